What follows belongs to an exercise in optimizing a design on an open flow for small area; a production flow would make more cautious choices. In this exercise RTL edits were held to simulation tests only and were not proved equivalent to the original. Runs are listed by start time; runs that overlapped did not see each other's results, and the first one shown may already differ from the original design. Not every run is shown, and edits may drop behaviour that the tests do not exercise. No activity file was given, so power comes from the tool's default toggle rates.

`flow/config.mk`:
```
export PLATFORM = sky130hd
export DESIGN_NAME = edgetimer
export DESIGN_NICKNAME = edgetimer
export VERILOG_FILES = /design/flow/design.v
export SDC_FILE = /design/flow/constraint.sdc
export NUM_CORES = 4
export LEC_CHECK = 0
export CAP_MARGIN = 20
export CORE_MARGIN = 2
export CORE_UTILIZATION = 40
export SLEW_MARGIN = 20
```
`flow/constraint.sdc`:
```
create_clock -name core_clock -period 15.0 [get_ports {clk}]
set_input_delay 3.0000 -clock core_clock [delete_from_list [all_inputs] [get_ports {clk}]]
set_output_delay 3.0000 -clock core_clock [all_outputs]
set_load 0.01 [all_outputs]
```
`flow/design.v`:
```
module edgetimer #(
    parameter integer THRESH_DHT   = 40,
    parameter integer THRESH_IR    = 100,
    parameter integer T_START_LOW  = 200,
    parameter integer T_START_HIGH = 30
) (
    input  wire        clk,
    input  wire        rst,
    input  wire        cmd_valid,
    output wire        cmd_ready,
    input  wire [15:0] cmd,
    input  wire [7:0]  din_a,
    input  wire [7:0]  din_b,
    output reg         rsp_valid,
    output reg  [7:0]  rsp_data,
    output reg         rsp_flag,
    output reg  [1:0]  rsp_status,
    output reg         rsp_ill,
    input  wire        dht_in,
    output reg         dht_out,
    output reg         dht_oe,
    input  wire        ir_in
);
    localparam [7:0] MAX_TICKS = 8'hFF;
    localparam [1:0] ST_OK       = 2'd0;
    localparam [1:0] ST_TIMEOUT  = 2'd1;
    localparam [1:0] ST_CHECKSUM = 2'd2;
    localparam [1:0] ST_OVERWR   = 2'd3;
    localparam [3:0] S_IDLE        = 4'd0;
    localparam [3:0] S_START_LOW   = 4'd1;    
    localparam [3:0] S_START_HIGH  = 4'd2;    
    localparam [3:0] S_START_DET   = 4'd1;    
    localparam [3:0] S_AWAIT       = 4'd3;    
    localparam [3:0] S_SAMPLE_LOW  = 4'd4;
    localparam [3:0] S_SAMPLE_HIGH = 4'd5;
    localparam [3:0] S_DONE        = 4'd7;
    localparam [3:0] S_FAILED      = 4'd8;
    localparam [1:0] OP_NONE = 2'd0;
    localparam [1:0] OP_MEAS = 2'd1;
    localparam [1:0] OP_DHT  = 2'd2;
    localparam [1:0] OP_IR   = 2'd3;
    reg  [7:0]  cnt;
    reg  [7:0]  limit;
    reg  [39:0] frame;           
    reg  [5:0]  frame_len;
    reg  [5:0]  frame_wr;
    reg         busy;
    reg  [1:0]  op;
    reg         meas_level;      
    reg         meas_sel;
    reg  [3:0]  dht_major;
    reg  [1:0]  dht_phase;       
    reg  [7:0]  dht_hum;
    reg  [7:0]  dht_temp;
    reg  [7:0]  dht_par;
    reg  [3:0]  ir_major;
    reg         ir_offset;
    reg         ir_unread;
    reg  [7:0]  ir_addr;
    reg  [7:0]  ir_cmd;
    reg  [7:0]  ir_edge_ticks;
    wire [3:0] unit = cmd[15:12];
    wire [3:0] func = cmd[11:8];
    wire [7:0] imm  = cmd[7:0];
    wire is_cnt_reset   = (cmd == 16'h0000);
    wire is_cnt_arm     = (cmd == 16'h0100);
    wire is_cnt_expired = (cmd == 16'h0200);
    wire is_cnt_ticks   = (cmd == 16'h0300);
    wire is_et_arm      = (cmd == 16'h1000);
    wire is_et_measure  = (unit == 4'd1) && (func == 4'd1) && (imm[7:2] == 6'd0);
    wire is_et_count    = (cmd == 16'h1200);
    wire is_pc_classify = (cmd == 16'h2000);
    wire is_fa_clear    = (unit == 4'd3) && (func == 4'd0) && (imm[7:6] == 2'd0);
    wire is_fa_push     = (unit == 4'd3) && (func == 4'd1) && (imm[7:1] == 7'd0);
    wire is_fa_pack     = (unit == 4'd3) && (func == 4'd2) && (imm[7:6] == 2'd0);
    wire is_dht_acquire = (cmd == 16'h4000);
    wire is_dht_temp    = (cmd == 16'h4100);
    wire is_dht_hum     = (cmd == 16'h4200);
    wire is_ir_avail    = (cmd == 16'h5000);
    wire is_ir_wait     = (cmd == 16'h5100);
    wire is_ir_read_cmd = (cmd == 16'h5200);
    wire is_ir_read_adr = (cmd == 16'h5300);
    wire is_ir_edge     = (cmd == 16'h5400);
    wire is_ir_clr_edge = (cmd == 16'h5500);
    assign cmd_ready = !rst && !busy;
    wire accept = cmd_valid && cmd_ready;
    wire expired = (cnt >= limit);
    function [7:0] pack8;
        input [39:0] f;
        input [5:0]  s;
        integer i;
        begin
            for (i = 0; i < 8; i = i + 1)
                pack8[7 - i] = f[{26'd0, s} + i];
        end
    endfunction
    wire [5:0] fa_n        = imm[5:0];
    wire       fa_clear_ok = (fa_n != 6'd0) && (fa_n <= 6'd40);
    wire       fa_push_ok  = (frame_wr < frame_len);
    wire       fa_full     = (frame_len != 6'd0) && (frame_wr == frame_len);
    wire       fa_pack_ok  = fa_full && ({1'b0, imm[5:0]} + 7'd8 <= {1'b0, frame_len});
    reg cur_level;
    reg cur_line;
    always @(*) begin
        cur_level = 1'b0;
        cur_line  = 1'b0;
        case (op)
            OP_MEAS: begin
                cur_level = meas_level;
                cur_line  = meas_sel ? ir_in : dht_in;
            end
            OP_DHT: begin
                cur_level = (dht_major == S_AWAIT) ? dht_phase[0]
                          : (dht_major == S_SAMPLE_HIGH);
                cur_line  = dht_in;
            end
            OP_IR: begin
                cur_level = (ir_major == S_SAMPLE_HIGH);
                cur_line  = ir_in;
            end
            default: ;
        endcase
    end
    wire meas_end = !expired && (cur_line != cur_level);
    wire dht_bit  = (cnt > THRESH_DHT[7:0]);
    wire ir_bit   = (cnt > THRESH_IR[7:0]);
    reg [39:0] frame_byp;
    always @(*) begin
        frame_byp = frame;
        frame_byp[frame_wr] = (op == OP_IR) ? ir_bit : dht_bit;
    end
    wire [7:0] v_hum   = pack8(frame_byp, 6'd0);
    wire [7:0] v_temp  = pack8(frame_byp, 6'd16);
    wire [7:0] v_par   = pack8(frame_byp, 6'd32);
    wire       v_sumok = ((v_temp + v_hum) == v_par);
    wire [7:0] v_addr  = ir_offset ? pack8(frame_byp, 6'd1) : pack8(frame_byp, 6'd0);
    wire [7:0] v_w16   = pack8(frame_byp, 6'd16);
    wire [7:0] v_cmd   = ir_offset ? {v_w16[6:0], 1'b0} : v_w16;
    reg  [7:0]  cnt_w, limit_w;          
    reg  [7:0]  cnt_n;                   
    reg  [39:0] frame_n;
    reg  [5:0]  frame_len_n, frame_wr_n;
    reg         busy_n;
    reg  [1:0]  op_n;
    reg         meas_level_n, meas_sel_n;
    reg  [3:0]  dht_major_n;
    reg  [1:0]  dht_phase_n;
    reg  [7:0]  dht_hum_n, dht_temp_n, dht_par_n;
    reg         dht_oe_n, dht_out_n;
    reg  [3:0]  ir_major_n;
    reg         ir_offset_n, ir_unread_n;
    reg  [7:0]  ir_addr_n, ir_cmd_n, ir_edge_ticks_n;
    reg         line_sel;
    always @(*) begin
        cnt_w           = cnt;
        limit_w         = limit;
        frame_n         = frame;
        frame_len_n     = frame_len;
        frame_wr_n      = frame_wr;
        busy_n          = busy;
        op_n            = op;
        meas_level_n    = meas_level;
        meas_sel_n      = meas_sel;
        dht_major_n     = dht_major;
        dht_phase_n     = dht_phase;
        dht_hum_n       = dht_hum;
        dht_temp_n      = dht_temp;
        dht_par_n       = dht_par;
        dht_oe_n        = dht_oe;
        dht_out_n       = dht_out;
        ir_major_n      = ir_major;
        ir_offset_n     = ir_offset;
        ir_unread_n     = ir_unread;
        ir_addr_n       = ir_addr;
        ir_cmd_n        = ir_cmd;
        ir_edge_ticks_n = ir_edge_ticks;
        rsp_valid  = 1'b0;
        rsp_data   = 8'd0;
        rsp_flag   = 1'b0;
        rsp_status = ST_OK;
        rsp_ill    = 1'b0;
        line_sel   = imm[1] ? ir_in : dht_in;
        if (accept) begin
            rsp_valid = 1'b1;
            if (is_cnt_reset) begin
                cnt_w = 8'd0;
            end else if (is_cnt_arm) begin
                limit_w = din_a;
            end else if (is_cnt_expired) begin
                rsp_data = {7'd0, expired};
            end else if (is_cnt_ticks || is_et_count) begin
                rsp_data = cnt;
            end else if (is_et_arm) begin
                cnt_w   = 8'd0;
                limit_w = MAX_TICKS;
            end else if (is_et_measure) begin
                if (expired) begin
                    rsp_data = cnt;
                    rsp_flag = 1'b1;
                end else if (line_sel != imm[0]) begin
                    rsp_data = cnt;
                end else begin
                    rsp_valid    = 1'b0;
                    busy_n       = 1'b1;
                    op_n         = OP_MEAS;
                    meas_level_n = imm[0];
                    meas_sel_n   = imm[1];
                end
            end else if (is_pc_classify) begin
                rsp_data = {7'd0, (din_a > din_b)};
            end else if (is_fa_clear) begin
                if (fa_clear_ok) begin
                    frame_len_n = fa_n;
                    frame_wr_n  = 6'd0;
                end else begin
                    rsp_ill = 1'b1;
                end
            end else if (is_fa_push) begin
                if (fa_push_ok) begin
                    frame_n[frame_wr] = imm[0];
                    frame_wr_n        = frame_wr + 6'd1;
                end else begin
                    rsp_ill = 1'b1;
                end
            end else if (is_fa_pack) begin
                if (fa_pack_ok)
                    rsp_data = pack8(frame, imm[5:0]);
                else
                    rsp_ill = 1'b1;
            end else if (is_dht_acquire) begin
                rsp_valid   = 1'b0;
                busy_n      = 1'b1;
                op_n        = OP_DHT;
                dht_major_n = S_START_LOW;
                dht_phase_n = 2'd0;
                dht_oe_n    = 1'b1;
                dht_out_n   = 1'b0;
                cnt_w       = 8'd0;
                limit_w     = T_START_LOW[7:0];
            end else if (is_dht_temp) begin
                rsp_data = dht_temp;
            end else if (is_dht_hum) begin
                rsp_data = dht_hum;
            end else if (is_ir_avail) begin
                rsp_data = {7'd0, (ir_major == S_START_DET)};
            end else if (is_ir_wait) begin
                if (ir_major == S_START_DET) begin
                    rsp_valid   = 1'b0;
                    busy_n      = 1'b1;
                    op_n        = OP_IR;
                    frame_len_n = 6'd32;
                    frame_wr_n  = 6'd0;
                    cnt_w       = 8'd0;
                    limit_w     = MAX_TICKS;
                    ir_major_n  = ir_in ? S_SAMPLE_HIGH : S_SAMPLE_LOW;
                end else begin
                    rsp_ill = 1'b1;
                end
            end else if (is_ir_read_cmd) begin
                rsp_data    = ir_cmd;
                ir_unread_n = 1'b0;
            end else if (is_ir_read_adr) begin
                rsp_data    = ir_addr;
                ir_unread_n = 1'b0;
            end else if (is_ir_edge) begin
                ir_major_n      = S_START_DET;
                ir_edge_ticks_n = cnt;
            end else if (is_ir_clr_edge) begin
                if (ir_major == S_START_DET)
                    ir_major_n = S_IDLE;
            end else begin
                rsp_ill = 1'b1;           
            end
        end else if (busy && !rst) begin
            case (op)
                OP_MEAS: begin
                    if (expired || meas_end) begin
                        rsp_valid = 1'b1;
                        rsp_data  = cnt;
                        rsp_flag  = expired;
                        busy_n    = 1'b0;
                        op_n      = OP_NONE;
                    end
                end
                OP_DHT: begin
                    case (dht_major)
                        S_START_LOW: begin
                            if (expired) begin
                                dht_major_n = S_START_HIGH;
                                dht_out_n   = 1'b1;
                                cnt_w       = 8'd0;
                                limit_w     = T_START_HIGH[7:0];
                            end
                        end
                        S_START_HIGH: begin
                            if (expired) begin
                                dht_oe_n    = 1'b0;
                                frame_len_n = 6'd40;
                                frame_wr_n  = 6'd0;
                                cnt_w       = 8'd0;
                                limit_w     = MAX_TICKS;
                                dht_major_n = S_AWAIT;
                                dht_phase_n = dht_in ? 2'd1 : 2'd0;
                            end
                        end
                        default: begin    
                            if (expired) begin
                                rsp_valid   = 1'b1;
                                rsp_status  = ST_TIMEOUT;
                                busy_n      = 1'b0;
                                op_n        = OP_NONE;
                                dht_major_n = S_FAILED;
                                frame_len_n = 6'd0;
                                frame_wr_n  = 6'd0;
                            end else if (meas_end) begin
                                if (!(dht_major == S_SAMPLE_HIGH && frame_wr == 6'd39)) begin
                                    cnt_w   = 8'd0;
                                    limit_w = MAX_TICKS;
                                end
                                if (dht_major == S_AWAIT) begin
                                    if (dht_phase == 2'd3)
                                        dht_major_n = S_SAMPLE_LOW;
                                    else
                                        dht_phase_n = dht_phase + 2'd1;
                                end else if (dht_major == S_SAMPLE_LOW) begin
                                    dht_major_n = S_SAMPLE_HIGH;
                                end else begin
                                    frame_n[frame_wr] = dht_bit;
                                    frame_wr_n        = frame_wr + 6'd1;
                                    if (frame_wr == 6'd39) begin
                                        rsp_valid   = 1'b1;
                                        busy_n      = 1'b0;
                                        op_n        = OP_NONE;
                                        frame_len_n = 6'd0;
                                        frame_wr_n  = 6'd0;
                                        if (v_sumok) begin
                                            rsp_status  = ST_OK;
                                            dht_major_n = S_DONE;
                                            dht_hum_n   = v_hum;
                                            dht_temp_n  = v_temp;
                                            dht_par_n   = v_par;
                                        end else begin
                                            rsp_status  = ST_CHECKSUM;
                                            dht_major_n = S_FAILED;
                                        end
                                    end else begin
                                        dht_major_n = S_SAMPLE_LOW;
                                    end
                                end
                            end
                        end
                    endcase
                end
                OP_IR: begin
                    if (expired) begin
                        rsp_valid   = 1'b1;
                        rsp_status  = ST_TIMEOUT;
                        busy_n      = 1'b0;
                        op_n        = OP_NONE;
                        ir_major_n  = S_FAILED;
                        frame_len_n = 6'd0;
                        frame_wr_n  = 6'd0;
                    end else if (meas_end) begin
                        if (!(ir_major == S_SAMPLE_HIGH && frame_wr == 6'd31)) begin
                            cnt_w   = 8'd0;
                            limit_w = MAX_TICKS;
                        end
                        if (ir_major == S_SAMPLE_LOW) begin
                            ir_major_n = S_SAMPLE_HIGH;
                        end else begin
                            frame_n[frame_wr] = ir_bit;
                            frame_wr_n        = frame_wr + 6'd1;
                            if (frame_wr == 6'd31) begin
                                rsp_valid   = 1'b1;
                                busy_n      = 1'b0;
                                op_n        = OP_NONE;
                                frame_len_n = 6'd0;
                                frame_wr_n  = 6'd0;
                                if (v_addr == 8'hFF) begin
                                    rsp_status = ST_CHECKSUM;
                                    ir_major_n = S_FAILED;
                                end else if (ir_unread) begin
                                    rsp_status = ST_OVERWR;
                                    ir_major_n = S_FAILED;
                                end else begin
                                    rsp_status  = ST_OK;
                                    ir_major_n  = S_DONE;
                                    ir_addr_n   = v_addr;
                                    ir_cmd_n    = v_cmd;
                                    ir_unread_n = 1'b1;
                                    ir_offset_n = 1'b1;
                                end
                            end else begin
                                ir_major_n = S_SAMPLE_LOW;
                            end
                        end
                    end
                end
                default: ;
            endcase
        end
        cnt_n = (cnt_w < limit_w) ? cnt_w + 8'd1 : cnt_w;
    end
    always @(posedge clk) begin
        frame <= frame_n;
        if (rst) begin
            cnt           <= 8'd0;
            limit         <= MAX_TICKS;
            frame_len     <= 6'd0;
            frame_wr      <= 6'd0;
            busy          <= 1'b0;
            op            <= OP_NONE;
            meas_level    <= 1'b0;
            meas_sel      <= 1'b0;
            dht_major     <= S_IDLE;
            dht_phase     <= 2'd0;
            dht_hum       <= 8'd0;
            dht_temp      <= 8'd0;
            dht_par       <= 8'd0;
            dht_oe        <= 1'b0;
            dht_out       <= 1'b1;
            ir_major      <= S_IDLE;
            ir_offset     <= 1'b0;
            ir_unread     <= 1'b0;
            ir_addr       <= 8'd0;
            ir_cmd        <= 8'd0;
            ir_edge_ticks <= 8'd0;
        end else begin
            cnt           <= cnt_n;
            limit         <= limit_w;
            frame_len     <= frame_len_n;
            frame_wr      <= frame_wr_n;
            busy          <= busy_n;
            op            <= op_n;
            meas_level    <= meas_level_n;
            meas_sel      <= meas_sel_n;
            dht_major     <= dht_major_n;
            dht_phase     <= dht_phase_n;
            dht_hum       <= dht_hum_n;
            dht_temp      <= dht_temp_n;
            dht_par       <= dht_par_n;
            dht_oe        <= dht_oe_n;
            dht_out       <= dht_out_n;
            ir_major      <= ir_major_n;
            ir_offset     <= ir_offset_n;
            ir_unread     <= ir_unread_n;
            ir_addr       <= ir_addr_n;
            ir_cmd        <= ir_cmd_n;
            ir_edge_ticks <= ir_edge_ticks_n;
        end
    end
endmodule
```
`flow/run.sh`:
```
#!/bin/bash
# synth_recipe.tcl (not shown) runs the flow's synth.tcl, then flattens the netlist and writes it again
# the make line also repeats each setting of config.mk as NAME=value (left out here)
make -C /OpenROAD-flow-scripts/flow DESIGN_CONFIG=/design/flow/config.mk WORK_HOME=/design/flow/orfs CLKGATE_MAP_FILE= SYNTH_SCRIPT=/design/flow/synth_recipe.tcl finish
```
==> summary.txt, run 1 <==
Power and ir drop:
- Of the total power, the clock network draws 0.466.
- The leakage power figure is 0.00446 µW.
- Of the total power, the share spent switching nets is 0.289.
- The total power is ~850 µW.
- The switching power of the nets is about 250 µW.
- The power density over the cells is a little under 70 nW/µm².
- Cell internal power was estimated by the tool at approximately 600 µW.
- The maximum vdd drop is 0.0834 mV.
- The share of power burned in registers is 0.396.
- Of the total power, combinational logic draws 0.138.

Synth:
- Sorting the synthesized cells by area gives the leading types as sky130_fd_sc_hd__dfxtp_1 14%, sky130_fd_sc_hd__edfxtp_1 11%, sky130_fd_sc_hd__mux4_2 7.9%.
- After synthesis the cells add up to about 11,000 µm².
- The synthesized netlist net count is 1,466.
- Of all flip-flops after synthesis, the portion carrying an async set or reset was 0.
- In the synthesized netlist the dominant register cell turns out to be sky130_fd_sc_hd__dfxtp_1.
- The distinct cell type count after synthesis is 99.
- The sequential element share of the synthesized area is 0.250.
- The most frequent cell after synthesis is sky130_fd_sc_hd__nor2_1.
- The count of synthesis-stage warnings from yosys is 1.
- The share of synthesized area in the top cell type comes to 0.142.
- The largest area contributor in the netlist is sky130_fd_sc_hd__dfxtp_1.
- The commonest cells after synthesis are 125 x sky130_fd_sc_hd__nor2_1, 123 x sky130_fd_sc_hd__nand2_1, 116 x sky130_fd_sc_hd__o21ai_0, 106 x sky130_fd_sc_hd__a21oi_1, 79 x sky130_fd_sc_hd__dfxtp_1.
- Yosys mapped a number of flops with a built-in enable equal to 40.
- Counting every instance in the synthesized netlist gives about 1,400.
- The synthesized design contains between 100 and 150 register bits.
- The per-instance average area after synthesis is slightly above 8 µm².

Global route:
- The wire length of the first global-routing pass is a little over 60 mm.
- The largest net degree at the start of global routing is between 70 and 80.
- For this run, the total global-route usage over all layers was measured as 0.278.
- The number of global-route vias before repair is between 10,000 and 15,000.
- The total overflow left after global routing is 0.
- The initial antenna violation count is 0.

Clock tree:
- The clock drives between 100 and 150 sinks.
- The clock tree synthesis step divided the H-tree into 4 levels.
- The number of buffers inserted by post-CTS setup repair is 0.
- The insertion delay of the later-clocked pin in the worst-skew pair is roughly 0.44 ns.
- The number of gates resized after CTS was 0.
- The root buffer cell chosen for the clock tree is sky130_fd_sc_hd__clkbuf_16.
- The number of buffers inserted during clock tree synthesis is 17.
- The TritonCTS clock tree is done.
- The clock passes through at most 2 buffers.
- The clock transition at the registers of the reported paths is around 0.060 ns.
- The post-cts hold buffer count is 0.

STA:
- The worst pin sits at a relative slew slack of 0.261.
- In the final timing run, aggregate negative setup slack is 0 ns.
- The final setup violation count is 0.
- At the pin with the least slew margin, the transition time is about 1.1 ns.
- Setup repair after global routing left no endpoint under its margin.
- The count of final hold-check violations is 0.
- The final critical-path required period is 10.56 ns.
- Hold is met by 0.478 ns.
- The final max-slew violation count was 0.
- Static timing analysis puts the maximum clock frequency at between 0.09 and 0.1 GHz.
- Dividing the final minimum period by the clock period gives 0.704.
- Clock skew on the completed layout was measured at 0.0101 ns.

Setup path:
- The type of element capturing the critical path is a primary output.
- STA classifies the critical path startpoint as an input port.
- The worst setup path is of the input port to primary output kind.
- The delay of the slowest cell on the worst path is roughly 0.9 ns.
- Traced cell by cell, the critical path runs through clkdlybuf4s50_1, nor4_4, nand2_1, nor3b_2, nand2_1, nor3_1, a21oi_1, o211ai_1, a21o_1, a22o_1, clkdlybuf4s50_1.
- The biggest fanout along the worst timing path is 19.
- The data arrival time of the critical path is ~7.6 ns.
- The critical path's slowest cell is sky130_fd_sc_hd__clkdlybuf4s50_1.
- STA puts the critical path data required time at approximately 12 ns.

Cells and area:
- For this run, the post-layout net count is 1,468.
- The count of inserted antenna diode cells is 0.
- Compared with the post-synthesis result, the final layout area differs by 11.8%.
- Of the cells placed in the final design, the portion with a size suffix greater than 1 is 0.101.
- The number of fillers in the final layout is 2,724.

Route:
- Dividing the detail-routed wire length by the instance count gives around 23 µm.
- The routed design has between 40 and 50 mm of wire.
- The residual DRC count is 0.
- The first detailed-routing pass ran for 6 iterations.
- After detailed routing, the number of vias per cell comes to 6.34.
- In this run, the number of DRC markers left after iteration 0 of detailed routing was 1,337.
- The final antenna-violating net count is 0.
- The final route contains between 10,000 and 15,000 vias.

Floorplanning:
- In this run the count of I/O pins placed on the die edge is 53.
- The die is around 170 µm wide.
- The starting density of the core is 0.403.
- The die covers a little under 30,000 µm².
- The core area is between 20,000 and 30,000 µm².
- The row count is 61.
- In this run the vertical extent of the chip is around 170 µm.

Run:
- The max-cap check violation count is 0.

Place:
- The weighted congestion reported at the end of routability-driven placement is a little under 1.
- The placed wire-length estimate is between 30 and 40 mm.
- Buffers placed on the I/O ports in this run total 52.

Outcome:
- The flow ran to the end and the layout has no timing, DRC or antenna violations.

Worst hold path:
- The worst hold path class is flip-flop to flip-flop.
-- metrics by stage --
step | utilization | instances | cell area (µm²) | setup WS, ns
global route | 0.451 | 1766 | 12400 | 4.20
global placement | 0.431 | 1734 | 11900 | 4.70
CTS | 0.451 | 1766 | 12400 | 4.58
detailed placement | 0.431 | 1734 | 11900 | 4.59
finish | 0.451 | 1766 | 12400 | 4.44
floorplan | - | 1373 | 11100 | 6.09
-- per-layer routing --
metal  global-route usage  up-vias  share of wire
met1                0.409     5408           0.46
met5                    0        -              0
li1                     -     5176              -
met3               0.0560       62          0.098
met4               0.0806        0          0.024
met2                0.410      553           0.42
-- layout make-up --
type                    count  area (µm²)  share of cell area
multi-input cells        1098        7720               0.621
flip-flops and latches    119        2780               0.224
repair buffers             70         641              0.0516
well taps                 378         473              0.0381
clock buffers              19         454              0.0366
inverters                  69         259              0.0208
clock inverters            13        96.3             0.00775
-- power groups by stage --
stage | clock (µW) | sequential, µW | combinational (µW)
floorplan | 0 | 341 | 79.2
global placement | 0 | 342 | 115
detailed placement | 0 | 342 | 115
CTS | 398 | 335 | 115
global route | 411 | 336 | 127
finish | 395 | 335 | 117
-- path summary, 6_finish.rpt --
kind / end / depth (start not counted) / start / slack (ns)
setup / recovery: rsp_data[0] / 11 / cmd[3] / 4.44
hold / removal: dht_phase[1] / 2 / dht_phase[1] / 0.48
setup reg to reg: dht_major[1] / 21 / frame_wr[0] / 9.11
hold reg to reg: dht_phase[1] / 2 / dht_phase[1] / 0.48
-- critical path, delay by kind of cell --
kind,cells,cell delay [ns]
AO/OA/AOI/OAI,4,0.66
buffers and inverters,2,1.43
AND/OR/NAND/NOR,5,2.44
-- state kept, by name, indices dropped and copies added, names as in the netlist --
register and cells:
op 2, meas_sel 1, frame_wr 6, dht_hum 8, dht_out 1, dht_major 4, dht_oe 1, frame 40
ir_offset 1, ir_cmd 8, dht_phase 2, meas_level 1, ir_major 4, ir_addr 8, ir_unread 1, busy 1
cnt 8, frame_len 6, dht_temp 8, limit 8
-- cells in the final DEF, fill, tap and decap left out, types with 19 or more instances in the layout --
cell	n
sky130_fd_sc_hd__nor2_1	125
sky130_fd_sc_hd__nand2_1	123
sky130_fd_sc_hd__o21ai_0	116
sky130_fd_sc_hd__a21oi_1	106
sky130_fd_sc_hd__dfxtp_1	79
sky130_fd_sc_hd__inv_1	64
sky130_fd_sc_hd__ha_1	55
sky130_fd_sc_hd__clkdlybuf4s50_1	49
sky130_fd_sc_hd__nor3_1	43
sky130_fd_sc_hd__edfxtp_1	40
sky130_fd_sc_hd__mux4_2	39
sky130_fd_sc_hd__mux2i_1	38
sky130_fd_sc_hd__nand3_1	22
sky130_fd_sc_hd__and2_1	20
sky130_fd_sc_hd__a31oi_1	20
sky130_fd_sc_hd__nand4_1	20
sky130_fd_sc_hd__nand2b_1	19
sky130_fd_sc_hd__xnor2_1	19
-- cells by family (layout without fill, tap and decap cells) --
group,Yosys count,in the layout,synth area share
and+or+nand+nor,473,473,0.214
AOI/OAI and AO/OA,451,451,0.266
buffers and inverters,156,171,0.0565
DFF,119,119,0.250
muxes,91,91,0.128
adders and majority gates,57,57,0.0646
xor gates and xnor gates,26,26,0.0205
==> run 2: changes to the inputs <==
==> flow/design.v (replaced) <==
module edgetimer #(
    parameter integer THRESH_DHT   = 40,
    parameter integer THRESH_IR    = 100,
    parameter integer T_START_LOW  = 200,
    parameter integer T_START_HIGH = 30
) (
    input  wire        clk,
    input  wire        rst,
    input  wire        cmd_valid,
    output wire        cmd_ready,
    input  wire [15:0] cmd,
    input  wire [7:0]  din_a,
    input  wire [7:0]  din_b,
    output reg         rsp_valid,
    output reg  [7:0]  rsp_data,
    output reg         rsp_flag,
    output reg  [1:0]  rsp_status,
    output reg         rsp_ill,
    input  wire        dht_in,
    output reg         dht_out,
    output reg         dht_oe,
    input  wire        ir_in
);
    reg  [7:0]  cnt;
    reg  [7:0]  limit;
    reg  [39:0] frame;
    reg  [5:0]  len;             
    reg  [5:0]  rem;             
    reg         busy;
    reg         meas;            
    reg         sel;             
    reg         lvl;             
    reg         ir_start;        
    reg         ir_offset;
    reg         ir_unread;
    reg         dht_valid;
    reg  [7:0]  dht_hum;
    reg  [7:0]  dht_temp;
    reg  [7:0]  ir_addr;
    reg  [7:0]  ir_cmd;
    wire [3:0] unit = cmd[15:12];
    wire [3:0] func = cmd[11:8];
    wire [7:0] imm  = cmd[7:0];
    wire imm_z  = (imm == 8'd0);
    wire imm_z6 = (imm[7:6] == 2'd0);
    wire c_cnt_reset = (unit == 4'd0) && (func == 4'd0) && imm_z;
    wire c_cnt_arm   = (unit == 4'd0) && (func == 4'd1) && imm_z;
    wire c_cnt_exp   = (unit == 4'd0) && (func == 4'd2) && imm_z;
    wire c_cnt_ticks = (unit == 4'd0) && (func == 4'd3) && imm_z;
    wire c_et_arm    = (unit == 4'd1) && (func == 4'd0) && imm_z;
    wire c_et_meas   = (unit == 4'd1) && (func == 4'd1) && (imm[7:2] == 6'd0);
    wire c_et_count  = (unit == 4'd1) && (func == 4'd2) && imm_z;
    wire c_classify  = (unit == 4'd2) && (func == 4'd0) && imm_z;
    wire c_fa_clear  = (unit == 4'd3) && (func == 4'd0) && imm_z6;
    wire c_fa_push   = (unit == 4'd3) && (func == 4'd1) && (imm[7:1] == 7'd0);
    wire c_fa_pack   = (unit == 4'd3) && (func == 4'd2) && imm_z6;
    wire c_dht_acq   = (unit == 4'd4) && (func == 4'd0) && imm_z;
    wire c_dht_temp  = (unit == 4'd4) && (func == 4'd1) && imm_z;
    wire c_dht_hum   = (unit == 4'd4) && (func == 4'd2) && imm_z;
    wire c_ir_avail  = (unit == 4'd5) && (func == 4'd0) && imm_z;
    wire c_ir_wait   = (unit == 4'd5) && (func == 4'd1) && imm_z;
    wire c_ir_rcmd   = (unit == 4'd5) && (func == 4'd2) && imm_z;
    wire c_ir_raddr  = (unit == 4'd5) && (func == 4'd3) && imm_z;
    wire c_ir_edge   = (unit == 4'd5) && (func == 4'd4) && imm_z;
    wire c_ir_clr    = (unit == 4'd5) && (func == 4'd5) && imm_z;
    wire c_any = c_cnt_reset | c_cnt_arm | c_cnt_exp | c_cnt_ticks |
                 c_et_arm | c_et_meas | c_et_count | c_classify |
                 c_fa_clear | c_fa_push | c_fa_pack |
                 c_dht_acq | c_dht_temp | c_dht_hum |
                 c_ir_avail | c_ir_wait | c_ir_rcmd | c_ir_raddr |
                 c_ir_edge | c_ir_clr;
    assign cmd_ready = !rst && !busy;
    wire acc = cmd_valid && !busy;           
    wire       do_arm  = acc && c_cnt_arm;
    wire [7:0] bound   = do_arm ? din_a : limit;
    wire       lt      = (cnt < bound);
    wire       expired = !lt;                
    wire [7:0] inc     = cnt + 8'd1;
    wire [5:0] fa_n     = imm[5:0];
    wire       clear_ok = (fa_n != 6'd0) && (fa_n <= 6'd40);
    wire       len_nz   = (len != 6'd0);
    wire       rem_z    = (rem == 6'd0);
    wire       push_ok  = len_nz && !rem_z;
    wire [7:0] dd       = {2'b0, len} - {2'b0, imm[5:0]} - 8'd8;
    wire       pack_ok  = rem_z && !dd[7];
    wire [5:0] d        = dd[5:0];
    wire [22:0] w16 = d[4] ? frame[38:16] : frame[22:0];
    wire [14:0] w8  = d[3] ? w16[22:8]   : w16[14:0];
    wire [10:0] w4  = d[2] ? w8[14:4]    : w8[10:0];
    wire [8:0]  w2  = d[1] ? w4[10:2]    : w4[8:0];
    wire [7:0]  w1  = d[0] ? w2[8:1]     : w2[7:0];
    wire [7:0]  win = d[5] ? frame[39:32] : w1;
    wire line     = sel ? ir_in : dht_in;
    wire diff     = (line != lvl);
    wire eng      = busy && !meas;                
    wire dstart   = eng && dht_oe;                
    wire em       = eng && !dht_oe;               
    wire mend     = em && !expired && diff;       
    wire ebit     = sel ? (cnt > THRESH_IR[7:0]) : (cnt > THRESH_DHT[7:0]);
    wire rem_one  = (rem == 6'd1);
    wire hi_end   = mend && lvl;                  
    wire last     = hi_end && rem_one;
    wire x_shift  = mend && !lvl && sel && ir_offset && (rem == 6'd8);
    wire [7:0] v_hum  = frame[38:31];
    wire [7:0] v_temp = frame[22:15];
    wire [7:0] v_par  = {frame[6:0], ebit};
    wire       sumok  = ((v_hum + v_temp) == v_par);
    wire [7:0] v_addr = frame[30:23];
    wire [7:0] v_cmd  = {frame[14:8], frame[7] & !ir_offset};
    wire       addr_ff = &v_addr;
    wire meas_ret = busy && meas && (expired || diff);
    wire eng_ret  = em && (expired || last);
    wire lsel      = imm[1] ? ir_in : dht_in;
    wire meas_blk  = c_et_meas && !expired && (lsel == imm[0]);
    wire ir_go     = c_ir_wait && ir_start;
    wire blocks    = meas_blk || c_dht_acq || ir_go;
    always @(*) begin
        rsp_valid  = !rst && ((acc && !blocks) || meas_ret || eng_ret);
        rsp_flag   = expired && (busy ? meas : c_et_meas);
        rsp_status = 2'd0;
        if (eng) begin
            if (expired)
                rsp_status = 2'd1;
            else if (!sel)
                rsp_status = sumok ? 2'd0 : 2'd2;
            else
                rsp_status = addr_ff ? 2'd2 : (ir_unread ? 2'd3 : 2'd0);
        end
        rsp_ill = !busy && (!c_any ||
                            (c_fa_clear && !clear_ok) ||
                            (c_fa_push && !push_ok) ||
                            (c_fa_pack && !pack_ok) ||
                            (c_ir_wait && !ir_start));
        rsp_data = 8'd0;
        if (busy) begin
            if (meas) rsp_data = cnt;
        end else begin
            if (c_cnt_ticks || c_et_count || c_et_meas) rsp_data = cnt;
            if (c_cnt_exp)  rsp_data = {7'd0, expired};
            if (c_classify) rsp_data = {7'd0, (din_a > din_b)};
            if (c_fa_pack && pack_ok) rsp_data = win;
            if (c_dht_temp && dht_valid) rsp_data = dht_temp;
            if (c_dht_hum && dht_valid)  rsp_data = dht_hum;
            if (c_ir_avail) rsp_data = {7'd0, ir_start};
            if (c_ir_rcmd && ir_offset)  rsp_data = ir_cmd;
            if (c_ir_raddr && ir_offset) rsp_data = ir_addr;
        end
    end
    wire a_dht   = acc && c_dht_acq;
    wire a_ir    = acc && ir_go;
    wire st_low  = dstart && !dht_out && expired;
    wire st_high = dstart && dht_out && expired;
    wire restart = mend && !last;                 
    wire zero    = (acc && (c_cnt_reset || c_et_arm || c_dht_acq || ir_go)) ||
                   st_low || st_high || restart;
    wire set255  = (acc && (c_et_arm || ir_go)) || st_high || restart;
    wire one     = !(acc && c_cnt_reset) || (limit != 8'd0);
    wire shift   = (acc && c_fa_push && push_ok) || hi_end || x_shift;
    wire sbit    = busy ? ebit : imm[0];
    always @(posedge clk) begin
        if (shift)
            frame <= {frame[38:0], sbit};
        if (acc && c_fa_clear && clear_ok)
            rem <= fa_n;
        else if (a_dht)
            rem <= 6'd42;
        else if (a_ir)
            rem <= 6'd32;
        else if ((acc && c_fa_push && push_ok) || hi_end)
            rem <= rem - 6'd1;
        if (acc && c_et_meas) begin
            meas <= 1'b1;
            sel  <= imm[1];
            lvl  <= imm[0];
        end else if (a_dht) begin
            meas <= 1'b0;
            sel  <= 1'b0;
        end else if (a_ir) begin
            meas <= 1'b0;
            sel  <= 1'b1;
            lvl  <= ir_in;
        end else if (st_high) begin
            lvl  <= dht_in;
        end else if (mend) begin
            lvl  <= !lvl;
        end
        if (a_dht)
            dht_out <= 1'b0;
        else if (st_low)
            dht_out <= 1'b1;
        if (last && !sel && sumok) begin
            dht_hum  <= v_hum;
            dht_temp <= v_temp;
        end
        if (last && sel && !addr_ff && !ir_unread) begin
            ir_addr <= v_addr;
            ir_cmd  <= v_cmd;
        end
        if (rst) begin
            cnt       <= 8'd0;
            limit     <= 8'hFF;
            len       <= 6'd0;
            busy      <= 1'b0;
            dht_oe    <= 1'b0;
            ir_start  <= 1'b0;
            ir_offset <= 1'b0;
            ir_unread <= 1'b0;
            dht_valid <= 1'b0;
        end else begin
            if (zero)
                cnt <= {7'd0, one};
            else if (lt)
                cnt <= inc;
            if (do_arm)
                limit <= din_a;
            else if (a_dht)
                limit <= T_START_LOW[7:0];
            else if (st_low)
                limit <= T_START_HIGH[7:0];
            else if (set255)
                limit <= 8'hFF;
            if (acc && c_fa_clear && clear_ok)
                len <= fa_n;
            else if (a_dht || a_ir)
                len <= 6'd0;
            if (acc && blocks)
                busy <= 1'b1;
            else if (meas_ret || eng_ret)
                busy <= 1'b0;
            if (a_dht)
                dht_oe <= 1'b1;
            else if (st_high)
                dht_oe <= 1'b0;
            if (acc && (c_ir_edge))
                ir_start <= 1'b1;
            else if (acc && (c_ir_clr || c_ir_wait))
                ir_start <= 1'b0;
            if (acc && (c_ir_rcmd || c_ir_raddr))
                ir_unread <= 1'b0;
            else if (last && sel && !addr_ff && !ir_unread) begin
                ir_unread <= 1'b1;
                ir_offset <= 1'b1;
            end
            if (last && !sel && sumok)
                dht_valid <= 1'b1;
        end
    end
endmodule
==> run 2 against run 1 <==
Against the previous run: worst setup slack lost 1.0 ns; critical path depth grew 6; largest cell class unchanged; clock skew grew 0.0031 ns; highest routed layer unchanged; sequential share of layout area grew 14 points.
==> summary.txt, run 2 <==
Setup path:
- The signal on the critical path passes through clkdlybuf4s50_1, inv_1, ha_1, nor2b_1, o22ai_1, xnor2_2, inv_2, ha_1, and3_1, o211a_1, a211oi_1, o311ai_0, nor3_1, o21ai_0, a31o_2, a21oi_1, clkdlybuf4s50_1.
- For this design, the slowest cell found on the critical path is sky130_fd_sc_hd__nor3_1.
- In this run the worst setup path begins at cmd[1].
- The most critical setup path has its endpoint at rsp_data[6].
- The reg-to-reg startpoint is busy.
- The critical path class is input port to primary output.
- The endpoint identified for the worst register-to-register timing path is ir_addr[4].
- The depth of the worst register-to-register path is 13 (-38%).
- The worst setup path is launched from an input port.
- The critical path data required time came to 12.00 ns (about the same).
- The delay of the slowest cell on the worst path came to 0.74 ns (-0.15 ns).
- The worst setup path is captured at a primary output.
- The data arrival time of the critical path is 8.57 ns (+1.01 ns).
- The register-to-register path setup slack came to 9.84 ns (+0.73 ns).
- The biggest fanout along the worst timing path is 11 (-8).

STA:
- The final critical-path required period came to 11.57 ns (+1.01 ns).
- The worst setup slack after layout came to 3.43 ns (-1.01 ns).
- The maximum achievable frequency is 0.0864 GHz (-8.7%).
- The count of final hold-check violations is 0 (unchanged).
- The actual transition at the worst max-transition pin is 1.01 ns (-0.0929 ns).
- The relative slew slack is 0.323 (+0.0620).
- The share of the cycle needed by the critical path after routing came to 0.771 (+0.0675).
- The final max-slew violation count is 0 (unchanged).
- Setup repair after global routing left no endpoint under its margin.
- The setup total negative slack is 0 ns (unchanged).
- The clock skew after layout is 0.0131 ns (+0.00305 ns).
- The final setup violation count is 0 (unchanged).

Cells and area:
- The number of fillers in the final layout is 1,676 (-38%).
- The flip-flop count of the largest register, all copies and words added is 40 (unchanged).
- frame holds more flip-flops than any other register.
- From synthesis to final layout, the design area changed by 14.7%.
- The area taken by flip-flops and latches came to 3000 µm² (+7.9%).
- Leaving out fill and tap cells, the most frequent cells in the layout are 80 x sky130_fd_sc_hd__nand2_1, 80 x sky130_fd_sc_hd__edfxtp_1, 52 x sky130_fd_sc_hd__clkdlybuf4s50_1, 51 x sky130_fd_sc_hd__nor2_1, 46 x sky130_fd_sc_hd__a21oi_1.
- The share of cells above drive strength 1 is 0.0903 (-0.0105).
- The multi-input gate area in the final layout is 3990 µm² (-48%).
- The count of nets after finishing is 842 (-43%).
- The count of inserted antenna diode cells is 0 (unchanged).

Clock tree:
- The clock root buffer master is sky130_fd_sc_hd__clkbuf_16.
- The deepest clock path buffer count is 2 (unchanged).
- The TritonCTS sink count was 110 (-7.6%).
- The number of buffers inserted by post-CTS setup repair is 0 (unchanged).
- The post-cts hold buffer count is 0 (unchanged).
- The clock transition at the registers of the reported paths came to 0.08 ns (+0.02 ns).
- The insertion delay of the later-clocked pin in the worst-skew pair is 0.37 ns (-0.07 ns).
- The count of cells resized by post-cts repair is 0 (unchanged).
- TritonCTS built the clock tree.
- The number of buffers inserted during clock tree synthesis was 9 (-8).
- The H-tree depth reported by CTS is 3 (-1).

Floorplanning:
- The row count came to 49 (-20%).
- The starting density of the core is 0.406 (+0.00274).
- The die extent in y was 139 µm (-19%).
- The core area is 17,800 µm² (-35%).
- The die width is 139 µm (-19%).
- The die area is 19,200 µm² (-34%).
- The count of boundary I/O pins came to 53 (unchanged).

Power and ir drop:
- The power density over the cells came to 81.5 nW/µm² (+20%).
- The part of the power in the clock network was 0.391 (-0.075).
- The relative contribution of combinational cells to total power is 0.131 (-0.007).
- The switching power of the nets is 168 µW (-31%).
- The leakage power figure was 0.00303 µW (-32%).
- The design internal power is 509 µW (-15%).
- The maximum vdd drop is 0.0645 mV (-23%).
- The share of power burned in registers is 0.478 (+0.082).
- The net switching fraction of the power is 0.248 (-0.0411).

Synth:
- The count of flip-flops with a built-in enable after synthesis is 80 (+100%).
- The distinct cell type count after synthesis came to 80 (-19%).
- The area fraction of the dominant cell type after synthesis was 0.332 (+0.189).
- In the synthesized netlist the dominant register cell turns out to be sky130_fd_sc_hd__edfxtp_1.
- The number of standard cells after synthesis is 732 (-47%).
- Sorting the synthesized cells by how often they occur yields 80 x sky130_fd_sc_hd__edfxtp_1, 80 x sky130_fd_sc_hd__nand2_1, 51 x sky130_fd_sc_hd__nor2_1, 46 x sky130_fd_sc_hd__a21oi_1, 36 x sky130_fd_sc_hd__inv_1.
- The summed instance area of the synthesized netlist came to 7250 µm² (-35%).
- The share of synthesized flip-flops with an asynchronous set or reset is 0 (unchanged).
- The number of flip-flops and latches in the synthesized netlist is 110 (-7.6%).
- The count of synthesis-stage warnings from yosys was 1 (unchanged).
- The sequential element share of the synthesized area is 0.414 (+0.164).
- The synthesized netlist net count is 804 (-45%).
- In the post-synthesis netlist, the biggest area contributors are sky130_fd_sc_hd__edfxtp_1 33%, sky130_fd_sc_hd__dfxtp_1 8.3%, sky130_fd_sc_hd__ha_1 5.7%.
- The per-instance average area after synthesis is 9.90 µm² (+22%).
- The largest area contributor in the netlist is sky130_fd_sc_hd__edfxtp_1.

Route:
- The initial detailed-routing violation count is 497 (-63%).
- The final antenna-violating net count is 0 (unchanged).
- The total number of vias is 6,238 (-44%).
- The total wirelength of the detailed-routed design is 22.2 mm (-45%).
- The wire length per cell came to 22.1 µm (-2.7%).
- The residual DRC count is 0 (unchanged).
- The number of vias per cell was 6.21 (-2.0%).
- The number of detailed-routing iterations run before antenna repair is 5 (-1).

Place:
- The setup slack after placement is 3.59 ns (-1.00 ns).
- The placed wire-length estimate was 16.7 mm (-44%).
- The count of buffers from port buffering is 52 (unchanged).
- The weighted congestion reported at the end of routability-driven placement is 0.964 (-1.3%).

Global route:
- The initial antenna violation count was 0 (unchanged).
- The global-route usage over all layers is 0.228 (-0.0500).
- The wire length of the first global-routing pass is 34.5 mm (-44%).
- The largest net degree at the start of global routing is 41 (-42%).
- The number of global-route vias before repair is 6,059 (-41%).
- The total global routing overflow is 0 (unchanged).

Run:
- The max-cap check violation count is 0 (unchanged).

Worst hold path:
- In this run the worst hold path is classified as flip-flop to flip-flop.

Outcome:
- The flow ran to the end and the layout has no timing, DRC or antenna violations.
run 2: worst min path at each step:
stage / startpoint / endpoint / slack [ns] / cells past startpoint
finish: dht_valid / dht_valid / 0.48 / 1
global route: ir_unread / ir_unread / 0.51 / 2
CTS: dht_valid / dht_valid / 0.48 / 1
detailed placement: dht_valid / dht_valid / 0.47 / 1
global placement: dht_valid / dht_valid / 0.45 / 1
floorplan: dht_valid / dht_valid / 0.43 / 1
run 2: stage by stage:
| stage | cell area (µm²) | util | instances | hold slack (ns) | total power, µW |
|---|---|---|---|---|---|
| after floorplan | 7250 | - | 732 | 0.433 | 388 |
| after global placement | 7980 | 0.447 | 988 | 0.454 | 416 |
| after detailed placement | 7980 | 0.447 | 988 | 0.470 | 417 |
| after CTS | 8300 | 0.465 | 1004 | 0.483 | 679 |
| after global routing | 8310 | 0.466 | 1004 | 0.513 | 699 |
| final | 8310 | 0.466 | 1004 | 0.483 | 677 |
run 2: layout make-up:
type	count	area share
multi-input cells	552	0.480
clock buffers	9	0.0271
repair buffers	58	0.0680
well taps	229	0.0345
flip-flops and latches	110	0.361
inverters	39	0.0176
clock inverters	7	0.0114
run 2: cell families (layout without fill, tap and decap cells):
kind of cell    after synthesis  count (layout)  share of synthesized area
simple gates                266             266                      0.189
compound gates              175             175                      0.168
flops                       110             110                      0.414
buf+inv                      70             113                     0.0371
mux                          44              44                     0.0882
fa+ha+maj                    35              35                     0.0625
xor+xnor                     32              32                     0.0408
run 2: metal layers:
| layer | GRT usage | share of wire | wire length [µm] |
|---|---|---|---|
| met1 | 0.312 | 0.44 | 9750 |
| met2 | 0.361 | 0.45 | 9980 |
| met3 | 0.0280 | 0.066 | 1470 |
| met4 | 0.112 | 0.044 | 973 |
| met5 | 0 | 0 | 0 |
run 2: worst max-delay path, delay by kind of cell:
family / cells / cell delay, ns
buf+inv: 4 / 1.68
compound gates: 7 / 1.57
simple gates: 3 / 1.20
xor+xnor: 1 / 0.46
fa+ha+maj: 2 / 0.66
run 2: power groups by stage:
stage          registers (µW)  clock network, µW  logic, µW
2_1_floorplan             330                  0       58.1
3_3_place_gp              330                  0       85.5
5_1_grt                   324                279       95.6
3_5_place_dp              330                  0       86.6
6_report                  324                265       88.7
4_1_cts                   324                269       87.1
==> run 3: changes to the inputs <==
==> flow/flow/run.sh (new file) <==
#!/bin/bash
# Own layout flow: the standard synthesis, then a stronger area-oriented ABC
# re-mapping of the combinational logic only (every register instance is kept
# as the standard synthesis made it), then the standard layout steps with
# small port buffers.
set -euo pipefail
HERE=$PWD
R=$HERE/orfs/results/sky130hd/edgetimer/base
export BUFFER_PORTS_ARGS="-buffer_cell sky130_fd_sc_hd__buf_1"

# 1. standard synthesis (the standard flow's own script)
bash standard.sh synth > $HERE/synth_std.log 2>&1
cp $R/1_2_yosys.v $HERE/std_synth.v

# 2. re-map the combinational logic
REMAP_IN=$HERE/std_synth.v REMAP_OUT=$HERE/remapped.v REMAP_ABC=$HERE/flow/deep.abc \
REMAP_DONTUSE=$HERE/flow/dont_use.txt \
  yosys -c $HERE/flow/remap.tcl > $HERE/remap.log 2>&1
cp $HERE/remapped.v $R/1_2_yosys.v
touch $R/1_2_yosys.v

# 3. the rest of the standard flow (1_synth.odb is rebuilt from the new netlist)
bash standard.sh finish > $HERE/layout.log 2>&1
==> flow/flow/deep.abc (new file) <==
strash
&get -n
&st
&deepsyn -T 60
&dch -f
&nf -a -R 1000
&st
&deepsyn -T 60
&dch -f
&nf -a -R 1000
&put
topo
==> flow/flow/dont_use.txt (new file) <==
sky130_fd_sc_hd__lpflow_bleeder_1
sky130_fd_sc_hd__lpflow_clkbufkapwr_1
sky130_fd_sc_hd__lpflow_clkbufkapwr_16
sky130_fd_sc_hd__lpflow_clkbufkapwr_2
sky130_fd_sc_hd__lpflow_clkbufkapwr_4
sky130_fd_sc_hd__lpflow_clkbufkapwr_8
sky130_fd_sc_hd__lpflow_clkinvkapwr_1
sky130_fd_sc_hd__lpflow_clkinvkapwr_16
sky130_fd_sc_hd__lpflow_clkinvkapwr_2
sky130_fd_sc_hd__lpflow_clkinvkapwr_4
sky130_fd_sc_hd__lpflow_clkinvkapwr_8
sky130_fd_sc_hd__lpflow_decapkapwr_12
sky130_fd_sc_hd__lpflow_decapkapwr_3
sky130_fd_sc_hd__lpflow_decapkapwr_4
sky130_fd_sc_hd__lpflow_decapkapwr_6
sky130_fd_sc_hd__lpflow_decapkapwr_8
sky130_fd_sc_hd__lpflow_inputiso0n_1
sky130_fd_sc_hd__lpflow_inputiso0p_1
sky130_fd_sc_hd__lpflow_inputiso1n_1
sky130_fd_sc_hd__lpflow_inputiso1p_1
sky130_fd_sc_hd__lpflow_inputisolatch_1
sky130_fd_sc_hd__lpflow_isobufsrc_1
sky130_fd_sc_hd__lpflow_isobufsrc_16
sky130_fd_sc_hd__lpflow_isobufsrc_2
sky130_fd_sc_hd__lpflow_isobufsrc_4
sky130_fd_sc_hd__lpflow_isobufsrc_8
sky130_fd_sc_hd__lpflow_isobufsrckapwr_16
sky130_fd_sc_hd__lpflow_lsbuf_lh_hl_isowell_tap_1
sky130_fd_sc_hd__lpflow_lsbuf_lh_hl_isowell_tap_2
sky130_fd_sc_hd__lpflow_lsbuf_lh_hl_isowell_tap_4
sky130_fd_sc_hd__lpflow_lsbuf_lh_isowell_4
sky130_fd_sc_hd__lpflow_lsbuf_lh_isowell_tap_1
sky130_fd_sc_hd__lpflow_lsbuf_lh_isowell_tap_2
sky130_fd_sc_hd__lpflow_lsbuf_lh_isowell_tap_4
sky130_fd_sc_hd__probe_p_8
sky130_fd_sc_hd__probec_p_8
==> flow/flow/remap.tcl (new file) <==
# Re-map the combinational cells of a mapped netlist with a stronger ABC
# script. Sequential cells and tie cells stay as they are (same instances,
# names and cell types).
set lib $::env(FLOW_HOME)/platforms/sky130hd/lib/sky130_fd_sc_hd__tt_025C_1v80.lib
set fh [open $::env(REMAP_DONTUSE) r]
set du {}
foreach c [split [string trim [read $fh]]] { if {$c ne ""} { lappend du -dont_use $c } }
close $fh

yosys read_verilog $::env(REMAP_IN)
yosys read_liberty -ignore_miss_func $lib
yosys hierarchy -top edgetimer
yosys blackbox sky130_fd_sc_hd__*df* sky130_fd_sc_hd__*dl* sky130_fd_sc_hd__conb_*
yosys tee -o remap_before.txt stat
yosys flatten
yosys opt_clean -purge
yosys abc -script $::env(REMAP_ABC) -liberty $lib {*}$du
yosys opt_clean -purge
yosys hilomap -singleton -hicell sky130_fd_sc_hd__conb_1 HI -locell sky130_fd_sc_hd__conb_1 LO
yosys insbuf -buf sky130_fd_sc_hd__buf_4 A X
yosys opt_clean -purge
yosys read_liberty -lib $lib
yosys tee -o remap_stat.txt stat -liberty $lib
yosys check -assert -mapped
yosys write_verilog -noattr -nohex -nodec $::env(REMAP_OUT)
==> flow/standard.sh (new file) <==
#!/bin/bash
# synth_recipe.tcl (not shown) runs the flow's synth.tcl, then flattens the netlist and writes it again
# the make line also repeats each setting of config.mk as NAME=value (left out here)
make -C /OpenROAD-flow-scripts/flow DESIGN_CONFIG=/design/flow/config.mk WORK_HOME=/design/flow/orfs CLKGATE_MAP_FILE= SYNTH_SCRIPT=/design/flow/synth_recipe.tcl "${@:-finish}"
removed: flow/run.sh
==> run 3 against run 2 <==
Against the previous run: still clean; power is 10% lower; critical path depth is 2 higher; via count is 11% lower; non-clock buffer count is 1 higher; register-to-register slack better by 0.26 ns; combinational power is 37% lower.
==> summary.txt, run 3 <==
Place:
- The weighted congestion reported at the end of routability-driven placement is 0.961 (-0.35%).
- The placed wire-length estimate came to 15.0 mm (-10%).
- The cell total after placement is 879 (-11%).
- The count of buffers from port buffering is 52 (unchanged).

Setup path:
- The delay of the slowest cell on the worst path is 0.58 ns (-0.16 ns).
- The slowest stage of the critical path belongs to the cell sky130_fd_sc_hd__or2_0.
- The critical path data required time is 12.00 ns (about the same).
- Walking the worst path, the cells encountered are buf_1, xnor2_1, nand3b_1, o21ai_0, a21oi_1, xnor2_1, or2_0, clkinv_1, nand2_1, o2111ai_1, nor4_1, and2_0, nand2_1, nor2_1, a21oi_1, o21ai_0, a21oi_1, o41ai_1, buf_1.
- The type of element capturing the critical path is a primary output.
- By startpoint and endpoint, the worst setup path is classified as input port to primary output.
- The critical path launch point type is an input port.
- The biggest fanout along the worst timing path is 11 (unchanged).
- The data arrival time of the critical path is 8.10 ns (-0.47 ns).
- The cell with the most instances on the worst path is sky130_fd_sc_hd__a21oi_1.

Floorplanning:
- The die area is 16,000 µm² (-17%).
- The core area is 14,600 µm² (-18%).
- The count of boundary I/O pins is 53 (unchanged).
- The die extent in y is 126 µm (-8.8%).
- The die width is 126 µm (-8.8%).
- The starting density of the core was 0.411 (+0.00493).
- The row count was 44 (-10%).

Clock tree:
- The deepest clock path buffer count was 2 (unchanged).
- The H-tree depth reported by CTS was 3 (unchanged).
- The clock root buffer master is sky130_fd_sc_hd__clkbuf_16.
- The TritonCTS sink count is 110 (unchanged).
- The number of buffers inserted during clock tree synthesis was 9 (unchanged).
- The insertion delay of the later-clocked pin in the worst-skew pair is 0.36 ns (about the same).
- The count of cells resized by post-cts repair came to 0 (unchanged).
- The TritonCTS clock tree is done.
- The number of buffers inserted by post-CTS setup repair came to 0 (unchanged).
- The post-cts hold buffer count is 0 (unchanged).
- The clock transition at the registers of the reported paths is 0.07 ns (about the same).

Worst hold path:
- The worst hold path class is flip-flop to flip-flop.

STA:
- The final critical-path required period is 11.10 ns (-0.471 ns).
- The setup total negative slack is 0 ns (unchanged).
- Setup repair after global routing left no endpoint under its margin.
- The maximum achievable frequency came to 0.0901 GHz (+4.2%).
- The final max-slew violation count is 0 (unchanged).
- The relative slew slack is 0.317 (-0.00570).
- The actual transition at the worst max-transition pin is 1.01 ns (-0.000772 ns).
- The clock skew after layout is 0.0144 ns (+0.00132 ns).
- The share of the cycle needed by the critical path after routing is 0.740 (-0.0314).
- The count of final hold-check violations came to 0 (unchanged).
- The final setup violation count is 0 (unchanged).

Global route:
- The wire length of the first global-routing pass was 30.9 mm (-11%).
- The largest net degree at the start of global routing is 41 (unchanged).
- The number of global-route vias before repair was 5,254 (-13%).
- The global-route usage over all layers is 0.253 (+0.0251).
- The initial antenna violation count was 0 (unchanged).
- The total global routing overflow was 0 (unchanged).

Route:
- The total number of vias came to 5,542 (-11%).
- The wire length per cell is 22.3 µm (+0.71%).
- The total wirelength of the detailed-routed design is 19.9 mm (-10%).
- The residual DRC count is 0 (unchanged).
- The final antenna-violating net count is 0 (unchanged).
- The number of vias per cell was 6.19 (-0.34%).
- The number of detailed-routing iterations run before antenna repair is 6 (+1).
- The initial detailed-routing violation count is 563 (+13%).

Synth:
- The per-instance average area after synthesis is 9.43 µm² (-4.7%).
- The summed instance area of the synthesized netlist was 6000 µm² (-17%).
- The number of standard cells after synthesis is 636 (-13%).
- The count of synthesis-stage warnings from yosys came to 1 (unchanged).
- The synthesized netlist net count is 673 (-16%).

Power and ir drop:
- The leakage power figure is 0.00214 µW (-29%).
- The maximum vdd drop is 0.0677 mV (+5.0%).
- The power density over the cells came to 89.7 nW/µm² (+10%).

Cells and area:
- The top cell types in the final layout, fill and taps aside, are 83 x sky130_fd_sc_hd__nor2_1, 80 x sky130_fd_sc_hd__edfxtp_1, 58 x sky130_fd_sc_hd__nand2_1, 53 x sky130_fd_sc_hd__a21oi_1, 52 x sky130_fd_sc_hd__buf_1.
- The number of fillers in the final layout is 1,368 (-18%).
- The area taken by flip-flops and latches came to 3000 µm² (unchanged).
- The synthesis-to-finish area growth is 12.7%.
- The number of standard cells in the layout, taps in and fillers out is 895 (-11%).
- The count of inserted antenna diode cells was 0 (unchanged).
- Counting flops per register, the top entry is frame.
- The share of cells above drive strength 1 is 0.0323 (-0.0580).
- The multi-input gate area in the final layout was 2910 µm² (-27%).
- The count of nets after finishing came to 743 (-12%).
- The library cell used most frequently in the layout, excluding fill and tap cells, is sky130_fd_sc_hd__nor2_1.
- The flip-flop count of the largest register, all copies and words added is 40 (unchanged).

Outcome:
- The flow ran to the end and the layout has no timing, DRC or antenna violations.

Run:
- The max-cap check violation count is 0 (unchanged).
[run 3: report_power, final]
group / leakage (µW) / internal [µW] / switching (µW)
combinational: 0.00103 / 17.8 / 38.1
sequential: 0.000973 / 322 / 1.54
clock: 0.000135 / 114 / 113
[run 3: path summary, 6_finish.rpt]
kind | from | slack, ns | cells after the start | to
min reg2reg | dht_valid | 0.47 | 2 | dht_valid
max | cmd[1] | 3.90 | 19 | rsp_data[6]
max reg2reg | busy | 10.10 | 16 | cnt[4]
min | dht_valid | 0.47 | 2 | dht_valid
[run 3: final cells by class]
class | count | area share
Clock buffer | 10 | 0.0339
Tap cell | 184 | 0.0340
Sequential cell | 110 | 0.444
Clock inverter | 6 | 0.00648
Inverter | 25 | 0.0139
Timing Repair Buffer | 59 | 0.0366
Multi-Input combinational cell | 501 | 0.431
[run 3: stage by stage]
step	cell area, µm²	total power, µW	util	hold WS [ns]	setup WS, ns
5_1_grt	6760	630	0.463	0.518	3.29
3_3_place_gp	6490	386	0.445	0.455	4.30
3_5_place_dp	6490	385	0.445	0.461	4.13
6_report	6760	607	0.463	0.472	3.90
2_1_floorplan	6000	363	-	0.441	4.95
4_1_cts	6760	610	0.463	0.477	4.11
[run 3: critical path: cells and delay by family]
family / cells / cell delay, ns
AO/OA/AOI/OAI: 7 / 1.47
XOR/XNOR: 2 / 0.93
buffers and inverters: 3 / 0.69
AND/OR/NAND/NOR: 7 / 2.00
[run 3: per-layer routing]
metal | track usage | wire length (µm)
met1 | 0.360 | 8900
met2 | 0.398 | 9270
met3 | 0.0468 | 1350
met4 | 0.0737 | 403
met5 | 0 | 0
==> run 4: changes to the inputs <==
--- a/flow/design.v
+++ b/flow/design.v
@@ -31,3 +31,2 @@
     reg         sel;             
-    reg         lvl;             
     reg         ir_start;        
@@ -93,3 +92,3 @@
     wire line     = sel ? ir_in : dht_in;
-    wire diff     = (line != lvl);
+    wire diff     = (line != dht_out);
     wire eng      = busy && !meas;                
@@ -100,5 +99,5 @@
     wire rem_one  = (rem == 6'd1);
-    wire hi_end   = mend && lvl;                  
+    wire hi_end   = mend && dht_out;          
     wire last     = hi_end && rem_one;
-    wire x_shift  = mend && !lvl && sel && ir_offset && (rem == 6'd8);
+    wire x_shift  = mend && !dht_out && sel && ir_offset && (rem == 6'd8);
     wire [7:0] v_hum  = frame[38:31];
@@ -106,3 +105,6 @@
     wire [7:0] v_par  = {frame[6:0], ebit};
-    wire       sumok  = ((v_hum + v_temp) == v_par);
+    wire [7:0] np     = ~v_par;
+    wire [7:0] cs_s   = v_hum ^ v_temp ^ np;
+    wire [7:0] cs_c   = (v_hum & v_temp) | (v_hum & np) | (v_temp & np);
+    wire       sumok  = &(cs_s ^ {cs_c[6:0], 1'b0});
     wire [7:0] v_addr = frame[30:23];
@@ -173,3 +175,2 @@
             sel  <= imm[1];
-            lvl  <= imm[0];
         end else if (a_dht) begin
@@ -180,7 +181,2 @@
             sel  <= 1'b1;
-            lvl  <= ir_in;
-        end else if (st_high) begin
-            lvl  <= dht_in;
-        end else if (mend) begin
-            lvl  <= !lvl;
         end
@@ -188,4 +184,12 @@
             dht_out <= 1'b0;
+        else if (acc && c_et_meas)
+            dht_out <= imm[0];
+        else if (a_ir)
+            dht_out <= ir_in;
         else if (st_low)
             dht_out <= 1'b1;
+        else if (st_high)
+            dht_out <= dht_in;
+        else if (mend)
+            dht_out <= !dht_out;
         if (last && !sel && sumok) begin
--- a/flow/flow/run.sh
+++ b/flow/flow/run.sh
@@ -4,3 +4,3 @@
 # as the standard synthesis made it), then the standard layout steps with
-# small port buffers.
+# small port buffers and a clock tree of mid-size buffers.
 set -euo pipefail
@@ -9,2 +9,3 @@
 export BUFFER_PORTS_ARGS="-buffer_cell sky130_fd_sc_hd__buf_1"
+export CTS_ARGS="-sink_clustering_enable -repair_clock_nets -buf_list sky130_fd_sc_hd__clkbuf_8 -dont_use_dummy_load"
 
==> run 4 against run 3 <==
Against the previous run: still clean on timing, DRC and antenna; count of clock-buffer cells in the layout fell by 1; clock skew grew 0.0081 ns; clock power down 35%; synthesized cell count decreased by 0.31%; core utilization decreased by 1.0 points; routed wire length is 6.9% lower; die area decreased by 0.36%; first-iteration DRC count rose by 7.5%; final cell count down 0.56%; maximum frequency down 7.5%; largest power group unchanged.
==> summary.txt, run 4 <==
Outcome:
- The flow ran to the end and the layout has no timing, DRC or antenna violations.

Synth:
- The synthesized netlist net count was 671 (-0.30%).
- The count of synthesis-stage warnings from yosys is 1 (unchanged).
- The number of standard cells after synthesis is 634 (-0.31%).
- The summed instance area of the synthesized netlist is 5970 µm² (-0.38%).
- The per-instance average area after synthesis is 9.42 µm² (about the same).

Floorplanning:
- The starting density of the core came to 0.410 (-0.00154).
- The die extent in y is 126 µm (-0.18%).
- The die width is 126 µm (-0.18%).
- The core area is 14,600 µm² (unchanged).
- The row count is 44 (unchanged).
- The die area is 15,900 µm² (-0.36%).
- The count of boundary I/O pins is 53 (unchanged).

Setup path:
- On the critical path the largest part of the delay comes from simple AND/OR/NAND/NOR gates.
- The number of cells on the critical path is 27 (+8).
- In this run the critical register-to-register path is captured at limit[6].
- The critical path launch point type is an input port.
- The worst setup path is of the input port to primary output kind.
- The delay of the slowest cell on the worst path is 0.56 ns (-0.02 ns).
- The total buffers and inverters traversed by the critical path is 3 (unchanged).
- The register-to-register path setup slack is 10.10 ns (about the same).
- The critical path data required time was 12.00 ns (about the same).
- The depth of the worst register-to-register path was 21 (+5).
- The data arrival time of the critical path is 8.99 ns (+0.89 ns).
- The critical path's slowest cell is sky130_fd_sc_hd__a21oi_1.
- STA classifies the critical path endpoint as a primary output.
- The startpoint identified for the worst register-to-register timing path is busy.
- The biggest fanout along the worst timing path is 14 (+3).
- The cell with the most instances on the worst path is sky130_fd_sc_hd__or3_1.

Place:
- The placed wire-length estimate came to 13.7 mm (-8.3%).
- The setup slack after placement was 3.07 ns (-1.06 ns).
- The count of buffers from port buffering came to 52 (unchanged).
- The weighted congestion reported at the end of routability-driven placement is 0.888 (-7.6%).

Clock tree:
- The number of buffers inserted by post-CTS setup repair is 0 (unchanged).
- The count of cells resized by post-cts repair came to 0 (unchanged).
- Clock tree synthesis selected as its root buffer the cell sky130_fd_sc_hd__clkbuf_8.
- TritonCTS built the clock tree.
- The post-cts hold buffer count is 0 (unchanged).
- The number of buffers inserted during clock tree synthesis came to 9 (unchanged).
- The clock transition at the registers of the reported paths is 0.09 ns (+0.02 ns).
- The TritonCTS sink count was 109 (-0.91%).
- The insertion delay of the later-clocked pin in the worst-skew pair is 0.39 ns (+0.03 ns).
- The deepest clock path buffer count is 2 (unchanged).
- The H-tree depth reported by CTS is 3 (unchanged).

Route:
- The number of vias per cell is 6.19 (about the same).
- The wire length per cell is 20.8 µm (-6.4%).
- The number of detailed-routing iterations run before antenna repair is 5 (-1).
- The total number of vias is 5,508 (-0.61%).
- The initial detailed-routing violation count is 605 (+7.5%).
- The final antenna-violating net count is 0 (unchanged).
- The total wirelength of the detailed-routed design is 18.5 mm (-6.9%).
- The residual DRC count is 0 (unchanged).

STA:
- The actual transition at the worst max-transition pin is 1.09 ns (+0.0715 ns).
- The final setup violation count is 0 (unchanged).
- The worst hold-check slack is 0.504 ns (+0.0313 ns).
- The clock skew after layout is 0.0226 ns (+0.00811 ns).
- Setup repair after global routing left no endpoint under its margin.
- The setup total negative slack is 0 ns (unchanged).
- The final critical-path required period is 11.99 ns (+0.898 ns).
- The final max-slew violation count was 0 (unchanged).
- The count of final hold-check violations is 0 (unchanged).
- The worst setup slack after layout came to 3.01 ns (-0.898 ns).
- The relative slew slack came to 0.270 (-0.0472).
- The maximum achievable frequency is 0.0834 GHz (-7.5%).
- The share of the cycle needed by the critical path after routing is 0.800 (+0.0599).

Worst hold path:
- The depth of the worst hold-timing path is 2 (unchanged).
- The endpoint of the worst hold-timing path is dht_valid.
- The min-delay analysis places its worst path in the category flip-flop to flip-flop.
- In this run the most critical hold path is launched from dht_valid.

Global route:
- The global-route usage over all layers is 0.234 (-0.0199).
- The largest net degree at the start of global routing came to 41 (unchanged).
- The number of global-route vias before repair was 5,181 (-1.4%).
- The initial antenna violation count is 0 (unchanged).
- The most used routing layer is met2.
- The total global routing overflow is 0 (unchanged).
- The met3 track demand over resource in global routing is 0.0493 (+0.00246).
- The met2 demand-to-capacity share in global routing is 0.378 (-0.0200).
- The met1 track utilization from global routing is 0.321 (-0.0390).
- The wire length of the first global-routing pass is 29.2 mm (-5.6%).

Power and ir drop:
- The switching power of the nets is 131 µW (-14%).
- The net switching fraction of the power is 0.250 (-0.00170).
- The relative contribution of combinational cells to total power is 0.107 (+0.015).
- The leakage power figure came to 0.00222 µW (+3.6%).
- The power density over the cells was 79.3 nW/µm² (-12%).
- The maximum vdd drop came to 0.0389 mV (-43%).
- The part of the power in the clock network was 0.280 (-0.094).
- The design internal power was 394 µW (-13%).
- The share of power burned in registers is 0.613 (+0.080).

Cells and area:
- The count of inserted antenna diode cells was 0 (unchanged).
- The number of fillers in the final layout is 1,400 (+2.3%).
- The most common cell after layout, fill and taps aside is sky130_fd_sc_hd__nor2_1.
- Counting flops per register, the top entry is frame.
- The area growth from synthesis to layout is 10.7%.
- The flip-flop count of the largest register, all copies and words added is 40 (unchanged).
- The multi-input gate area in the final layout is 2910 µm² (-0.21%).
- The area taken by flip-flops and latches is 2970 µm² (-1.0%).
- The count of nets after finishing is 745 (+0.27%).
- The share of cells above drive strength 1 was 0.0312 (-0.00119).
- In the layout the commonest cells are 91 x sky130_fd_sc_hd__nor2_1, 79 x sky130_fd_sc_hd__edfxtp_1, 60 x sky130_fd_sc_hd__nand2_1, 59 x sky130_fd_sc_hd__a21oi_1, 52 x sky130_fd_sc_hd__buf_1.

Run:
- The max-cap check violation count is 0 (unchanged).
run 4: cell type report:
class | count | area share
sequential | 109 | 0.449
multi-input combinational | 498 | 0.440
timing repair buffer | 63 | 0.0420
tap | 184 | 0.0348
clock buffer | 9 | 0.0187
inverter | 27 | 0.0153
run 4: layer usage:
metal | share of wire | up-vias
li1 | - | 2547
met1 | 0.44 | 2653
met2 | 0.47 | 277
met3 | 0.078 | 31
met4 | 0.020 | 0
met5 | 0 | -
run 4: how the worst max path moves through the flow:
stage / startpoint / slack [ns] / end
3_3_place_gp: cmd[4] / 3.23 / rsp_valid
3_5_place_dp: cmd[4] / 3.07 / rsp_valid
2_1_floorplan: cmd[4] / 4.09 / rsp_valid
4_1_cts: cmd[4] / 3.05 / rsp_valid
6_report: cmd[4] / 3.01 / rsp_valid
5_1_grt: cmd[4] / 2.43 / rsp_valid
run 4: power groups by stage:
stage | Combinational [µW] | Clock [µW] | Sequential, µW
6_report | 56.3 | 147 | 322
5_1_grt | 61.7 | 162 | 322
4_1_cts | 55.2 | 150 | 322
3_5_place_dp | 54.9 | 0 | 329
3_3_place_gp | 54.3 | 0 | 329
2_1_floorplan | 34.6 | 0 | 328
run 4: through the flow:
stage	std cells	total power, µW	utilization	area (µm²)
global route	890	546	0.453	6610
finish	890	525	0.453	6610
detailed placement	881	383	0.445	6490
CTS	890	527	0.453	6610
floorplan	634	363	-	5970
global placement	881	383	0.445	6480
run 4: worst reg2reg max path, delay by kind of cell (launching register included):
family	cells	cell delay, ns
simple gates	12	2.51
compound gates	7	1.65
flops	1	0.31
mux	1	0.25
buf+inv	1	0.10
==> run 5: changes to the inputs <==
--- a/flow/config.mk
+++ b/flow/config.mk
@@ -10,2 +10,3 @@
 export CORE_UTILIZATION = 40
+export GPL_TIMING_DRIVEN = 0
 export SLEW_MARGIN = 20
==> run 5 against run 4 <==
Against the previous run: sequential power barely moved; combinational power barely moved; largest power group unchanged; power rose by 0.37%; first-iteration DRC count fell by 6.4%; count of clock-buffer cells in the layout did not move; critical path type unchanged; critical path depth rose by 1; design area fell by 0.47%; worst setup slack got worse by 0.37 ns; maximum frequency fell by 3.0%; non-clock buffer count fell by 9; hold slack got worse by 0.015 ns.
==> summary.txt, run 5 <==
Route:
- The residual DRC count was 0 (unchanged).
- The wire length per cell is 19.7 µm (-5.2%).
- The number of detailed-routing iterations run before antenna repair is 5 (unchanged).
- The initial detailed-routing violation count is 566 (-6.4%).
- The total number of vias is 5,281 (-4.1%).
- The total wirelength of the detailed-routed design is 17.4 mm (-6.1%).
- The final antenna-violating net count was 0 (unchanged).
- The number of vias per cell is 5.99 (-3.1%).

STA:
- Setup repair after global routing left no endpoint under its margin.
- The actual transition at the worst max-transition pin is 1.08 ns (-0.00371 ns).
- The final setup violation count came to 0 (unchanged).
- The worst setup slack after layout came to 2.63 ns (-0.374 ns).
- The final critical-path required period was 12.37 ns (+0.374 ns).
- The relative slew slack came to 0.274 (+0.00360).
- The setup total negative slack came to 0 ns (unchanged).
- The clock skew after layout is 0.0318 ns (+0.00930 ns).
- The count of final hold-check violations is 0 (unchanged).
- The share of the cycle needed by the critical path after routing is 0.825 (+0.0249).
- The final max-slew violation count is 0 (unchanged).
- The maximum achievable frequency came to 0.0808 GHz (-3.0%).

Global route:
- The initial antenna violation count is 0 (unchanged).
- The wire length of the first global-routing pass is 27.3 mm (-6.4%).
- The number of global-route vias before repair is 5,027 (-3.0%).
- The total global routing overflow was 0 (unchanged).
- The largest net degree at the start of global routing is 33 (-20%).
- The global-route usage over all layers came to 0.218 (-0.0157).

Synth:
- The count of synthesis-stage warnings from yosys is 1 (unchanged).
- The number of standard cells after synthesis is 634 (unchanged).
- The per-instance average area after synthesis is 9.42 µm² (unchanged).
- The synthesized netlist net count is 671 (unchanged).
- The summed instance area of the synthesized netlist is 5970 µm² (unchanged).

Cells and area:
- The number of fillers in the final layout is 1,431 (+2.2%).
- The most common cell after layout, fill and taps aside is sky130_fd_sc_hd__nor2_1.
- The flip-flop count of the largest register, all copies and words added is 40 (unchanged).
- The count of inserted antenna diode cells is 0 (unchanged).
- The count of nets after finishing is 736 (-1.2%).
- The design area is 6580 µm² (-0.47%).
- In the layout the commonest cells are 90 x sky130_fd_sc_hd__nor2_1, 79 x sky130_fd_sc_hd__edfxtp_1, 59 x sky130_fd_sc_hd__nand2_1, 59 x sky130_fd_sc_hd__a21oi_1, 52 x sky130_fd_sc_hd__buf_1.
- frame holds more flip-flops than any other register.
- The number of standard cells in the layout, taps in and fillers out is 881 (-1.0%).
- Compared with the post-synthesis result, the final layout area differs by 10.2%.
- The share of cells above drive strength 1 came to 0.0244 (-0.00677).

Place:
- The area of placed instances is 6460 µm² (-0.48%).
- The placed wire-length estimate is 13.0 mm (-5.4%).
- The setup slack after placement is 2.71 ns (-0.355 ns).
- The weighted congestion reported at the end of routability-driven placement came to 0.889 (about the same).
- The cell total after placement was 872 (-1.0%).
- The count of buffers from port buffering is 52 (unchanged).

Floorplanning:
- The core area is 14,600 µm² (unchanged).
- The die area came to 15,900 µm² (unchanged).
- The die width is 126 µm (unchanged).
- The count of boundary I/O pins came to 53 (unchanged).
- The die extent in y is 126 µm (unchanged).
- The row count came to 44 (unchanged).
- The starting density of the core is 0.410 (unchanged).

Clock tree:
- The H-tree depth reported by CTS is 3 (unchanged).
- The number of buffers inserted by post-CTS setup repair is 0 (unchanged).
- The root buffer cell chosen for the clock tree is sky130_fd_sc_hd__clkbuf_8.
- The TritonCTS sink count is 109 (unchanged).
- The deepest clock path buffer count came to 2 (unchanged).
- The post-cts hold buffer count is 0 (unchanged).
- The clock transition at the registers of the reported paths is 0.07 ns (-0.02 ns).
- The number of buffers inserted during clock tree synthesis was 9 (unchanged).
- TritonCTS built the clock tree.
- The insertion delay of the later-clocked pin in the worst-skew pair is 0.40 ns (about the same).
- The count of cells resized by post-cts repair is 0 (unchanged).

Setup path:
- STA classifies the critical path startpoint as an input port.
- The register-to-register path setup slack is 9.14 ns (-0.96 ns).
- STA classifies the critical path endpoint as a primary output.
- The worst register-to-register path ends at limit[6].
- In this run the worst setup path begins at cmd[4].
- The depth of the worst register-to-register path is 22 (+4.8%).
- The critical path data required time is 12.00 ns (about the same).
- The data arrival time of the critical path is 9.37 ns (+0.38 ns).
- The setup path with the least slack is of type input port to primary output.
- The startpoint identified for the worst register-to-register timing path is busy.
- The biggest fanout along the worst timing path came to 14 (unchanged).

Worst hold path:
- The depth of the worst hold-timing path is 2 (unchanged).
- The worst hold path class is flip-flop to flip-flop.
- The launch instance of the worst min-delay path is dht_valid.
- The path with the worst hold slack has its endpoint at dht_valid.

Power and ir drop:
- The power density over the cells is 80.0 nW/µm² (+0.85%).
- The leakage power figure is 0.00217 µW (-2.0%).
- The maximum vdd drop is 0.0408 mV (+4.9%).

Run:
- The max-cap check violation count is 0 (unchanged).

Outcome:
- The run finished with no timing, DRC or antenna violations.
[run 5: final cells by class]
cell class	count	area [µm²]	share of cell area
Clock buffer	9	124	0.0188
Sequential cell	109	2970	0.452
Tap cell	184	230	0.0350
Multi-Input combinational cell	498	2930	0.445
Timing Repair Buffer	54	226	0.0344
Inverter	27	101	0.0154
[run 5: worst max-delay path by stage]
stage	slack, ns	end
2_1_floorplan	4.09	rsp_valid
3_3_place_gp	2.83	rsp_valid
3_5_place_dp	2.71	rsp_valid
4_1_cts	2.70	rsp_valid
5_1_grt	2.00	rsp_valid
6_report	2.63	rsp_valid
[run 5: routing by layer]
metal  global-route usage  share of wire  vias to the layer above
li1                     -              -                     2531
met4               0.0847          0.023                        0
met2                0.353           0.47                      200
met3               0.0293          0.061                       27
met5                    0              0                        -
met1                0.298           0.45                     2523
[run 5: through the flow]
stage	utilization	hold slack (ns)	power, µW
after detailed placement	0.443	0.464	383
after floorplan	-	0.436	363
after global routing	0.451	0.506	544
after global placement	0.439	0.461	381
final	0.451	0.488	527
after CTS	0.451	0.486	528
[run 5: worst max-delay path, cell delays in order]
cell	delay, ns
sky130_fd_sc_hd__buf_1	0.18
sky130_fd_sc_hd__or3_1	0.43
sky130_fd_sc_hd__or4_1	0.48
sky130_fd_sc_hd__or3_1	0.43
sky130_fd_sc_hd__or3_1	0.34
sky130_fd_sc_hd__or3_1	0.43
sky130_fd_sc_hd__nor2_1	0.15
sky130_fd_sc_hd__nand2_1	0.33
sky130_fd_sc_hd__clkinv_1	0.24
sky130_fd_sc_hd__nand2_1	0.11
sky130_fd_sc_hd__a221oi_1	0.26
sky130_fd_sc_hd__o21ai_0	0.13
sky130_fd_sc_hd__o221ai_1	0.09
sky130_fd_sc_hd__a21oi_1	0.09
sky130_fd_sc_hd__a221oi_1	0.24
sky130_fd_sc_hd__nor3_1	0.07
sky130_fd_sc_hd__a21oi_1	0.73
sky130_fd_sc_hd__nand2_1	0.15
sky130_fd_sc_hd__nor2_1	0.21
sky130_fd_sc_hd__and3_1	0.21
sky130_fd_sc_hd__nand3_1	0.19
sky130_fd_sc_hd__clkinv_1	0.11
sky130_fd_sc_hd__o21ai_0	0.09
sky130_fd_sc_hd__a22o_1	0.24
sky130_fd_sc_hd__nand2_1	0.08
sky130_fd_sc_hd__nand3_1	0.09
sky130_fd_sc_hd__nor2_1	0.09
sky130_fd_sc_hd__buf_1	0.17
[run 5: where the power goes]
| part | switching, µW | total, µW | internal [µW] |
|---|---|---|---|
| Clock | 95.0 | 149 | 54.2 |
| Sequential | 2.07 | 321 | 319 |
| Combinational | 36.0 | 56.0 | 19.9 |
| Total | 133 | 527 | 394 |
==> run 6: changes to the inputs <==
--- a/flow/config.mk
+++ b/flow/config.mk
@@ -7,6 +7,6 @@
 export LEC_CHECK = 0
-export CAP_MARGIN = 20
+export CAP_MARGIN = 0
 export CORE_MARGIN = 2
-export CORE_UTILIZATION = 40
+export CORE_UTILIZATION = 60
 export GPL_TIMING_DRIVEN = 0
-export SLEW_MARGIN = 20
+export SLEW_MARGIN = 0
==> run 6 against run 5 <==
Against the previous run: design area fell by 1.4%; routed wire length fell by 1.3%; count of clock-buffer cells in the layout did not move; global-route usage rose by 10 points; sequential power barely moved; hold slack improved by 0.0036 ns; synthesized cell count did not move; combinational power rose by 0.7%; worst setup slack improved by 0.15 ns; first-iteration DRC count fell by 24%.
==> summary.txt, run 6 <==
Global route:
- The total global routing overflow is 0 (unchanged).
- The layer flagged by global routing as most heavily used is met2.
- The global-route usage over all layers came to 0.318 (+0.100).
- The met2 demand-to-capacity share in global routing is 0.514 (+0.161).
- The met1 track utilization from global routing is 0.430 (+0.132).
- The number of global-route vias before repair came to 5,041 (+0.28%).
- The met3 track demand over resource in global routing is 0.0447 (+0.0154).
- The wire length of the first global-routing pass is 26.7 mm (-2.2%).
- The initial antenna violation count was 0 (unchanged).
- The largest net degree at the start of global routing is 41 (+24%).

Cells and area:
- From synthesis to final layout, the design area changed by 8.63%.
- The count of nets after finishing came to 735 (-0.14%).
- The most common cell after layout, fill and taps aside is sky130_fd_sc_hd__nor2_1.
- The area taken by flip-flops and latches is 2970 µm² (unchanged).
- The multi-input gate area in the final layout was 2920 µm² (-0.43%).
- Leaving out fill and tap cells, the most frequent cells in the layout are 90 x sky130_fd_sc_hd__nor2_1, 79 x sky130_fd_sc_hd__edfxtp_1, 59 x sky130_fd_sc_hd__nand2_1, 59 x sky130_fd_sc_hd__a21oi_1, 52 x sky130_fd_sc_hd__buf_1.
- The share of cells above drive strength 1 was 0.0201 (-0.00428).
- The flip-flop count of the largest register, all copies and words added is 40 (unchanged).
- The number of fillers in the final layout is 831 (-42%).
- The design area came to 6490 µm² (-1.4%).
- The largest register by flop count is frame.
- The count of inserted antenna diode cells came to 0 (unchanged).
- The utilization after layout is 0.667 (+0.216).

Clock tree:
- The clock transition at the registers of the reported paths is 0.11 ns (+0.04 ns).
- The H-tree depth reported by CTS is 3 (unchanged).
- The post-cts hold buffer count is 0 (unchanged).
- The TritonCTS sink count is 109 (unchanged).
- The clock root buffer master is sky130_fd_sc_hd__clkbuf_8.
- The number of buffers inserted during clock tree synthesis is 9 (unchanged).
- The insertion delay of the later-clocked pin in the worst-skew pair is 0.38 ns (-0.02 ns).
- The count of cells resized by post-cts repair came to 0 (unchanged).
- The TritonCTS clock tree is done.
- The number of buffers inserted by post-CTS setup repair is 0 (unchanged).
- The deepest clock path buffer count is 2 (unchanged).

Power and ir drop:
- The power density over the cells is 81.1 nW/µm² (+1.4%).
- The share of power burned in registers is 0.611 (about the same).
- The net switching fraction of the power is 0.252 (-0.000917).
- The leakage power figure is 0.00217 µW (-0.34%).
- The part of the power in the clock network is 0.282 (about the same).
- The maximum vdd drop is 0.0677 mV (+66%).
- The switching power of the nets came to 133 µW (-0.39%).
- The design internal power is 394 µW (+0.10%).
- The relative contribution of combinational cells to total power is 0.107 (about the same).

Route:
- The final antenna-violating net count is 0 (unchanged).
- The total number of vias was 5,436 (+2.9%).
- The residual DRC count is 0 (unchanged).
- The number of detailed-routing iterations run before antenna repair is 5 (unchanged).
- The wire length per cell is 20.7 µm (+4.8%).
- The initial detailed-routing violation count came to 430 (-24%).
- The total wirelength of the detailed-routed design is 17.2 mm (-1.3%).
- The number of vias per cell came to 6.56 (+9.4%).

Synth:
- The synthesized netlist net count is 671 (unchanged).
- The per-instance average area after synthesis is 9.42 µm² (unchanged).
- The number of standard cells after synthesis was 634 (unchanged).
- The summed instance area of the synthesized netlist came to 5970 µm² (unchanged).
- The count of synthesis-stage warnings from yosys is 1 (unchanged).

Floorplanning:
- The die area is 10,800 µm² (-32%).
- The core area is 9730 µm² (-33%).
- The row count was 36 (-18%).
- The die extent in y is 104 µm (-18%).
- The die width is 104 µm (-18%).
- The count of boundary I/O pins was 53 (unchanged).
- The starting density of the core is 0.614 (+0.205).

STA:
- The relative slew slack is 0.157 (-0.117).
- The final setup violation count is 0 (unchanged).
- The setup total negative slack is 0 ns (unchanged).
- The actual transition at the worst max-transition pin is 1.26 ns (+0.179 ns).
- The clock skew after layout is 0.0437 ns (+0.0118 ns).
- The final critical-path required period is 12.22 ns (-0.151 ns).
- The final max-slew violation count is 0 (unchanged).
- The maximum achievable frequency came to 0.0818 GHz (+1.2%).
- Setup repair after global routing left no endpoint under its margin.
- The share of the cycle needed by the critical path after routing is 0.815 (-0.0101).
- The count of final hold-check violations is 0 (unchanged).

Place:
- The placed wire-length estimate is 12.6 mm (-3.0%).
- The area of placed instances is 6360 µm² (-1.5%).
- The count of buffers from port buffering is 52 (unchanged).
- The weighted congestion reported at the end of routability-driven placement was 0.946 (+6.4%).

Setup path:
- The worst setup path is launched from an input port.
- Broken down by cell family, the worst path's largest delay share belongs to simple AND/OR/NAND/NOR gates.
- The critical path data required time is 12.00 ns (about the same).
- The delay of the slowest cell on the worst path came to 0.60 ns (-0.13 ns).
- The type of element capturing the critical path is a primary output.
- The critical path's slowest cell is sky130_fd_sc_hd__a21oi_1.
- The worst setup path is of the input port to primary output kind.
- The total buffers and inverters traversed by the critical path was 4 (unchanged).
- The biggest fanout along the worst timing path is 14 (unchanged).
- The data arrival time of the critical path is 9.22 ns (-0.15 ns).

Run:
- The max-cap check violation count is 0 (unchanged).

Worst hold path:
- The path class of the tightest hold or removal check is flip-flop to flip-flop.

Outcome:
- The run finished with no timing, DRC or antenna violations.
-- run 6: changes by cell type in the layout (fill, tap and decap cells not counted) --
cell / previous run / this run
sky130_fd_sc_hd__nor3_1: 24 / 25
sky130_fd_sc_hd__nor3_2: 1 / 0
sky130_fd_sc_hd__buf_6: 1 / 0
sky130_fd_sc_hd__buf_8: 0 / 1
sky130_fd_sc_hd__o32ai_1: 0 / 1
sky130_fd_sc_hd__buf_12: 1 / 0
sky130_fd_sc_hd__o32ai_2: 1 / 0
-- run 6: per-stage QoR --
step | setup slack (ns) | instances | hold slack [ns] | power [µW]
global placement | 3.01 | 819 | 0.454 | 381
finish | 2.78 | 829 | 0.492 | 527
global route | 2.29 | 829 | 0.514 | 542
CTS | 2.87 | 829 | 0.494 | 523
floorplan | 4.09 | 634 | 0.436 | 363
detailed placement | 2.88 | 820 | 0.475 | 383
-- run 6: path summary, 6_finish.rpt --
kind,from,endpoint,slack (ns),depth (start not counted)
setup reg to reg,busy,limit[7],9.25,22
hold reg to reg,limit[1],limit[1],0.49,2
setup / recovery,cmd[4],rsp_valid,2.78,28
hold / removal,limit[1],limit[1],0.49,2
-- run 6: final cells by class --
| cell class | count | share of cell area |
|---|---|---|
| sequential | 109 | 0.458 |
| timing repair buffer | 53 | 0.0324 |
| inverter | 27 | 0.0156 |
| tap | 133 | 0.0256 |
| clock buffer | 9 | 0.0191 |
| multi-input combinational | 498 | 0.449 |
-- run 6: routing by layer --
layer  up-vias  share of wire  wire length (µm)
li1       2538              -                 -
met2       281           0.47              8140
met4         0          0.038               646
met3        47          0.078              1350
met5         -              0                 0
met1      2570           0.41              7030
-- run 6: worst min-delay path: cells and delay by family, from the launching register on --
family          cells  cell delay [ns]
compound gates      1             0.05
flops               1             0.34
simple gates        1             0.06
-- run 6: power by group through the flow --
stage          Sequential (µW)  Clock (µW)  Combinational, µW
3_5_place_dp               328           0               54.9
3_3_place_gp               328           0               52.6
4_1_cts                    322         146               55.1
5_1_grt                    322         158               61.7
6_report                   322         149               56.4
2_1_floorplan              328           0               34.6
==> run 7: changes to the inputs <==
--- a/flow/design.v
+++ b/flow/design.v
@@ -35,2 +35,3 @@
     reg         dht_valid;
+    reg         dht_ck;          
     reg  [7:0]  dht_hum;
@@ -104,7 +105,9 @@
     wire [7:0] v_temp = frame[22:15];
-    wire [7:0] v_par  = {frame[6:0], ebit};
-    wire [7:0] np     = ~v_par;
-    wire [7:0] cs_s   = v_hum ^ v_temp ^ np;
-    wire [7:0] cs_c   = (v_hum & v_temp) | (v_hum & np) | (v_temp & np);
-    wire       sumok  = &(cs_s ^ {cs_c[6:0], 1'b0});
+    wire       pn_lo  = !ebit;
+    wire       pn_hi  = !frame[0];
+    wire       c_lo   = (frame[31] & frame[15]) | (frame[31] & pn_lo) | (frame[15] & pn_lo);
+    wire       s_hi   = frame[32] ^ frame[16] ^ pn_hi;
+    wire       s_lo   = frame[31] ^ frame[15] ^ pn_lo;
+    wire       ck_bit = s_hi ^ c_lo;                
+    wire       sumok  = dht_ck && ck_bit && s_lo;   
     wire [7:0] v_addr = frame[30:23];
@@ -194,2 +197,6 @@
             dht_out <= !dht_out;
+        if (hi_end && rem == 6'd8)
+            dht_ck <= 1'b1;
+        else if (hi_end && !ck_bit)
+            dht_ck <= 1'b0;
         if (last && !sel && sumok) begin
--- a/flow/config.mk
+++ b/flow/config.mk
@@ -7,6 +7,6 @@
 export LEC_CHECK = 0
-export CAP_MARGIN = 0
+export CAP_MARGIN = 20
 export CORE_MARGIN = 2
-export CORE_UTILIZATION = 60
+export CORE_UTILIZATION = 50
 export GPL_TIMING_DRIVEN = 0
-export SLEW_MARGIN = 0
+export SLEW_MARGIN = 20
==> run 7 against run 6 <==
Against the previous run: critical endpoint unchanged; largest power group unchanged; routed wire length is 5.4% lower; synthesized cell count is 10% lower; power is 0.76% lower; critical path type unchanged.
==> summary.txt, run 7 <==
Outcome:
- The flow ran to the end and the layout has no timing, DRC or antenna violations.

Setup path:
- The critical path data required time is 12.00 ns (about the same).
- The delay of the slowest cell on the worst path came to 0.57 ns (-0.03 ns).
- The worst setup path is captured at a primary output.
- Among cell families on the critical path, the largest total delay comes from simple AND/OR/NAND/NOR gates.
- The critical path class is input port to primary output.
- The data arrival time of the critical path came to 8.44 ns (-0.78 ns).
- The total buffers and inverters traversed by the critical path is 2 (-2).
- The worst setup path is launched from an input port.
- The biggest fanout along the worst timing path is 10 (-4).
- Traced cell by cell, the critical path runs through buf_1, or4_1, nor3_1, nand2_1, nor4_1, nand2_1, mux2i_1, a211oi_1, o21ai_0, o21ai_0, a21oi_1, a221oi_1, o21ai_0, o21ai_1, nand2_1, nor2_1, and3_1, nand4_1, nand2b_1, nand2b_1, nor3b_1, buf_1.
- The critical path's slowest cell is sky130_fd_sc_hd__or4_1.

Global route:
- The initial antenna violation count was 0 (unchanged).
- The wire length of the first global-routing pass was 25.9 mm (-3.1%).
- The total global routing overflow is 0 (unchanged).
- The largest net degree at the start of global routing is 26 (-37%).
- The global-route usage over all layers is 0.272 (-0.0461).
- The number of global-route vias before repair is 4,733 (-6.1%).

Cells and area:
- The register with the most flip-flops in the final layout is frame.
- The utilization after layout is 0.570 (-0.0968).
- Compared with the post-synthesis result, the final layout area differs by 10.2%.
- The flip-flop count of the largest register, all copies and words added came to 40 (unchanged).
- The design area is 6260 µm² (-3.5%).
- The share of cells above drive strength 1 is 0.0283 (+0.00823).
- The library cell used most frequently in the layout, excluding fill and tap cells, is sky130_fd_sc_hd__edfxtp_1.
- The count of nets after finishing was 674 (-8.3%).
- The count of inserted antenna diode cells is 0 (unchanged).
- The number of standard cells in the layout, taps in and fillers out is 775 (-6.5%).
- The library cells used most frequently in the layout, excluding fill and tap cells, are 79 x sky130_fd_sc_hd__edfxtp_1, 62 x sky130_fd_sc_hd__nor2_1, 62 x sky130_fd_sc_hd__nand2_1, 52 x sky130_fd_sc_hd__buf_1, 42 x sky130_fd_sc_hd__a21oi_1.

Route:
- The number of vias per cell came to 6.38 (-2.7%).
- The total wirelength of the detailed-routed design came to 16.2 mm (-5.4%).
- The wire length per cell is 20.9 µm (+1.2%).
- The residual DRC count is 0 (unchanged).
- The final antenna-violating net count is 0 (unchanged).
- The total number of vias was 4,944 (-9.1%).
- The number of detailed-routing iterations run before antenna repair is 5 (unchanged).
- The initial detailed-routing violation count is 531 (+23%).

Clock tree:
- The TritonCTS clock tree is done.
- The insertion delay of the later-clocked pin in the worst-skew pair was 0.39 ns (about the same).
- The TritonCTS sink count is 110 (+0.92%).
- The clock root buffer master is sky130_fd_sc_hd__clkbuf_8.
- The deepest clock path buffer count is 2 (unchanged).
- The H-tree depth reported by CTS is 3 (unchanged).
- The number of buffers inserted by post-CTS setup repair is 0 (unchanged).
- The clock transition at the registers of the reported paths came to 0.08 ns (-0.03 ns).
- The number of buffers inserted during clock tree synthesis is 9 (unchanged).
- The post-cts hold buffer count was 0 (unchanged).
- The count of cells resized by post-cts repair came to 0 (unchanged).

Worst hold path:
- The path class of the tightest hold or removal check is flip-flop to flip-flop.

STA:
- The worst setup slack after layout is 3.56 ns (+0.776 ns).
- Setup repair after global routing left no endpoint under its margin.
- The count of final hold-check violations is 0 (unchanged).
- The final max-slew violation count is 0 (unchanged).
- The final setup violation count is 0 (unchanged).
- The actual transition at the worst max-transition pin was 1.09 ns (-0.169 ns).
- The final critical-path required period is 11.44 ns (-0.776 ns).
- The maximum achievable frequency is 0.0874 GHz (+6.8%).
- The clock skew after layout is 0.0161 ns (-0.0276 ns).
- The share of the cycle needed by the critical path after routing came to 0.763 (-0.0518).
- The relative slew slack is 0.266 (+0.109).
- The setup total negative slack is 0 ns (unchanged).

Floorplanning:
- The starting density of the core is 0.517 (-0.0968).
- The die extent in y was 111 µm (+6.6%).
- The count of boundary I/O pins is 53 (unchanged).
- The row count was 38 (+5.6%).
- The core area is 11,000 µm² (+13%).
- The die area is 12,200 µm² (+14%).
- The die width is 111 µm (+6.6%).

Synth:
- The synthesized netlist net count is 607 (-9.5%).
- The summed instance area of the synthesized netlist is 5680 µm² (-4.9%).
- The count of synthesis-stage warnings from yosys came to 1 (unchanged).
- The number of standard cells after synthesis is 570 (-10%).
- The per-instance average area after synthesis is 9.97 µm² (+5.8%).

Place:
- The placed wire-length estimate is 12.4 mm (-1.8%).
- The cell total after placement is 766 (-6.6%).
- The count of buffers from port buffering was 52 (unchanged).
- The weighted congestion reported at the end of routability-driven placement is 0.961 (+1.7%).
- The setup slack after placement is 3.65 ns (+0.774 ns).
- The area of placed instances is 6140 µm² (-3.5%).

Power and ir drop:
- The leakage power figure is 0.00206 µW (-4.7%).
- The power density over the cells is 83.4 nW/µm² (+2.8%).
- The maximum vdd drop is 0.0733 mV (+8.4%).

Run:
- The max-cap check violation count is 0 (unchanged).
[run 7: per-stage QoR]
step / hold slack [ns] / power, µW
floorplan: 0.426 / 361
global placement: 0.443 / 380
detailed placement: 0.449 / 382
CTS: 0.469 / 524
global route: 0.478 / 540
finish: 0.461 / 523
[run 7: final timing paths]
path                            startpoint        end  slack (ns)  depth (start not counted)
worst max-delay path                cmd[1]  rsp_valid        3.56                         22
worst min-delay path              frame[1]   frame[2]        0.46                          0
worst max register to register        busy   limit[5]        9.27                         20
worst min register to register    frame[1]   frame[2]        0.46                          0
[run 7: routing by layer]
layer / up-vias / part of all wire / wire, µm / track usage
met5: - / 0 / 0 / 0
met4: 0 / 0.015 / 242 / 0.0908
met3: 20 / 0.077 / 1250 / 0.0527
met2: 247 / 0.46 / 7400 / 0.411
met1: 2364 / 0.45 / 7340 / 0.394
li1: 2313 / - / - / -
[run 7: layout make-up]
| cell class | count | area [µm²] |
|---|---|---|
| sequential | 110 | 2990 |
| timing repair buffer | 56 | 260 |
| fill | 995 | 4720 |
| multi-input combinational | 444 | 2650 |
| clock buffer | 9 | 124 |
| tap | 140 | 175 |
| inverter | 16 | 60.1 |
[run 7: power breakdown]
part | internal [µW] | leakage (µW) | switching, µW
combinational | 18.2 | 0.00103 | 35.3
clock | 54.1 | 0.0000647 | 92.0
sequential | 322 | 0.000969 | 1.37
==> run 8: changes to the inputs <==
--- a/flow/design.v
+++ b/flow/design.v
@@ -138,16 +138,11 @@
                             (c_ir_wait && !ir_start));
-        rsp_data = 8'd0;
-        if (busy) begin
-            if (meas) rsp_data = cnt;
-        end else begin
-            if (c_cnt_ticks || c_et_count || c_et_meas) rsp_data = cnt;
-            if (c_cnt_exp)  rsp_data = {7'd0, expired};
-            if (c_classify) rsp_data = {7'd0, (din_a > din_b)};
-            if (c_fa_pack && pack_ok) rsp_data = win;
-            if (c_dht_temp && dht_valid) rsp_data = dht_temp;
-            if (c_dht_hum && dht_valid)  rsp_data = dht_hum;
-            if (c_ir_avail) rsp_data = {7'd0, ir_start};
-            if (c_ir_rcmd && ir_offset)  rsp_data = ir_cmd;
-            if (c_ir_raddr && ir_offset) rsp_data = ir_addr;
-        end
+        rsp_data = ({8{busy ? meas : (c_cnt_ticks || c_et_count || c_et_meas)}} & cnt)
+                 | ({8{!busy && c_fa_pack && pack_ok}} & win)
+                 | ({8{!busy && c_dht_temp && dht_valid}} & dht_temp)
+                 | ({8{!busy && c_dht_hum && dht_valid}} & dht_hum)
+                 | ({8{!busy && c_ir_rcmd && ir_offset}} & ir_cmd)
+                 | ({8{!busy && c_ir_raddr && ir_offset}} & ir_addr)
+                 | {7'd0, !busy && ((c_cnt_exp && expired) ||
+                                    (c_classify && (din_a > din_b)) ||
+                                    (c_ir_avail && ir_start))};
     end
@@ -160,3 +155,3 @@
                    st_low || st_high || restart;
-    wire set255  = (acc && (c_et_arm || ir_go)) || st_high || restart;
+    wire set255  = (acc && (c_et_arm || ir_go)) || st_high;    
     wire one     = !(acc && c_cnt_reset) || (limit != 8'd0);
==> run 8 against run 7 <==
Against the previous run: critical endpoint is now rsp_data[0]; final cell count is 1.8% lower; count of clock-buffer cells in the layout did not move; design area decreased by 1.6%; largest cell class unchanged; sequential power about the same; register-to-register slack better by 0.46 ns; synthesized cell count decreased by 2.6%; clock skew increased by 0.015 ns.
==> summary.txt, run 8 <==
Outcome:
- The flow ran to the end and the layout has no timing, DRC or antenna violations.

Cells and area:
- The flip-flop count of the largest register, all copies and words added is 40 (unchanged).
- The area taken by flip-flops and latches was 2990 µm² (unchanged).
- The share of cells above drive strength 1 came to 0.0322 (+0.00386).
- The count of inserted antenna diode cells was 0 (unchanged).
- The number of fillers in the final layout is 988 (-0.70%).
- The synthesis-to-finish area growth is 10.5%.
- In the layout the commonest cells are 79 x sky130_fd_sc_hd__edfxtp_1, 70 x sky130_fd_sc_hd__nor2_1, 53 x sky130_fd_sc_hd__nand2_1, 52 x sky130_fd_sc_hd__buf_1, 35 x sky130_fd_sc_hd__a21oi_1.
- The largest register by flop count is frame.
- The count of nets after finishing is 660 (-2.1%).
- Leaving out fill and tap cells, the most frequent cell in the layout is sky130_fd_sc_hd__edfxtp_1.
- The multi-input gate area in the final layout was 2550 µm² (-4.0%).

Synth:
- The summed instance area of the synthesized netlist is 5580 µm² (-1.8%).
- The number of standard cells after synthesis was 555 (-2.6%).
- The synthesized netlist net count is 592 (-2.5%).
- The per-instance average area after synthesis came to 10.1 µm² (+0.83%).
- The count of synthesis-stage warnings from yosys was 1 (unchanged).

Clock tree:
- The number of buffers inserted during clock tree synthesis is 9 (unchanged).
- The insertion delay of the later-clocked pin in the worst-skew pair is 0.40 ns (about the same).
- The deepest clock path buffer count was 2 (unchanged).
- The TritonCTS clock tree is done.
- The post-cts hold buffer count is 0 (unchanged).
- The cell sitting at the root of the clock tree is a sky130_fd_sc_hd__clkbuf_8.
- The H-tree depth reported by CTS is 3 (unchanged).
- The TritonCTS sink count is 110 (unchanged).
- The count of cells resized by post-cts repair is 0 (unchanged).
- The clock transition at the registers of the reported paths is 0.10 ns (+0.02 ns).
- The number of buffers inserted by post-CTS setup repair came to 0 (unchanged).

STA:
- The final setup violation count is 0 (unchanged).
- The count of final hold-check violations was 0 (unchanged).
- The final max-slew violation count is 0 (unchanged).
- The final critical-path required period is 11.19 ns (-0.256 ns).
- The clock skew after layout is 0.0308 ns (+0.0147 ns).
- The actual transition at the worst max-transition pin is 1.09 ns (-0.00109 ns).
- The relative slew slack is 0.271 (+0.00587).
- The share of the cycle needed by the critical path after routing came to 0.746 (-0.0171).
- The maximum achievable frequency is 0.0894 GHz (+2.3%).
- The worst hold-check slack is 0.473 ns (+0.0125 ns).
- Setup repair after global routing left no endpoint under its margin.
- The setup total negative slack is 0 ns (unchanged).

Run:
- The max-cap check violation count came to 0 (unchanged).

Floorplanning:
- The core area is 10,800 µm² (-1.3%).
- The row count is 38 (unchanged).
- The die extent in y is 110 µm (-0.89%).
- The starting density of the core is 0.515 (-0.00277).
- The count of boundary I/O pins was 53 (unchanged).
- The die area is 12,000 µm² (-1.8%).
- The die width came to 110 µm (-0.89%).

Worst hold path:
- The depth of the worst hold-timing path is 0 (unchanged).
- In this run the worst hold path is classified as flip-flop to flip-flop.

Global route:
- The largest net degree at the start of global routing is 22 (-15%).
- The initial antenna violation count is 0 (unchanged).
- The global-route usage over all layers is 0.267 (-0.00469).
- The total global routing overflow was 0 (unchanged).
- The number of global-route vias before repair is 4,418 (-6.7%).
- The wire length of the first global-routing pass is 23.9 mm (-7.7%).

Power and ir drop:
- The leakage power figure was 0.00193 µW (-6.5%).
- The power density over the cells is 84.7 nW/µm² (+1.6%).
- The maximum vdd drop is 0.0688 mV (-6.1%).
- The total power was 522 µW (about the same).

Route:
- The highest metal layer with signal wires is met4.
- The total met3 wirelength after detailed routing is 1.39 mm (+11%).
- The residual DRC count is 0 (unchanged).
- The wire length per cell was 20.7 µm (-0.99%).
- The initial detailed-routing violation count is 671 (+26%).
- The number of vias per cell is 6.42 (+0.64%).
- The wire length on met1 is 7.11 mm (-3.2%).
- The final antenna-violating net count was 0 (unchanged).
- The total wirelength of the detailed-routed design was 15.8 mm (-2.8%).
- The number of detailed-routing iterations run before antenna repair is 5 (unchanged).
- The total number of vias is 4,886 (-1.2%).
- The wire length on met2 was 7.03 mm (-5.0%).

Setup path:
- STA classifies the critical path startpoint as an input port.
- The type of element capturing the critical path is a primary output.
- The biggest fanout along the worst timing path came to 9 (-1).
- The critical path data required time came to 12.00 ns (about the same).
- The depth of the worst register-to-register path came to 18 (-10%).
- By startpoint and endpoint, the worst setup path is classified as input port to primary output.
- The data arrival time of the critical path is 8.19 ns (-0.25 ns).

Place:
- The weighted congestion reported at the end of routability-driven placement is 0.915 (-4.8%).
- The placed wire-length estimate is 11.9 mm (-4.0%).
- The count of buffers from port buffering is 52 (unchanged).
[run 8: final timing paths]
kind,end,slack (ns),startpoint
max,rsp_data[0],3.81,cmd[2]
min,frame[6],0.47,frame[5]
max reg2reg,cnt[6],9.73,busy
min reg2reg,frame[6],0.47,frame[5]
[run 8: where the power goes]
part | switching [µW] | total (µW) | leakage [µW] | internal (µW)
combinational | 35.9 | 53.5 | 0.000896 | 17.6
sequential | 0.940 | 323 | 0.000969 | 322
clock | 92.1 | 146 | 0.0000647 | 54.1
total | 129 | 522 | 0.00193 | 393
[run 8: critical path: stages]
cell,delay (ns)
sky130_fd_sc_hd__buf_1,0.14
sky130_fd_sc_hd__nor4_1,0.63
sky130_fd_sc_hd__nand2_1,0.22
sky130_fd_sc_hd__or2_0,0.28
sky130_fd_sc_hd__nor2b_1,0.23
sky130_fd_sc_hd__nand2b_1,0.22
sky130_fd_sc_hd__nor3_2,0.52
sky130_fd_sc_hd__buf_4,0.28
sky130_fd_sc_hd__mux2i_1,0.30
sky130_fd_sc_hd__a22oi_1,0.13
sky130_fd_sc_hd__a21oi_1,0.17
sky130_fd_sc_hd__a221oi_1,0.07
sky130_fd_sc_hd__nor2_1,0.16
sky130_fd_sc_hd__a221oi_1,0.06
sky130_fd_sc_hd__o21ai_0,0.76
sky130_fd_sc_hd__clkinv_1,0.33
sky130_fd_sc_hd__o41ai_1,0.48
sky130_fd_sc_hd__buf_1,0.19
[run 8: through the flow]
| step | instance area, µm² | setup WS, ns | instances | util |
|---|---|---|---|---|
| floorplan | 5580 | 4.93 | 555 | - |
| global placement | 5950 | 2.34 | 747 | 0.549 |
| detailed placement | 6040 | 3.92 | 752 | 0.557 |
| CTS | 6160 | 3.91 | 761 | 0.569 |
| global route | 6160 | 3.53 | 761 | 0.569 |
| finish | 6160 | 3.81 | 761 | 0.569 |
[run 8: layout make-up]
class | count | share of cell area
repair buffers | 57 | 0.0402
inverters | 21 | 0.0128
multi-input cells | 424 | 0.413
clock buffers | 9 | 0.0201
flip-flops and latches | 110 | 0.485
well taps | 140 | 0.0284
[run 8: metal layers]
| layer | vias to the layer above | global-route usage |
|---|---|---|
| met2 | 243 | 0.396 |
| met5 | - | 0 |
| li1 | 2278 | - |
| met1 | 2342 | 0.395 |
| met4 | 0 | 0.0949 |
| met3 | 23 | 0.0445 |
==> run 9: changes to the inputs <==
--- a/flow/design.v
+++ b/flow/design.v
@@ -150,8 +150,8 @@
     wire a_ir    = acc && ir_go;
-    wire st_low  = dstart && !dht_out && expired;
-    wire st_high = dstart && dht_out && expired;
+    wire st_low  = dstart && !dht_out && (cnt == T_START_LOW[7:0]);
+    wire st_high = dstart && dht_out && (cnt == T_START_LOW[7:0] + T_START_HIGH[7:0]);
     wire restart = mend && !last;                 
     wire zero    = (acc && (c_cnt_reset || c_et_arm || c_dht_acq || ir_go)) ||
-                   st_low || st_high || restart;
-    wire set255  = (acc && (c_et_arm || ir_go)) || st_high;    
+                   st_high || restart;
+    wire set255  = acc && (c_et_arm || c_dht_acq || ir_go);   
     wire one     = !(acc && c_cnt_reset) || (limit != 8'd0);
@@ -221,6 +221,2 @@
                 limit <= din_a;
-            else if (a_dht)
-                limit <= T_START_LOW[7:0];
-            else if (st_low)
-                limit <= T_START_HIGH[7:0];
             else if (set255)
--- a/flow/flow/run.sh
+++ b/flow/flow/run.sh
@@ -4,3 +4,4 @@
 # as the standard synthesis made it), then the standard layout steps with
-# small port buffers and a clock tree of mid-size buffers.
+# small port buffers, area recovery after placement and a clock tree of
+# mid-size buffers.
 set -euo pipefail
@@ -22,3 +23,9 @@
 
-# 3. the rest of the standard flow (1_synth.odb is rebuilt from the new netlist)
+# 3. placement with the standard flow (1_synth.odb is rebuilt from the new
+#    netlist), then area recovery on the placed design
+bash standard.sh place > $HERE/place.log 2>&1
+RESULTS=$R FLOW_HOME_V=$HERE/flow openroad -no_init -exit $HERE/flow/recover.tcl > $HERE/recover.log 2>&1
+touch $R/3_place.odb
+
+# 4. the rest of the standard flow
 bash standard.sh finish > $HERE/layout.log 2>&1
==> flow/flow/recover.tcl (new file) <==
# Downsize cells off the critical paths (area recovery) on the placed
# design, then re-legalize. Reads and rewrites 3_place.odb.
set R $::env(RESULTS)
read_liberty $::env(FLOW_HOME)/platforms/sky130hd/lib/sky130_fd_sc_hd__tt_025C_1v80.lib
read_db $R/3_place.odb
read_sdc $R/3_place.sdc
source $::env(FLOW_HOME)/platforms/sky130hd/setRC.tcl
set fh [open $::env(FLOW_HOME_V)/dont_use.txt r]
set_dont_use [split [string trim [read $fh]]]
close $fh
estimate_parasitics -placement
report_check_types -max_slew -max_capacitance -violators
repair_timing -recover_power 100
detailed_placement
check_placement -verbose
estimate_parasitics -placement
report_check_types -max_slew -max_capacitance -violators
report_worst_slack
write_db $R/3_place.odb
==> run 9 against run 8 <==
Against the previous run: still clean on timing, DRC and antenna; routed wire length grew 2.5%; synthesized area shrank 1.3%; register-to-register slack got worse by 0.20 ns; via count fell by 3.3%; power is 0.47% lower; count of clock-buffer cells in the layout is the same; clock skew is 0.0042 ns higher; sequential power barely moved; highest routed layer unchanged.
==> summary.txt, run 9 <==
Outcome:
- The run finished with no timing, DRC or antenna violations.

Clock tree:
- The number of buffers inserted during clock tree synthesis was 9 (unchanged).
- The number of buffers inserted by post-CTS setup repair is 0 (unchanged).
- CTS placed an instance of sky130_fd_sc_hd__clkbuf_8 at the clock tree root.
- The deepest clock path buffer count is 2 (unchanged).
- The insertion delay of the later-clocked pin in the worst-skew pair is 0.38 ns (-0.02 ns).
- TritonCTS built the clock tree.
- The clock transition at the registers of the reported paths is 0.09 ns (about the same).
- The post-cts hold buffer count is 0 (unchanged).
- The count of cells resized by post-cts repair is 0 (unchanged).
- The H-tree depth reported by CTS is 3 (unchanged).
- The TritonCTS sink count is 110 (unchanged).

Floorplanning:
- The count of boundary I/O pins is 53 (unchanged).
- The die width is 109 µm (-0.62%).
- The die area was 11,900 µm² (-1.2%).
- The core area came to 10,800 µm² (-0.44%).
- The row count is 38 (unchanged).
- The starting density of the core is 0.510 (-0.00434).
- The die extent in y is 109 µm (-0.62%).

Worst hold path:
- The depth of the worst hold-timing path is 2 (+2).
- The worst hold path belongs to the class flip-flop to flip-flop.

Cells and area:
- The flip-flop count of the largest register, all copies and words added is 40 (unchanged).
- The number of fillers in the final layout is 984 (-0.40%).
- The multi-input gate area in the final layout is 2470 µm² (-3.1%).
- The area taken by flip-flops and latches is 2990 µm² (unchanged).
- The synthesis-to-finish area growth is 10.1%.
- In the layout the commonest cells are 79 x sky130_fd_sc_hd__edfxtp_1, 71 x sky130_fd_sc_hd__nor2_1, 69 x sky130_fd_sc_hd__nand2_1, 49 x sky130_fd_sc_hd__buf_1, 31 x sky130_fd_sc_hd__dfxtp_1.
- The share of cells above drive strength 1 was 0.0246 (-0.00758).
- The count of nets after finishing is 648 (-1.8%).
- The library cell used most frequently in the layout, excluding fill and tap cells, is sky130_fd_sc_hd__edfxtp_1.
- The utilization after layout is 0.562 (-0.00712).
- The count of inserted antenna diode cells was 0 (unchanged).
- The largest register by flop count is frame.

Power and ir drop:
- The design internal power came to 394 µW (about the same).
- The part of the power in the clock network is 0.278 (-0.002).
- The net switching fraction of the power is 0.243 (-0.00399).
- The maximum vdd drop is 0.0481 mV (-30%).
- The relative contribution of combinational cells to total power was 0.101 (-0.002).
- The leakage power figure is 0.00191 µW (-0.86%).
- The share of power burned in registers is 0.621 (+0.004).
- The power density over the cells was 85.8 nW/µm² (+1.2%).
- The switching power of the nets is 126 µW (-2.1%).

Global route:
- The number of global-route vias before repair came to 4,473 (+1.2%).
- The global-route usage over all layers was 0.283 (+0.0165).
- The wire length of the first global-routing pass is 25.0 mm (+4.7%).
- The largest net degree at the start of global routing is 25 (+14%).
- The total global routing overflow is 0 (unchanged).
- The initial antenna violation count was 0 (unchanged).

Route:
- The initial detailed-routing violation count is 491 (-27%).
- The total number of vias is 4,725 (-3.3%).
- The highest metal layer with signal wires is met4.
- The wire length on met1 is 6.99 mm (-1.6%).
- The residual DRC count is 0 (unchanged).
- The number of detailed-routing iterations run before antenna repair is 6 (+1).
- The number of vias per cell is 6.31 (-1.7%).
- The wire length on met2 is 7.61 mm (+8.3%).
- The total met3 wirelength after detailed routing is 1.17 mm (-16%).
- The total wirelength of the detailed-routed design came to 16.2 mm (+2.5%).
- The final antenna-violating net count is 0 (unchanged).
- The wire length per cell is 21.6 µm (+4.1%).

Place:
- The placed wire-length estimate was 12.0 mm (+1.4%).
- The count of buffers from port buffering was 52 (unchanged).
- The weighted congestion reported at the end of routability-driven placement is 0.990 (+8.2%).
- The setup slack after placement is 4.01 ns (+0.0910 ns).

STA:
- Setup repair after global routing left no endpoint under its margin.
- The setup total negative slack came to 0 ns (unchanged).
- The final critical-path required period is 11.13 ns (-0.0602 ns).
- The share of the cycle needed by the critical path after routing is 0.742 (-0.00401).
- The maximum achievable frequency is 0.0899 GHz (+0.54%).
- The actual transition at the worst max-transition pin is 1.03 ns (-0.0588 ns).
- The final setup violation count is 0 (unchanged).
- The relative slew slack is 0.310 (+0.0383).
- The clock skew after layout is 0.0350 ns (+0.00423 ns).
- The worst setup slack after layout is 3.87 ns (+0.0602 ns).
- The final max-slew violation count is 0 (unchanged).
- The worst hold-check slack is 0.467 ns (-0.00621 ns).
- The count of final hold-check violations is 0 (unchanged).

Synth:
- The count of synthesis-stage warnings from yosys was 1 (unchanged).
- The synthesized netlist net count is 577 (-2.5%).
- The per-instance average area after synthesis is 10.2 µm² (+1.5%).
- The number of standard cells after synthesis is 540 (-2.7%).
- The summed instance area of the synthesized netlist was 5510 µm² (-1.3%).

Setup path:
- The critical path in this run is classified as input port to primary output.
- The data arrival time of the critical path is 8.13 ns (-0.06 ns).
- The critical path launch point type is an input port.
- The critical path data required time was 12.00 ns (about the same).
- The type of element capturing the critical path is a primary output.
- Walking the worst path, the cells encountered are clkbuf_1, xnor2_1, a21oi_1, nor2_1, or3_1, o22ai_1, clkbuf_1, a21oi_1, a2111oi_0, o21ai_0, or3_1, nand2b_1, nor3_1, nand2_1, o311ai_0, buf_1.
- The biggest fanout along the worst timing path is 9 (unchanged).
- The register-to-register path setup slack is 9.53 ns (-0.20 ns).
- The depth of the worst register-to-register path came to 14 (-4).
- The delay of the slowest cell on the worst path is 0.73 ns (-0.03 ns).
- The slowest stage of the critical path belongs to the cell sky130_fd_sc_hd__nor3_1.

Run:
- The max-cap check violation count is 0 (unchanged).
## run 9: worst max-delay path, delay by kind of cell
family	cells	cell delay (ns)
buffers and inverters	3	1.06
XOR/XNOR	1	0.24
AND/OR/NAND/NOR	6	2.05
AO/OA/AOI/OAI	6	1.75
## run 9: cell type report
cell class                 instances  area share
multi-input combinational        413       0.407
tap                              140      0.0289
inverter                          17      0.0105
timing repair buffer              60      0.0392
sequential                       110       0.494
clock buffer                       9      0.0204
## run 9: final timing paths
| path | start | to |
|---|---|---|
| worst min-delay path | meas | meas |
| worst max-delay path | cmd[1] | rsp_data[0] |
| worst min register to register | meas | meas |
| worst max register to register | busy | ir_addr[5] |
## run 9: power groups by stage
stage	combinational, µW	clock (µW)	sequential (µW)
floorplan	32.7	0	329
global placement	49.9	0	330
detailed placement	50.9	0	330
CTS	51.2	146	323
global route	57.7	155	323
finish	52.5	144	323
## run 9: routing by layer
layer  GRT usage  vias to the layer above
met4       0.103                        0
met3      0.0436                       29
met5           0                        -
li1            -                     2237
met2       0.460                      213
met1       0.386                     2246
## run 9: per-stage QoR
stage          std cells  instance area (µm²)  total power, µW
2_1_floorplan        540                 5510              362
3_3_place_gp         732                 5880              380
3_5_place_dp         739                 5980              381
6_report             749                 6060              520
4_1_cts              748                 6040              520
5_1_grt              749                 6060              536
==> run 10: changes to the inputs <==
--- a/flow/config.mk
+++ b/flow/config.mk
@@ -9,3 +9,3 @@
 export CORE_MARGIN = 2
-export CORE_UTILIZATION = 50
+export CORE_UTILIZATION = 65
 export GPL_TIMING_DRIVEN = 0
==> run 10 against run 9 <==
Against the previous run: routed wire length decreased by 8.8%; via count rose by 3.3%; die area decreased by 23%; still clean.
==> summary.txt, run 10 <==
Clock tree:
- The cell sitting at the root of the clock tree is a sky130_fd_sc_hd__clkbuf_8.
- The deepest clock path buffer count was 2 (unchanged).
- The TritonCTS sink count is 110 (unchanged).
- The clock transition at the registers of the reported paths came to 0.08 ns (about the same).
- TritonCTS built the clock tree.
- The H-tree depth reported by CTS is 3 (unchanged).
- The number of buffers inserted during clock tree synthesis is 9 (unchanged).
- The insertion delay of the later-clocked pin in the worst-skew pair was 0.38 ns (about the same).
- The post-cts hold buffer count is 0 (unchanged).
- The number of buffers inserted by post-CTS setup repair was 0 (unchanged).
- The count of cells resized by post-cts repair is 0 (unchanged).

Global route:
- The largest net degree at the start of global routing was 24 (-4.0%).
- The wire length of the first global-routing pass is 22.7 mm (-9.3%).
- The initial antenna violation count is 0 (unchanged).
- The met1 track utilization from global routing is 0.479 (+0.0927).
- The met3 track demand over resource in global routing came to 0.0525 (+0.00883).
- The total global routing overflow is 0 (unchanged).
- The met2 demand-to-capacity share in global routing came to 0.515 (+0.0549).
- The global-route usage over all layers is 0.332 (+0.0481).
- met2 is the most crowded layer.
- The number of global-route vias before repair is 4,318 (-3.5%).

Place:
- The weighted congestion reported at the end of routability-driven placement was 0.896 (-9.4%).
- The setup slack after placement is 4.62 ns (+0.605 ns).
- The placed wire-length estimate is 11.0 mm (-9.0%).
- The count of buffers from port buffering is 52 (unchanged).
- The cell total after placement came to 696 (-5.8%).

Route:
- The total number of vias is 4,880 (+3.3%).
- The residual DRC count is 0 (unchanged).
- The total wirelength of the detailed-routed design came to 14.8 mm (-8.8%).
- The final antenna-violating net count is 0 (unchanged).
- The wire length per cell is 20.9 µm (-3.3%).
- The number of detailed-routing iterations run before antenna repair is 6 (unchanged).
- The number of vias per cell is 6.90 (+9.4%).
- The initial detailed-routing violation count is 728 (+48%).

Setup path:
- Tracing the worst setup path back leads to its startpoint at cmd[1].
- The register-to-register path setup slack is 9.31 ns (-0.22 ns).
- The critical path launch point type is an input port.
- The endpoint identified for the worst register-to-register timing path is ir_addr[1].
- The data arrival time of the critical path is 7.55 ns (-0.58 ns).
- STA classifies the critical path endpoint as a primary output.
- The depth of the worst register-to-register path was 15 (+1).
- The most critical setup path has its endpoint at rsp_valid.
- The biggest fanout along the worst timing path is 9 (unchanged).
- The reg-to-reg startpoint is busy.
- The critical path data required time is 12.00 ns (about the same).
- The critical path class is input port to primary output.

Outcome:
- The flow ran to the end and the layout has no timing, DRC or antenna violations.

Cells and area:
- The area growth from synthesis to layout is 9.13%.
- The top cell types in the final layout, fill and taps aside, are 79 x sky130_fd_sc_hd__edfxtp_1, 65 x sky130_fd_sc_hd__nand2_1, 62 x sky130_fd_sc_hd__nor2_1, 49 x sky130_fd_sc_hd__buf_1, 35 x sky130_fd_sc_hd__a21oi_1.
- The utilization after layout is 0.728 (+0.167).
- The flip-flop count of the largest register, all copies and words added is 40 (unchanged).
- The most common cell after layout, fill and taps aside is sky130_fd_sc_hd__edfxtp_1.
- The largest register by flop count is frame.
- The count of nets after finishing was 641 (-1.1%).
- The count of inserted antenna diode cells is 0 (unchanged).
- The number of standard cells in the layout, taps in and fillers out was 707 (-5.6%).
- The share of cells above drive strength 1 is 0.0266 (+0.00195).

STA:
- The count of final hold-check violations is 0 (unchanged).
- The maximum achievable frequency is 0.0948 GHz (+5.5%).
- The final setup violation count is 0 (unchanged).
- The worst setup slack after layout is 4.45 ns (+0.577 ns).
- The final critical-path required period is 10.55 ns (-0.577 ns).
- The relative slew slack was 0.202 (-0.108).
- Setup repair after global routing left no endpoint under its margin.
- The final max-slew violation count is 0 (unchanged).
- The clock skew after layout is 0.0451 ns (+0.0101 ns).
- The setup total negative slack is 0 ns (unchanged).
- The actual transition at the worst max-transition pin is 1.19 ns (+0.163 ns).
- The share of the cycle needed by the critical path after routing is 0.703 (-0.0385).

Floorplanning:
- The starting density of the core is 0.667 (+0.157).
- The die extent in y came to 95.8 µm (-12%).
- The row count is 33 (-13%).
- The die area was 9190 µm² (-23%).
- The die width came to 95.8 µm (-12%).
- The count of boundary I/O pins is 53 (unchanged).
- The core area came to 8220 µm² (-24%).

Power and ir drop:
- The leakage power figure is 0.00191 µW (about the same).
- The power density over the cells was 86.7 nW/µm² (+1.1%).
- The net switching fraction of the power was 0.241 (-0.00193).
- The share of power burned in registers is 0.623 (+0.002).
- The maximum vdd drop is 0.0549 mV (+14%).
- The relative contribution of combinational cells to total power is 0.103 (+0.002).
- The switching power of the nets came to 125 µW (-1.0%).
- The design internal power was 394 µW (about the same).
- The part of the power in the clock network was 0.275 (-0.003).

Run:
- The max-cap check violation count is 0 (unchanged).

Synth:
- The per-instance average area after synthesis was 10.2 µm² (+0.12%).
- The summed instance area of the synthesized netlist is 5480 µm² (-0.43%).
- The number of standard cells after synthesis is 537 (-0.56%).
- The count of synthesis-stage warnings from yosys was 1 (unchanged).
- The synthesized netlist net count is 574 (-0.52%).

Worst hold path:
- The worst hold path class is flip-flop to flip-flop.
-- run 10: power by group through the flow --
stage / registers (µW) / clock network (µW) / logic [µW]
2_1_floorplan: 330 / 0 / 32.7
3_3_place_gp: 330 / 0 / 49.5
3_5_place_dp: 330 / 0 / 50.9
4_1_cts: 323 / 141 / 51.1
5_1_grt: 323 / 150 / 57.8
6_report: 323 / 142 / 53.2
-- run 10: worst min path at each step --
stage | start | endpoint | slack (ns) | cells past startpoint
final | frame[1] | frame[2] | 0.47 | 0
after global routing | frame[2] | frame[3] | 0.48 | 0
after CTS | frame[4] | frame[5] | 0.47 | 0
after detailed placement | frame[4] | frame[5] | 0.44 | 0
after global placement | frame[4] | frame[5] | 0.44 | 0
after floorplan | frame[5] | frame[6] | 0.43 | 0
-- run 10: per-stage QoR --
| step | power [µW] | area, µm² | hold WS [ns] |
|---|---|---|---|
| 2_1_floorplan | 362 | 5480 | 0.426 |
| 3_3_place_gp | 379 | 5810 | 0.435 |
| 3_5_place_dp | 381 | 5870 | 0.441 |
| 4_1_cts | 515 | 5950 | 0.465 |
| 5_1_grt | 531 | 5980 | 0.478 |
| 6_report | 519 | 5980 | 0.466 |
-- run 10: critical path: stages --
cell and delay (ns):
sky130_fd_sc_hd__clkbuf_1 0.22, sky130_fd_sc_hd__nor4_1 0.40, sky130_fd_sc_hd__nor3b_1 0.40, sky130_fd_sc_hd__nand2_1 0.19, sky130_fd_sc_hd__nor2_1 0.17, sky130_fd_sc_hd__nand2_1 0.15, sky130_fd_sc_hd__nor2_1 0.69, sky130_fd_sc_hd__mux2i_1 0.41
sky130_fd_sc_hd__o22ai_1 0.14, sky130_fd_sc_hd__o21ai_0 0.18, sky130_fd_sc_hd__o221ai_1 0.14, sky130_fd_sc_hd__a21oi_1 0.17, sky130_fd_sc_hd__a221o_1 0.12, sky130_fd_sc_hd__o21ai_0 0.35, sky130_fd_sc_hd__o21ai_0 0.20, sky130_fd_sc_hd__nand2_1 0.07
sky130_fd_sc_hd__a21oi_1 0.19, sky130_fd_sc_hd__a31oi_1 0.07, sky130_fd_sc_hd__nor2_1 0.12, sky130_fd_sc_hd__buf_1 0.16
-- run 10: layer usage --
metal | routed length (µm) | share of wire | up-vias
met5 | 0 | 0 | -
met4 | 386 | 0.026 | 0
met3 | 1590 | 0.11 | 36
met2 | 6770 | 0.46 | 333
met1 | 6010 | 0.41 | 2296
li1 | - | - | 2215
-- run 10: final cells by class --
| class | count | area, µm² |
|---|---|---|
| Fill cell | 614 | 2230 |
| Sequential cell | 110 | 2990 |
| Timing Repair Buffer | 56 | 226 |
| Clock buffer | 9 | 124 |
| Tap cell | 105 | 131 |
| Multi-Input combinational cell | 411 | 2450 |
| Inverter | 16 | 60.1 |

==> what the ideal ports hide <==
How much do the figures lean on ideal ports? The routed layouts below were timed once more, with nothing changed but the port constraints.
Step 1 sets driving cells, clkbuf_16 on the clock port and buf_2 on the other inputs (assumed; they add their load-dependent delay and slew).
Step 2 also shifts input and output timing later by t, the mid clock arrival at the registers, as if the neighbouring blocks saw the same clock.
Slacks: ideal / step 1 / step 2; pairs: ideal / step 1.
run | shift t [ns] | setup WS [ns] | worst data-port slew with drivers (ns)
run 1 | 0.489 | 4.444 / 4.415 / 4.415 | 0.05
run 2 | 0.400 | 3.432 / 3.408 / 3.408 | 0.04
run 3 | 0.396 | 3.903 / 3.882 / 3.882 | 0.04
run 4 | 0.414 | 3.005 / 2.985 / 2.985 | 0.03
run 5 | 0.421 | 2.631 / 2.611 / 2.611 | 0.04
run 6 | 0.393 | 2.782 / 2.762 / 2.762 | 0.04
run 7 | 0.416 | 3.559 / 3.539 / 3.539 | 0.04
run 8 | 0.421 | 3.814 / 3.796 / 3.796 | 0.03
run 9 | 0.395 | 3.875 / 3.851 / 3.851 | 0.03
run 10 | 0.390 | 4.452 / 4.427 / 4.427 | 0.03
After both steps every run listed still meets setup and hold. For run 1, which loses most, drivers alone change the setup slack by -0.029 ns; drivers and shift together by -0.029 ns.
